What follows belongs to an exercise in optimizing a design on an open flow for a short achievable clock period and few clock cycles; a production flow would make more cautious choices. RTL that was checked went through simulation tests only; none was proved equivalent to the original. The runs stand in the order in which they began. Some may have run side by side, so a run need not build on the results above it, and the first need not be the original design. Some runs may be left out. An edit can pass the tests and still lose a function that they never use. Function not checked in runs 1 to 3, 5 and 6: the RTL went through the layout flow alone. No activity file was given, so power comes from the tool's default toggle rates.

==> design.v <==
module bsb_cksum_engine (
    input  wire        clk,
    input  wire        rst,
    input  wire [7:0]  bus_addr,
    input  wire [7:0]  bus_wdata,
    input  wire        bus_we,
    output reg  [7:0]  bus_rdata,
    output wire [7:0]  status,
    output wire [15:0] cksum
);
    localparam [7:0] BUF_CAP = 8'd64;
    localparam [3:0] ERR_NONE     = 4'd0;
    localparam [3:0] ERR_OVERFLOW = 4'd6;
    localparam [3:0] ERR_BAD_OP   = 4'd8;
    localparam [3:0] OP_NOP  = 4'h0;
    localparam [3:0] OP_BSB  = 4'h2;
    localparam [3:0] OP_LPB  = 4'h3;
    localparam [3:0] OP_PPS  = 4'h4;
    localparam [1:0] PH_IDLE  = 2'd0;
    localparam [1:0] PH_EXEC  = 2'd1;
    localparam [1:0] PH_RUN   = 2'd2;
    localparam [1:0] PH_FINAL = 2'd3;
    reg [7:0]  txbuf [0:63];
    reg [7:0]  rxbuf [0:63];
    reg [7:0]  arg_q;
    reg [15:0] cksum_q;
    reg        busy_q, done_q, ok_q;
    reg [3:0]  err_q;
    reg [1:0]  phase_q;
    reg [7:0]  cmd_q;       
    reg [7:0]  n_q;         
    reg [6:0]  cnt_q;       
    reg [5:0]  idx_q;       
    reg [15:0] acc_q;       
    assign status = {err_q, 1'b0, ok_q, done_q, busy_q};
    assign cksum  = cksum_q;
    wire [3:0] cmd_op   = cmd_q[3:0];
    wire       cmd_bsel = cmd_q[4];
    wire host_wr   = bus_we && !busy_q;
    wire cmd_wr    = host_wr && (bus_addr == 8'h00);
    wire arg_wr    = host_wr && (bus_addr == 8'h01);
    wire tx_wr     = host_wr && (bus_addr[7:6] == 2'b01);
    wire rx_wr     = host_wr && (bus_addr[7:6] == 2'b10);
    always @(posedge clk) begin
        if (tx_wr) txbuf[bus_addr[5:0]] <= bus_wdata;
        if (rx_wr) rxbuf[bus_addr[5:0]] <= bus_wdata;
    end
    always @(*) begin
        case (bus_addr[7:6])
            2'b01: bus_rdata = txbuf[bus_addr[5:0]];
            2'b10: bus_rdata = rxbuf[bus_addr[5:0]];
            2'b00: begin
                case (bus_addr)
                    8'h01:   bus_rdata = arg_q;
                    8'h09:   bus_rdata = status;
                    8'h0B:   bus_rdata = cksum_q[7:0];
                    8'h0C:   bus_rdata = cksum_q[15:8];
                    default: bus_rdata = 8'h00;
                endcase
            end
            default: bus_rdata = 8'h00;
        endcase
    end
    wire [7:0] cur_byte = cmd_bsel ? rxbuf[idx_q] : txbuf[idx_q];
    function [15:0] crc16_byte;
        input [15:0] c;
        input [7:0]  b;
        integer k;
        reg [15:0] t;
        begin
            t = c ^ {b, 8'h00};
            for (k = 0; k < 8; k = k + 1)
                t = t[15] ? ((t << 1) ^ 16'h1021) : (t << 1);
            crc16_byte = t;
        end
    endfunction
    wire [15:0] acc_next = (cmd_op == OP_BSB) ? crc16_byte(acc_q, cur_byte)
                                              : acc_q + {8'h00, cur_byte};
    wire cmd_is_cksum = (cmd_op == OP_BSB) || (cmd_op == OP_LPB) || (cmd_op == OP_PPS);
    wire cmd_legal    = (cmd_q[7:5] == 3'b000) &&
                        (cmd_is_cksum || (cmd_q[4:0] == 5'h00));
    wire [6:0] n_bytes = (cmd_op == OP_LPB) ? ((n_q >= 8'd2) ? n_q[6:0] - 7'd1 : 7'd0)
                                            : n_q[6:0];
    wire [15:0] lpb_result = 16'h00FE - ({8'h00, n_q} * 16'd255) + acc_q;
    wire [15:0] pps_result = {8'h00, 8'h00 - acc_q[7:0]};
    always @(posedge clk) begin
        if (rst) begin
            arg_q   <= 8'h00;
            cksum_q <= 16'h0000;
            busy_q  <= 1'b0;
            done_q  <= 1'b0;
            ok_q    <= 1'b0;
            err_q   <= ERR_NONE;
            phase_q <= PH_IDLE;
            cmd_q   <= 8'h00;
            n_q     <= 8'h00;
            cnt_q   <= 7'd0;
            idx_q   <= 6'd0;
            acc_q   <= 16'h0000;
        end else begin
            if (arg_wr) arg_q <= bus_wdata;
            case (phase_q)
                PH_IDLE: begin
                    if (cmd_wr) begin
                        cmd_q   <= bus_wdata;
                        n_q     <= arg_q;
                        busy_q  <= 1'b1;
                        done_q  <= 1'b0;
                        ok_q    <= 1'b0;
                        err_q   <= ERR_NONE;
                        phase_q <= PH_EXEC;
                    end
                end
                PH_EXEC: begin
                    if (!cmd_legal) begin
                        err_q   <= ERR_BAD_OP;
                        busy_q  <= 1'b0;
                        done_q  <= 1'b1;
                        phase_q <= PH_IDLE;
                    end else if (cmd_op == OP_NOP) begin
                        ok_q    <= 1'b1;
                        busy_q  <= 1'b0;
                        done_q  <= 1'b1;
                        phase_q <= PH_IDLE;
                    end else if (n_q > BUF_CAP) begin
                        err_q   <= ERR_OVERFLOW;
                        busy_q  <= 1'b0;
                        done_q  <= 1'b1;
                        phase_q <= PH_IDLE;
                    end else begin
                        acc_q   <= 16'h0000;
                        idx_q   <= 6'd0;
                        cnt_q   <= n_bytes;
                        phase_q <= (n_bytes == 7'd0) ? PH_FINAL : PH_RUN;
                    end
                end
                PH_RUN: begin
                    acc_q <= acc_next;
                    idx_q <= idx_q + 6'd1;
                    cnt_q <= cnt_q - 7'd1;
                    if (cnt_q == 7'd1) phase_q <= PH_FINAL;
                end
                PH_FINAL: begin
                    case (cmd_op)
                        OP_BSB:  cksum_q <= acc_q;
                        OP_LPB:  cksum_q <= lpb_result;
                        default: cksum_q <= pps_result;
                    endcase
                    ok_q    <= 1'b1;
                    busy_q  <= 1'b0;
                    done_q  <= 1'b1;
                    phase_q <= PH_IDLE;
                end
            endcase
        end
    end
endmodule
==> run.sh <==
#!/bin/bash
# synth_recipe.tcl (not shown) runs the flow's synth.tcl, then flattens the netlist and writes it again
# the make line also repeats each setting of config.mk as NAME=value (left out here)
make -C /OpenROAD-flow-scripts/flow DESIGN_CONFIG=/design/flow/config.mk WORK_HOME=/design/flow/orfs CLKGATE_MAP_FILE= SYNTH_SCRIPT=/design/flow/synth_recipe.tcl finish
==> config.mk <==
export PLATFORM = sky130hd
export DESIGN_NAME = bsb_cksum_engine
export DESIGN_NICKNAME = bsb_cksum_engine
export VERILOG_FILES = /design/flow/design.v
export SDC_FILE = /design/flow/constraint.sdc
export NUM_CORES = 4
export LEC_CHECK = 0
export CAP_MARGIN = 20
export CORE_MARGIN = 2
export CORE_UTILIZATION = 40
export SLEW_MARGIN = 20
==> constraint.sdc <==
create_clock -name core_clock -period 8.0 [get_ports {clk}]
set_input_delay 1.6000 -clock core_clock [delete_from_list [all_inputs] [get_ports {clk}]]
set_output_delay 1.6000 -clock core_clock [all_outputs]
set_load 0.01 [all_outputs]
==> results of run 1 <==
## critical path, stage by stage
cell             delay [ps]
buf_8                   440
buf_12                  320
buf_12                  210
mux4_2                  520
mux4_2                  640
mux4_2                  610
a21oi_1                 200
o22ai_1                 240
clkdlybuf4s50_1         590
## final cells by class
cell class                      count  share of cell area (%)
Antenna cell                        1                0.004060
Clock buffer                      132                   4.929
Clock inverter                     88                   1.506
Inverter                           97                  0.5907
Multi-Input combinational cell   1663                   34.31
Sequential cell                  1106                   52.57
Tap cell                         1781                   3.615
Timing Repair Buffer              157                   2.470
## power by group through the flow
stage	Combinational [mW]	Sequential [mW]	Clock [mW]
floorplan	0.318	6.45	0
global placement	0.587	6.45	0
detailed placement	0.601	6.45	0
CTS	0.602	6.32	5.70
global route	0.628	6.32	5.92
finish	0.604	6.32	5.64
## stage by stage
stage               cells  worst slack, ps  hold WS [ps]
floorplan            3074             1939         431.5
global placement     4799            993.6         442.1
detailed placement   4803            955.4         452.3
CTS                  5023            958.8         461.4
global route         5024            878.2         483.8
finish               5025            922.7         465.9
## routing by layer
layer  share of wire [%]  GRT usage [%]  up-vias
li1                    -              -    12841
met5               0.047              0        -
met4                 3.9          8.711       12
met2                  49          39.20     1955
met1                  38          31.80    17273
met3                 9.8          4.951      347
## logic make-up after synthesis
kind of cell / share of synthesized area [%]
mux: 26.44
other cells: 0.006833
fa+ha+maj: 3.361
compound gates: 3.452
flops: 59.02
buf+inv: 2.579
simple gates: 4.309
xor+xnor: 0.8344
## worst paths after layout
path | startpoint | to | slack [ps] | cells past startpoint
setup / recovery | bus_addr[0] | bus_rdata[0] | 920 | 9
hold reg to reg | cmd_q[5] | cmd_q[5] | 470 | 2
hold / removal | cmd_q[5] | cmd_q[5] | 470 | 2
setup reg to reg | flop | acc_q[14] | 1740 | 17
## sequential cells by signal, summed over array words and instances (netlist names), 2 cells and up, named ones only
signal and cells:
rxbuf 512, n_q 8, err_q 2, acc_q 16, idx_q 6, cnt_q 7, cksum_q 16, txbuf 512
cmd_q 8, arg_q 8
## cells in the mapped netlist (25+ instances only)
library cell | number | area (um^2)
a21oi_1 | 85 | 425.4
a22oi_1 | 53 | 397.9
buf_1 | 40 | 150.1
buf_2 | 33 | 165.2
clkbuf_1 | 98 | 367.9
dfxtp_1 | 82 | 1642
edfxtp_1 | 1024 | 30750
fa_1 | 44 | 880.8
ha_1 | 77 | 963.4
inv_1 | 96 | 360.4
mux2i_1 | 48 | 480.5
mux4_2 | 613 | 13810
nand2_1 | 136 | 510.5
nand3_1 | 42 | 210.2
nor2_1 | 213 | 799.5
nor2b_1 | 26 | 162.7
nor3_1 | 25 | 125.1
o21ai_0 | 51 | 255.2
xnor2_1 | 30 | 262.8
==> results.ini, run 1 <==
[run_status]
status = finished clean

[setup_path]
required_ps = 6400
crit_arrival_ps = 5480
start_kind = input pin
path_class = input pin to output port
worst_setup_path_end_kind = output port
cp_max_fo = 47

[sta]
finalSetupViolations = 0
period_needed_ps = 7077
clock.fmax_ghz = 0.1413
slew_violations = 0
finalCritPeriodShare_pct = 88.47
finClkSkew_ps = 30.41
tightest_slew_ps = 1208
slew_headroom_pct = 19.17
tns_ps = 0
finalHoldViolCount = 0
rsz0062_at_grt = false

[route]
vias_per_cell = 6.453
route.detailed.drc = 0
drt-initial-drc-count = 4664
ant_nets = 0
wl_per_cell_um = 33.46
first_pass_iters = 8
via_count = 32428
wl_um = 168100

[power]
p_seq_share_pct = 50.3
internal_power_mw = 9.881
comb_power_share_pct = 4.8
sw_frac_of_total_pct = 21.41
totalPowerFinal_mw = 12.57
power_density_nw_per_um2 = 204.0
peakVddDrop_mv = 0.1681
clkPwrFrac_pct = 44.9
power_leakage_nw = 19.02
power.switching_mw = 2.692

[clocking]
cts_buffers = 117
cts_root_buf = clkbuf_16
clkLatencyLatePin_ps = 740
clockBufferDepth = 3
holdBufCountCts = 0
htree_levels = 3
cts_tree = done
clk_pin_slew_ps = 70
postCtsSetupRepairBufs = 0
cts.sinks = 1106
cts_resized = 0

[global_routing]
grt-ovfl-total = 0
grt.total_usage_pct = 23.98
grt_pass1_wl_um = 241700
grt_pass1_vias = 32700
grt_max_degree = 111
antenna_found_initial = 10

[floorplanning]
num_io_pins = 51
num_rows = 135
coreArea_um2 = 135800
die_w_um = 374.4
start_util_pct = 40.41
die-area_um2 = 140200
die_h_um = 374.4

[worst_hold_path]
hold_path_class = flop to flop

[placed_design]
numPortBuffers = 48
placed_area_um2 = 57630
place_congestion = 0.9045
dp.final_hpwl_um = 112300

[yosys]
async_reset_ff_share_pct = 0
syn-cell-area_um2 = 54880
ys_warn_count = 1
syn_inst = 3073
yosysSeqAreaShare_pct = 59.02
ys_ff_latch = 1106
avgSynthCellArea_um2 = 17.86
synth_edf_count = 1024
ys.flop_type = edfxtp_1
ys_types = 74

[cells_and_area]
layout-drive-gt1-share_pct = 29.94
finish.utilization_pct = 45.39
seqCellArea_um2 = 32400
mostFrequentLayoutCells = edfxtp_1 (1,024), mux4_2 (613), nor2_1 (190), nand2_1 (136), clkbuf_16 (118)
syn2layout_area_growth_pct = 12.32
final_net_count = 3282
fillers = 11495
multi_input_area_um2 = 21150
final_common_cell = edfxtp_1
fin_area_um2 = 61640

[flow_run]
cap_violations = 0

==> inputs of run 2 (changes only) <==
==> design.v (replaced) <==
module bsb_cksum_engine (
    input  wire        clk,
    input  wire        rst,
    input  wire [7:0]  bus_addr,
    input  wire [7:0]  bus_wdata,
    input  wire        bus_we,
    output reg  [7:0]  bus_rdata,
    output wire [7:0]  status,
    output wire [15:0] cksum
);
    localparam [3:0] ERR_NONE     = 4'd0;
    localparam [3:0] ERR_OVERFLOW = 4'd6;
    localparam [3:0] ERR_BAD_OP   = 4'd8;
    function [127:0] rom_r;
        input [5:0] j;
        begin
            case (j)
            6'd0: rom_r = 128'hb449d234691a348d9256492bac85de52;
            6'd1: rom_r = 128'h6f29bf845fc22fe19fe04ff027f813fc;
            6'd2: rom_r = 128'h09fe04ff8a6fcd27ee83ff51f7b87bdc;
            6'd3: rom_r = 128'h3dee1ef7876bcba5edc276e1b36059b0;
            6'd4: rom_r = 128'h2cd8166c0b36059b8addcd7e66bfbb4f;
            6'd5: rom_r = 128'hd5b7e2cbf975f4aa7a55b53a5a9da55e;
            6'd6: rom_r = 128'h52afa147d8b3e449fa347d1a3e8d9756;
            6'd7: rom_r = 128'h4babadc5def26f79bfac5fd62feb9fe5;
            6'd8: rom_r = 128'hc7e263f1b9e85cf42e7a173d838e41c7;
            6'd9: rom_r = 128'ha8f3dc69e6247312398994d44a6a2535;
            6'd10: rom_r = 128'h9a8a4d45aeb25759a3bc51de28ef9c67;
            6'd11: rom_r = 128'hc623eb01fd907ec83f641fb20fd98ffc;
            6'd12: rom_r = 128'h47fe23ff99efc4e7ea63fd21f6807b40;
            6'd13: rom_r = 128'h3da01ed00f6807b403da01ed88e64473;
            6'd14: rom_r = 128'haa29dd046e82374193b049d824ec1276;
            6'd15: rom_r = 128'h093b8c8dce56672bbb85d5d26ae9bd64;
            6'd16: rom_r = 128'h5eb22f599fbc4fde27ef9be7c5e3eae1;
            6'd17: rom_r = 128'hfd607eb03f581fac0fd607eb8be5cde2;
            6'd18: rom_r = 128'h66f1bb685db42eda176d83a641d3a8f9;
            6'd19: rom_r = 128'hdc6c6e36371b939dc1de60efb867d423;
            6'd20: rom_r = 128'he201f9107c883e441f220f918fd847ec;
            6'd21: rom_r = 128'h23f611fb80edc8666433ba09d5146a8a;
            6'd22: rom_r = 128'h354592b24959acbc565e2b2f9d87c6d3;
            6'd23: rom_r = 128'heb79fdac7ed63f6b97a5c3c261e1b8e0;
            6'd24: rom_r = 128'h5c702e38171c0b8e05c78af3cd69eea4;
            6'd25: rom_r = 128'h77523ba995c44ae225719aa84d5426aa;
            6'd26: rom_r = 128'h135581ba40dda87e543fa20fd917e49b;
            6'd27: rom_r = 128'hfa5df53e7a9fb55fd2bfe14ff8b7f44b;
            6'd28: rom_r = 128'hf235f10a7885b4525a29a50452822941;
            6'd29: rom_r = 128'h9cb04e58272c139609cb8cf5ce6a6735;
            6'd30: rom_r = 128'hbb8a5dc5a6f25379a1ac50d6286b9c25;
            6'd31: rom_r = 128'hc6026301b9905cc82e6417320b998ddc;
            6'd32: rom_r = 128'h46ee237799abc4c5ea727539b28c5946;
            6'd33: rom_r = 128'h2ca39e41c730639831cc18e60c738e29;
            6'd34: rom_r = 128'hcf04678233c191f048f8247c123e091f;
            6'd35: rom_r = 128'h8c9fce5fef3fff8ff7d7f3fbf1edf0e6;
            6'd36: rom_r = 128'h7873b429d20469023481925049282494;
            6'd37: rom_r = 128'h124a09258c824641ab3055982acc1566;
            6'd38: rom_r = 128'h0ab38d49ceb4675a33ad91c648e3ac61;
            6'd39: rom_r = 128'hde206f1037881bc40de206f18b6845b4;
            6'd40: rom_r = 128'h22da116d80a64053a839dc0c6e063703;
            6'd41: rom_r = 128'h9391c1d860ec3076183b840dca16650b;
            6'd42: rom_r = 128'hba95d55a6aadbd465ea3a741dbb06dd8;
            6'd43: rom_r = 128'h36ec1b760dbb8ecdcf7667bbbbcdd5f6;
            6'd44: rom_r = 128'h6afbbd6dd6a66b53bdb9d6cc6b6635b3;
            6'd45: rom_r = 128'h92c9c17460ba305d903e481fac1fde1f;
            6'd46: rom_r = 128'he71ffb9ff5dff2fff16ff0a7f043f031;
            6'd47: rom_r = 128'hf00878043c021e018710438821c410e2;
            6'd48: rom_r = 128'h08718c284614230a118580d24069a824;
            6'd49: rom_r = 128'h54122a099d144e8a27459bb24dd9aefc;
            6'd50: rom_r = 128'h577e2bbf9dcfc6f7eb6bfda5f6c27b61;
            6'd51: rom_r = 128'hb5a05ad02d6816b40b5a05ad8ac64563;
            6'd52: rom_r = 128'haaa1dd406ea037501ba80dd406ea0375;
            6'd53: rom_r = 128'h89aa44d5aa7a553da28e5147a0b3d849;
            6'd54: rom_r = 128'he434721a390d94964a4bad35de8a6f45;
            6'd55: rom_r = 128'hbfb25fd9a7fc53fe29ff9cefc667eb23;
            6'd56: rom_r = 128'hfd81f6d07b683db41eda0f6d8fa647d3;
            6'd57: rom_r = 128'habf9ddec6ef6377b93adc1c660e3b861;
            6'd58: rom_r = 128'hd4206a1035081a840d4206a18b4045a0;
            6'd59: rom_r = 128'h22d0116808b4045a022d89064483aa51;
            6'd60: rom_r = 128'hdd386e9c374e1ba785c3caf1ed6876b4;
            6'd61: rom_r = 128'h3b5a1dad86c64363a9a1dcc06e603730;
            6'd62: rom_r = 128'h1b980dcc06e6037389a9ccc466623331;
            6'd63: rom_r = 128'h918848c4246212318108408420421021;
            endcase
        end
    endfunction
    function [255:0] rom_m;
        input [6:0] n;
        begin
            case (n)
            7'd1: rom_m = 256'h39509ca84e54272aaac5d5626ab135589aac4d5626ab2a059502ca81e54072a0;
            7'd2: rom_m = 256'h0939049c024e012709aa84d5c26ae135709ab84d5c26272a939549ca24e51272;
            7'd3: rom_m = 256'h700938049c02ce0197094b8425c212e18970c4b8e25c012700938049c024e012;
            7'd4: rom_m = 256'h6e70b7385b9cadce38971c4b0e250712038981c440e2ce01e7007380b9c0dce0;
            7'd5: rom_m = 256'h556e2ab7155b0aad5038281c140e8a07c503e281f140adce56e7ab7355b9aadc;
            7'd6: rom_m = 256'hc055e02af015780a7c50be285f14af8a57c52be295f10aad055602ab015580aa;
            7'd7: rom_m = 256'hebc075e03af01d78e57cf2be795f3caf9e574f2b2795780abc055e02af01d780;
            7'd8: rom_m = 256'h90ebc875643ab21dc9e564f2b279d93c6c9e364f1b271d780ebc875e43af21d7;
            7'd9: rom_m = 256'h35909ac8cd64e6b2c6c9e364f1b278d93c6c1e360f1bb21d590eac87d6436b21;
            7'd10: rom_m = 256'hcf35679a33cd19e6c3c661e330f198784c3ca61e530fe6b2f35979ac3cd69e6b;
            7'd11: rom_m = 256'h40cfa0675033a81994c34a6125309298c94c64a6b25319e60cf30679033c819e;
            7'd12: rom_m = 256'h1d408ea0c75063a8ac94564aab255592aac9d5646ab2a819d40cea0675033a81;
            7'd13: rom_m = 256'h1b1d0d8e06c783635aac2d5616ab8b55c5aae2d5f16a63a8b1d4d8ea6c75363a;
            7'd14: rom_m = 256'h841bc20de1067083bc5ade2def16778b3bc51de20ef1836341b120d8106c0836;
            7'd15: rom_m = 256'h038401c200e1007083bcc1de60ef3077983bcc1de60e708338411c200e100708;
            7'd16: rom_m = 256'h18030c018600430039831cc10e608730c39861cc30e600708038c01c600e3007;
            7'd17: rom_m = 256'he218710cb886dc438c39461c230e118708c3846142304300218010c08860c430;
            7'd18: rom_m = 256'h66e2b371d9b86cdc508ca8465423aa11d508ea847542dc436e2137109b88cdc4;
            7'd19: rom_m = 256'he366f1b3f8d97c6cdd50eea8f754fbaa7dd53eea1f756cdc366e1b378d9bc6cd;
            7'd20: rom_m = 256'h43e321f110f8087cc7dde3eef1f7f8fbfc7dfe3e7f1f7c6c3e361f1b0f8d87c6;
            7'd21: rom_m = 256'h78433c219e10cf081fc70fe307f103f881fcc0fee07f087c843ec21fe10ff087;
            7'd22: rom_m = 256'he678f33c799ebccfb81f5c0f2e0797034b81a5c052e0cf08678433c299e1ccf0;
            7'd23: rom_m = 256'h15e60af3057902bc94b84a5c252e9297494ba4a55252bccf5e67af3357992bcc;
            7'd24: rom_m = 256'hc815e40a720539025494aa4a5525aa9255492aa4955202bc815e40af2057902b;
            7'd25: rom_m = 256'hc9c864e4b2725939655432aa19550caa8655c32ae19539029c814e4027209390;
            7'd26: rom_m = 256'h2ac995644ab2a559f865fc327e193f0c9f86cfc3e7e15939ac9c564eab275593;
            7'd27: rom_m = 256'h4d2aa695d34ae9a539f81cfc0e7e873f439fa1cfd0e7a559d2ac695634ab9a55;
            7'd28: rom_m = 256'h374d1ba60dd386e97439ba1cdd0eee87f7437ba1bdd0e9a574d2ba69dd346e9a;
            7'd29: rom_m = 256'hb437da1b6d0db6866f74b7ba5bdd2dee96f7cb7b65bd86e94374a1bad0dd686e;
            7'd30: rom_m = 256'h4db4a6da536da9b6996fccb7665bb32dd996eccbf665b686db436da136d09b68;
            7'd31: rom_m = 256'h0d4d86a6c353e1a97d993ecc9f664fb327d993ec49f6a9b6d4db6a6d35361a9b;
            7'd32: rom_m = 256'h570d2b8615c30ae1527da93ed49f6a4fb527da936d49e1a970d4b86a5c35ae1a;
            7'd33: rom_m = 256'hb057582bac15d60a5b52ada956d4ab6ad5b5eada756d0ae1057082b8c15c60ae;
            7'd34: rom_m = 256'h3eb01f588facc7d65d5b2ead17568bab45d5a2ead175d60aeb05f582fac17d60;
            7'd35: rom_m = 256'h263e931f498fa4c7f45d7a2e3d171e8b0f4587a2c3d1c7d663eb31f598fa4c7d;
            7'd36: rom_m = 256'hdd266e93b7495ba4f0f4787a3c3d9e1ecf0fe787f3c3a4c7d263e9317498ba4c;
            7'd37: rom_m = 256'he2ddf16e78b7bc5bbcf05e782f3c979ecbcfe5e772f35ba42dd216e98b74c5ba;
            7'd38: rom_m = 256'h95e24af1257892bcdcbc6e5e372f9b974dcba6e55372bc5b5e2daf16578b2bc5;
            7'd39: rom_m = 256'h0495824a4125209214dc8a6ec537629bb14d58a62c5392bc495e24af1257092b;
            7'd40: rom_m = 256'ha1045082a841d420cb14658a32c519620cb10658032c20921049082484124209;
            7'd41: rom_m = 256'h66a1335099a84cd440cba06550322819940cca066503d4206a1035089a84cd42;
            7'd42: rom_m = 256'hb2665933ac99d64c5940aca0d650eb28f594facafd654cd4266a9335c99a64cd;
            7'd43: rom_m = 256'h1eb20f5987acc3d67f593fac1fd68feb47f523fa91fdd64ceb26f5937ac93d64;
            7'd44: rom_m = 256'h261e130f098784c3e47f723fb91f5c8f2e479723cb91c3d661eb30f5987a4c3d;
            7'd45: rom_m = 256'hec26f6137b093d8472e439721cb98e5c472ea397d1cb84c3c2616130b098d84c;
            7'd46: rom_m = 256'hd9ec6cf6b67bdb3d34721a398d1c468e234791a3c8d13d849ec2cf6167b0b3d8;
            7'd47: rom_m = 256'hced9e76cf3b679dbf234791abc8d5e46af2357912bc8db3ded9e76cf3b679db3;
            7'd48: rom_m = 256'h93cec9e764f332790af2857942bca15e50afa857d42b79db3ced9e764f3b279d;
            7'd49: rom_m = 256'hc993e4c9f2647932f50afa857d42bea1df50efa8f7d43279993c4c9e264f9327;
            7'd50: rom_m = 256'he3c9f1e478f23c797df5befa5f7dafbed7df6bef35f779323c991e4c8f26c793;
            7'd51: rom_m = 256'h49e324f11278093ccd7d66beb35f59afacd7d66beb353c799e3c4f1e278f93c7;
            7'd52: rom_m = 256'h284994244a122509bacd5d662eb317590bac85d642eb093c849e424fa1275093;
            7'd53: rom_m = 256'h99284c94264a132510ba085d842ec217e10bf085784225099284c94264a13250;
            7'd54: rom_m = 256'h6899b44cda266d13de10ef087784bbc2dde1eef0f7781325899244c9a264d132;
            7'd55: rom_m = 256'h6b68b5b45adaad6d3dde9eefcf7767bb33dd19ee0cf76d13b6895b44ada2d6d1;
            7'd56: rom_m = 256'h656b32b5995accad033d019e00cf806740332019900cad6d56b62b5b95adcad6;
            7'd57: rom_m = 256'h26651332099984cc6403b2015900ac805640ab20d590ccad6656332b99954cca;
            7'd58: rom_m = 256'h14260a138509c28475643ab21d590eac875643ab21d584cc4266a1335099284c;
            7'd59: rom_m = 256'he614730ab9855cc24875243a921d490e248792434921c284614230a19850cc28;
            7'd60: rom_m = 256'h8ae6c57362b9315c12488924c4926249b1245892ac495cc2ae6157302b9815cc;
            7'd61: rom_m = 256'h298a14c50a6285316b1235891ac48d62c6b1635831ac315c98ae4c57a62b5315;
            7'd62: rom_m = 256'h84294214210a10858c6b4635231a118d08c60463023185314298214c10a60853;
            7'd63: rom_m = 256'h0084004200210010008c00460023001180084004200210850842042102100108;
            7'd64: rom_m = 256'h8000400020001000080004000200010000800040002000100008000400020001;
                default: rom_m = 256'h0;
            endcase
        end
    endfunction
    reg [511:0] txb, rxb;           
    reg [7:0]   arg_q;
    reg [15:0]  cksum_q;
    reg         busy_q, done_q, ok_q;
    reg [3:0]   err_q;
    reg [7:0]   cmd_q;
    reg [64:1]  seln_q;             
    reg [63:1]  selm_q;             
    reg [255:0] mat_q;              
    reg [15:0]  lpbc_q;             
    reg         ovf_q;              
    reg         pw_v, pw_b;
    reg [5:0]   pw_j;
    reg [63:0]  pw_mask;            
    reg [7:0]   pw_old, pw_new;
    reg [1023:0] ptx, prx;          
    reg [895:0]  stx, srx;          
    assign status = {err_q, 1'b0, ok_q, done_q, busy_q};
    assign cksum  = cksum_q;
    wire host_wr = bus_we && !busy_q;
    wire cmd_wr  = host_wr && (bus_addr == 8'h00);
    wire arg_wr  = host_wr && (bus_addr == 8'h01);
    wire tx_wr   = host_wr && (bus_addr[7:6] == 2'b01);
    wire rx_wr   = host_wr && (bus_addr[7:6] == 2'b10);
    reg [7:0] rd_tx, rd_rx;
    integer r;
    always @(*) begin
        rd_tx = 8'h00;
        rd_rx = 8'h00;
        for (r = 0; r < 64; r = r + 1) begin
            if (bus_addr[5:0] == r) begin
                rd_tx = txb[8*r +: 8];
                rd_rx = rxb[8*r +: 8];
            end
        end
    end
    always @(*) begin
        case (bus_addr[7:6])
            2'b01: bus_rdata = rd_tx;
            2'b10: bus_rdata = rd_rx;
            2'b00: begin
                case (bus_addr)
                    8'h01:   bus_rdata = arg_q;
                    8'h09:   bus_rdata = status;
                    8'h0B:   bus_rdata = cksum_q[7:0];
                    8'h0C:   bus_rdata = cksum_q[15:8];
                    default: bus_rdata = 8'h00;
                endcase
            end
            default: bus_rdata = 8'h00;
        endcase
    end
    genvar gi;
    generate
        for (gi = 0; gi < 64; gi = gi + 1) begin : g_buf
            always @(posedge clk) begin
                if (rst) begin
                    txb[8*gi +: 8] <= 8'h00;
                    rxb[8*gi +: 8] <= 8'h00;
                end else begin
                    if (tx_wr && bus_addr[5:0] == gi) txb[8*gi +: 8] <= bus_wdata;
                    if (rx_wr && bus_addr[5:0] == gi) rxb[8*gi +: 8] <= bus_wdata;
                end
            end
        end
    endgenerate
    integer t;
    always @(posedge clk) begin
        if (rst) begin
            pw_v    <= 1'b0;
            pw_b    <= 1'b0;
            pw_j    <= 6'd0;
            pw_mask <= 64'd0;
            pw_old  <= 8'h00;
            pw_new  <= 8'h00;
        end else begin
            pw_v   <= tx_wr || rx_wr;
            pw_b   <= bus_addr[7];
            pw_j   <= bus_addr[5:0];
            for (t = 0; t < 64; t = t + 1)
                pw_mask[t] <= (t >= bus_addr[5:0]);
            pw_old <= bus_addr[7] ? rd_rx : rd_tx;
            pw_new <= bus_wdata;
        end
    end
    wire [7:0]   dlt  = pw_old ^ pw_new;
    wire [127:0] rcol = rom_r(pw_j);
    reg  [15:0]  pw_w;
    integer k;
    always @(*) begin
        pw_w = 16'h0000;
        for (k = 0; k < 8; k = k + 1)
            if (dlt[k]) pw_w = pw_w ^ rcol[16*k +: 16];
    end
    wire [13:0] pw_d = {6'd0, pw_new} - {6'd0, pw_old};
    wire up_tx = pw_v && !pw_b;
    wire up_rx = pw_v &&  pw_b;
    generate
        for (gi = 0; gi < 64; gi = gi + 1) begin : g_pre
            always @(posedge clk) begin
                if (rst) begin
                    ptx[16*gi +: 16] <= 16'h0000;
                    prx[16*gi +: 16] <= 16'h0000;
                    stx[14*gi +: 14] <= 14'd0;
                    srx[14*gi +: 14] <= 14'd0;
                end else begin
                    if (up_tx && pw_mask[gi]) begin
                        ptx[16*gi +: 16] <= ptx[16*gi +: 16] ^ pw_w;
                        stx[14*gi +: 14] <= stx[14*gi +: 14] + pw_d;
                    end
                    if (up_rx && pw_mask[gi]) begin
                        prx[16*gi +: 16] <= prx[16*gi +: 16] ^ pw_w;
                        srx[14*gi +: 14] <= srx[14*gi +: 14] + pw_d;
                    end
                end
            end
        end
    endgenerate
    reg [15:0] pn_tx, pn_rx;
    reg [13:0] sn_tx, sn_rx, sm_tx, sm_rx;
    integer m;
    always @(*) begin
        pn_tx = 16'h0000; pn_rx = 16'h0000;
        sn_tx = 14'd0;    sn_rx = 14'd0;
        sm_tx = 14'd0;    sm_rx = 14'd0;
        for (m = 1; m <= 64; m = m + 1) begin
            pn_tx = pn_tx | (ptx[16*(m-1) +: 16] & {16{seln_q[m]}});
            pn_rx = pn_rx | (prx[16*(m-1) +: 16] & {16{seln_q[m]}});
            sn_tx = sn_tx | (stx[14*(m-1) +: 14] & {14{seln_q[m]}});
            sn_rx = sn_rx | (srx[14*(m-1) +: 14] & {14{seln_q[m]}});
        end
        for (m = 1; m <= 63; m = m + 1) begin
            sm_tx = sm_tx | (stx[14*(m-1) +: 14] & {14{selm_q[m]}});
            sm_rx = sm_rx | (srx[14*(m-1) +: 14] & {14{selm_q[m]}});
        end
    end
    reg [15:0] crc_tx, crc_rx;
    integer i;
    always @(*) begin
        for (i = 0; i < 16; i = i + 1) begin
            crc_tx[i] = ^(mat_q[16*i +: 16] & pn_tx);
            crc_rx[i] = ^(mat_q[16*i +: 16] & pn_rx);
        end
    end
    wire [15:0] lpb_tx = lpbc_q + {2'b00, sm_tx};
    wire [15:0] lpb_rx = lpbc_q + {2'b00, sm_rx};
    wire [7:0]  pps_tx = 8'h00 - sn_tx[7:0];
    wire [7:0]  pps_rx = 8'h00 - sn_rx[7:0];
    wire       fin   = busy_q || (cmd_wr && !pw_v);
    wire [7:0] c     = busy_q ? cmd_q : bus_wdata;
    wire [3:0] c_op  = c[3:0];
    wire       c_ck  = (c_op == 4'h2) || (c_op == 4'h3) || (c_op == 4'h4);
    wire       c_legal = (c[7:5] == 3'b000) && (c_ck || (c[4:0] == 5'h00));
    reg [15:0] res;
    always @(*) begin
        case ({c[4], c_op})
            5'h02:   res = crc_tx;
            5'h12:   res = crc_rx;
            5'h03:   res = lpb_tx;
            5'h13:   res = lpb_rx;
            5'h14:   res = {8'h00, pps_rx};
            default: res = {8'h00, pps_tx};
        endcase
    end
    integer a;
    always @(posedge clk) begin
        if (rst) begin
            arg_q   <= 8'h00;
            seln_q  <= 64'd0;
            selm_q  <= 63'd0;
            mat_q   <= 256'h0;
            lpbc_q  <= 16'h00FE;
            ovf_q   <= 1'b0;
            cksum_q <= 16'h0000;
            busy_q  <= 1'b0;
            done_q  <= 1'b0;
            ok_q    <= 1'b0;
            err_q   <= ERR_NONE;
            cmd_q   <= 8'h00;
        end else begin
            if (arg_wr) begin
                arg_q  <= bus_wdata;
                for (a = 1; a <= 64; a = a + 1) seln_q[a] <= (bus_wdata == a);
                for (a = 1; a <= 63; a = a + 1) selm_q[a] <= (bus_wdata == a + 1);
                mat_q  <= rom_m(bus_wdata[6:0]);
                lpbc_q <= 16'h00FE - {bus_wdata, 8'h00} + {8'h00, bus_wdata};
                ovf_q  <= (bus_wdata > 8'd64);
            end
            if (cmd_wr) cmd_q <= bus_wdata;
            if (fin) begin
                busy_q <= 1'b0;
                done_q <= 1'b1;
                if (!c_legal) begin
                    ok_q  <= 1'b0;
                    err_q <= ERR_BAD_OP;
                end else if (c_op == 4'h0) begin
                    ok_q  <= 1'b1;
                    err_q <= ERR_NONE;
                end else if (ovf_q) begin
                    ok_q  <= 1'b0;
                    err_q <= ERR_OVERFLOW;
                end else begin
                    ok_q    <= 1'b1;
                    err_q   <= ERR_NONE;
                    cksum_q <= res;
                end
            end else if (cmd_wr) begin
                busy_q <= 1'b1;
                done_q <= 1'b0;
                ok_q   <= 1'b0;
                err_q  <= ERR_NONE;
            end
        end
    end
endmodule
==> results.ini, run 2 <==
[run_status]
lastStage = 1_2_yosys
status = stopped before the end
error = ERROR: TCL interpreter returned an error: Source files actually used in the design:

[yosys]
ys_warn_count = 1

==> inputs of run 3 (changes only) <==
==> design.v: back to that of run 1 <==
--- a/config.mk
+++ b/config.mk
@@ -10,2 +10,4 @@
 export CORE_UTILIZATION = 40
+export SETUP_SLACK_MARGIN = 3
 export SLEW_MARGIN = 20
+export TNS_END_PERCENT = 10
==> results.ini, run 3 <==
[floorplanning]
start_util_pct = 40.41
die-area_um2 = 140200
die_h_um = 374.4
num_io_pins = 51
num_rows = 135
die_w_um = 374.4
coreArea_um2 = 135800

[sta]
tightest_slew_ps = 1194
clock.fmax_ghz = 0.1669
finalHoldViolCount = 0
setup_ws_ps = 2010
rsz0062_at_grt = true
slew_violations = 0
period_needed_ps = 5990
finalSetupViolations = 0
tns_ps = 0
finClkSkew_ps = 39.40
finalCritPeriodShare_pct = 74.87
slew_headroom_pct = 20.08

[cells_and_area]
syn2layout_area_growth_pct = 14.67
mostFrequentLayoutCells = edfxtp_1 (1,024), mux4_2 (613), nor2_1 (180), nand2_1 (136), clkbuf_16 (125)
layout-drive-gt1-share_pct = 32.11
final_net_count = 3336
final_common_cell = edfxtp_1
finish.utilization_pct = 46.34
fin_area_um2 = 62930
fillers = 11389

[yosys]
syn_inst = 3073
ys_types = 74
yosysSeqAreaShare_pct = 59.02
ys.flop_type = edfxtp_1
syn-cell-area_um2 = 54880
synth_common_cells = edfxtp_1 (1,024), mux4_2 (613), nor2_1 (213), nand2_1 (136), clkbuf_1 (98)
ys_warn_count = 1
async_reset_ff_share_pct = 0
yosys-top-cells-area = edfxtp_1 (56%), mux4_2 (25%), dfxtp_1 (3.0%)
avgSynthCellArea_um2 = 17.86
synth_top_area_share_pct = 56.03
synth.largest_area_cell = edfxtp_1
synth_edf_count = 1024
ys_ff_latch = 1106
synth.most_common_cell = edfxtp_1

[global_routing]
grt_max_degree = 95
grt-ovfl-total = 0
grt_pass1_wl_um = 247500
antenna_found_initial = 9
grt_pass1_vias = 32974
grt.total_usage_pct = 24.79

[setup_path]
ff2ff_path_depth = 19
rr_startpoint = n_q[2]
start_kind = input pin
crit_end = bus_rdata[7]
cp_max_fo = 6
required_ps = 6400
r2r_setup_slack_ps = 2360
path_class = input pin to output port
r2r-end = cksum_q[12]
worst_setup_path_end_kind = output port
crit_arrival_ps = 4390
setup.worst_path.start = bus_addr[0]

[placed_design]
numPortBuffers = 48
place_congestion = 0.9198
dp_slack_ps = 880.6
placed_area_um2 = 57430
dp.final_hpwl_um = 113300

[clocking]
cts.sinks = 1106
clockBufferDepth = 3
clk_pin_slew_ps = 60
cts_tree = done
clkLatencyLatePin_ps = 750
htree_levels = 3
cts_buffers = 116
cts_root_buf = clkbuf_16

[route]
vias_per_cell = 6.502
wl_per_cell_um = 34.86
wl_um = 177000
via_count = 33010
route.detailed.drc = 0
drt-initial-drc-count = 4895
ant_nets = 0
first_pass_iters = 6

[run_status]
status = finished clean

[worst_hold_path]
hold_path_class = flop to flop
holdCritStartpoint = cmd_q[5]
worstHoldPathCells = 2

[power]
power_density_nw_per_um2 = 196.4
power_leakage_nw = 19.62
peakVddDrop_mv = 0.1721

[flow_run]
cap_violations = 0

[run 3: layout make-up]
cell class	count	area, um^2	area share [%]
Clock inverter	76	649.4	1.032
Tap cell	1781	2228	3.541
Timing Repair Buffer	212	2820	4.482
Multi-Input combinational cell	1663	21390	34.00
Sequential cell	1106	32400	51.50
Inverter	97	367.9	0.5846
Antenna cell	1	2.502	0.003977
Clock buffer	141	3060	4.863
[run 3: how the worst min path moves through the flow]
stage	to
6_report	cmd_q[5]
5_1_grt	cmd_q[6]
4_1_cts	cmd_q[5]
3_5_place_dp	cmd_q[5]
3_3_place_gp	cmd_q[5]
2_1_floorplan	cmd_q[7]
[run 3: worst max-delay path, cell delays in order]
cell	delay [ps]
buf_16	140
buf_12	150
buf_16	140
mux4_2	490
mux4_2	570
mux4_2	590
a22oi_2	360
nand3_2	160
buf_6	150
[run 3: routing by layer]
layer	track usage, %	part of all wire [%]	wire length, um	up-vias
met3	5.668	11	19520	339
met4	9.913	4.2	7439	4
li1	-	-	-	12989
met1	33.29	37	66090	17519
met2	39.24	47	83890	2159
met5	0	0.013	23	-
[run 3: cells by family (layout without fill, tap and decap cells)]
family / after synthesis / in the layout / share of synthesized area [%]
other: 1 / 3 / 0.006833
AOI/OAI and AO/OA: 295 / 295 / 3.452
DFF: 1106 / 1106 / 59.02
xor gates and xnor gates: 49 / 49 / 0.8344
adders and majority gates: 121 / 121 / 3.361
and+or+nand+nor: 522 / 522 / 4.309
muxes: 674 / 674 / 26.44
buffers and inverters: 305 / 526 / 2.579
[run 3: repair_timing]
item | in CTS | in global routing
pin swaps | 9 | 5
gates resized for setup | 116 | 31
setup endpoints to repair | 27 | 30
setup buffers | 17 | 31
hold buffers | 0 | 0
cloned | 21 | 5
[run 3: power breakdown]
part | internal [mW] | switching (mW) | leakage, nW
sequential | 6.32 | 0.00532 | 9.87
clock | 3.03 | 2.31 | 1.81
combinational | 0.287 | 0.410 | 7.94
[run 3: through the flow]
| stage | total power, mW | cells | hold slack [ps] |
|---|---|---|---|
| detailed placement | 7.059 | 4781 | 452.0 |
| finish | 12.36 | 5077 | 460.0 |
| global placement | 7.044 | 4779 | 442.7 |
| CTS | 12.41 | 5036 | 460.9 |
| floorplan | 6.789 | 3074 | 431.5 |
| global route | 12.63 | 5076 | 491.4 |
==> inputs of run 4 (changes only) <==
==> design.v (replaced) <==
module bsb_cksum_engine (
    input  wire        clk,
    input  wire        rst,
    input  wire [7:0]  bus_addr,
    input  wire [7:0]  bus_wdata,
    input  wire        bus_we,
    output reg  [7:0]  bus_rdata,
    output wire [7:0]  status,
    output wire [15:0] cksum
);
    localparam [3:0] ERR_NONE     = 4'd0;
    localparam [3:0] ERR_OVERFLOW = 4'd6;
    localparam [3:0] ERR_BAD_OP   = 4'd8;
    function [127:0] rom_r;
        input [5:0] j;
        begin
            case (j)
            6'd0: rom_r = 128'hb449d234691a348d9256492bac85de52;
            6'd1: rom_r = 128'h6f29bf845fc22fe19fe04ff027f813fc;
            6'd2: rom_r = 128'h09fe04ff8a6fcd27ee83ff51f7b87bdc;
            6'd3: rom_r = 128'h3dee1ef7876bcba5edc276e1b36059b0;
            6'd4: rom_r = 128'h2cd8166c0b36059b8addcd7e66bfbb4f;
            6'd5: rom_r = 128'hd5b7e2cbf975f4aa7a55b53a5a9da55e;
            6'd6: rom_r = 128'h52afa147d8b3e449fa347d1a3e8d9756;
            6'd7: rom_r = 128'h4babadc5def26f79bfac5fd62feb9fe5;
            6'd8: rom_r = 128'hc7e263f1b9e85cf42e7a173d838e41c7;
            6'd9: rom_r = 128'ha8f3dc69e6247312398994d44a6a2535;
            6'd10: rom_r = 128'h9a8a4d45aeb25759a3bc51de28ef9c67;
            6'd11: rom_r = 128'hc623eb01fd907ec83f641fb20fd98ffc;
            6'd12: rom_r = 128'h47fe23ff99efc4e7ea63fd21f6807b40;
            6'd13: rom_r = 128'h3da01ed00f6807b403da01ed88e64473;
            6'd14: rom_r = 128'haa29dd046e82374193b049d824ec1276;
            6'd15: rom_r = 128'h093b8c8dce56672bbb85d5d26ae9bd64;
            6'd16: rom_r = 128'h5eb22f599fbc4fde27ef9be7c5e3eae1;
            6'd17: rom_r = 128'hfd607eb03f581fac0fd607eb8be5cde2;
            6'd18: rom_r = 128'h66f1bb685db42eda176d83a641d3a8f9;
            6'd19: rom_r = 128'hdc6c6e36371b939dc1de60efb867d423;
            6'd20: rom_r = 128'he201f9107c883e441f220f918fd847ec;
            6'd21: rom_r = 128'h23f611fb80edc8666433ba09d5146a8a;
            6'd22: rom_r = 128'h354592b24959acbc565e2b2f9d87c6d3;
            6'd23: rom_r = 128'heb79fdac7ed63f6b97a5c3c261e1b8e0;
            6'd24: rom_r = 128'h5c702e38171c0b8e05c78af3cd69eea4;
            6'd25: rom_r = 128'h77523ba995c44ae225719aa84d5426aa;
            6'd26: rom_r = 128'h135581ba40dda87e543fa20fd917e49b;
            6'd27: rom_r = 128'hfa5df53e7a9fb55fd2bfe14ff8b7f44b;
            6'd28: rom_r = 128'hf235f10a7885b4525a29a50452822941;
            6'd29: rom_r = 128'h9cb04e58272c139609cb8cf5ce6a6735;
            6'd30: rom_r = 128'hbb8a5dc5a6f25379a1ac50d6286b9c25;
            6'd31: rom_r = 128'hc6026301b9905cc82e6417320b998ddc;
            6'd32: rom_r = 128'h46ee237799abc4c5ea727539b28c5946;
            6'd33: rom_r = 128'h2ca39e41c730639831cc18e60c738e29;
            6'd34: rom_r = 128'hcf04678233c191f048f8247c123e091f;
            6'd35: rom_r = 128'h8c9fce5fef3fff8ff7d7f3fbf1edf0e6;
            6'd36: rom_r = 128'h7873b429d20469023481925049282494;
            6'd37: rom_r = 128'h124a09258c824641ab3055982acc1566;
            6'd38: rom_r = 128'h0ab38d49ceb4675a33ad91c648e3ac61;
            6'd39: rom_r = 128'hde206f1037881bc40de206f18b6845b4;
            6'd40: rom_r = 128'h22da116d80a64053a839dc0c6e063703;
            6'd41: rom_r = 128'h9391c1d860ec3076183b840dca16650b;
            6'd42: rom_r = 128'hba95d55a6aadbd465ea3a741dbb06dd8;
            6'd43: rom_r = 128'h36ec1b760dbb8ecdcf7667bbbbcdd5f6;
            6'd44: rom_r = 128'h6afbbd6dd6a66b53bdb9d6cc6b6635b3;
            6'd45: rom_r = 128'h92c9c17460ba305d903e481fac1fde1f;
            6'd46: rom_r = 128'he71ffb9ff5dff2fff16ff0a7f043f031;
            6'd47: rom_r = 128'hf00878043c021e018710438821c410e2;
            6'd48: rom_r = 128'h08718c284614230a118580d24069a824;
            6'd49: rom_r = 128'h54122a099d144e8a27459bb24dd9aefc;
            6'd50: rom_r = 128'h577e2bbf9dcfc6f7eb6bfda5f6c27b61;
            6'd51: rom_r = 128'hb5a05ad02d6816b40b5a05ad8ac64563;
            6'd52: rom_r = 128'haaa1dd406ea037501ba80dd406ea0375;
            6'd53: rom_r = 128'h89aa44d5aa7a553da28e5147a0b3d849;
            6'd54: rom_r = 128'he434721a390d94964a4bad35de8a6f45;
            6'd55: rom_r = 128'hbfb25fd9a7fc53fe29ff9cefc667eb23;
            6'd56: rom_r = 128'hfd81f6d07b683db41eda0f6d8fa647d3;
            6'd57: rom_r = 128'habf9ddec6ef6377b93adc1c660e3b861;
            6'd58: rom_r = 128'hd4206a1035081a840d4206a18b4045a0;
            6'd59: rom_r = 128'h22d0116808b4045a022d89064483aa51;
            6'd60: rom_r = 128'hdd386e9c374e1ba785c3caf1ed6876b4;
            6'd61: rom_r = 128'h3b5a1dad86c64363a9a1dcc06e603730;
            6'd62: rom_r = 128'h1b980dcc06e6037389a9ccc466623331;
            6'd63: rom_r = 128'h918848c4246212318108408420421021;
            endcase
        end
    endfunction
    function [255:0] rom_m;
        input [1:0] r;
        begin
            case (r)
            2'd0: rom_m = 256'h298a14c50a6285316b1235891ac48d62c6b1635831ac315c98ae4c57a62b5315;
            2'd1: rom_m = 256'h84294214210a10858c6b4635231a118d08c60463023185314298214c10a60853;
            2'd2: rom_m = 256'h0084004200210010008c00460023001180084004200210850842042102100108;
            2'd3: rom_m = 256'h8000400020001000080004000200010000800040002000100008000400020001;
            endcase
        end
    endfunction
    function [15:0] nmul;
        input integer    q;
        input [15:0]     w;
        begin
            nmul = w;
            case (q)
            1: begin
                nmul[0] = ^(w & 16'h21d7);
                nmul[1] = ^(w & 16'h43af);
                nmul[2] = ^(w & 16'h875e);
                nmul[3] = ^(w & 16'h0ebc);
                nmul[4] = ^(w & 16'h1d78);
                nmul[5] = ^(w & 16'h1b27);
                nmul[6] = ^(w & 16'h364f);
                nmul[7] = ^(w & 16'h6c9e);
                nmul[8] = ^(w & 16'hd93c);
                nmul[9] = ^(w & 16'hb279);
                nmul[10] = ^(w & 16'h64f2);
                nmul[11] = ^(w & 16'hc9e5);
                nmul[12] = ^(w & 16'hb21d);
                nmul[13] = ^(w & 16'h643a);
                nmul[14] = ^(w & 16'hc875);
                nmul[15] = ^(w & 16'h90eb);
            end
            2: begin
                nmul[0] = ^(w & 16'h3a81);
                nmul[1] = ^(w & 16'h7503);
                nmul[2] = ^(w & 16'hea06);
                nmul[3] = ^(w & 16'hd40c);
                nmul[4] = ^(w & 16'ha819);
                nmul[5] = ^(w & 16'h6ab2);
                nmul[6] = ^(w & 16'hd564);
                nmul[7] = ^(w & 16'haac9);
                nmul[8] = ^(w & 16'h5592);
                nmul[9] = ^(w & 16'hab25);
                nmul[10] = ^(w & 16'h564a);
                nmul[11] = ^(w & 16'hac94);
                nmul[12] = ^(w & 16'h63a8);
                nmul[13] = ^(w & 16'hc750);
                nmul[14] = ^(w & 16'h8ea0);
                nmul[15] = ^(w & 16'h1d40);
            end
            3: begin
                nmul[0] = ^(w & 16'h3007);
                nmul[1] = ^(w & 16'h600e);
                nmul[2] = ^(w & 16'hc01c);
                nmul[3] = ^(w & 16'h8038);
                nmul[4] = ^(w & 16'h0070);
                nmul[5] = ^(w & 16'h30e6);
                nmul[6] = ^(w & 16'h61cc);
                nmul[7] = ^(w & 16'hc398);
                nmul[8] = ^(w & 16'h8730);
                nmul[9] = ^(w & 16'h0e60);
                nmul[10] = ^(w & 16'h1cc1);
                nmul[11] = ^(w & 16'h3983);
                nmul[12] = ^(w & 16'h4300);
                nmul[13] = ^(w & 16'h8600);
                nmul[14] = ^(w & 16'h0c01);
                nmul[15] = ^(w & 16'h1803);
            end
            4: begin
                nmul[0] = ^(w & 16'h87c6);
                nmul[1] = ^(w & 16'h0f8d);
                nmul[2] = ^(w & 16'h1f1b);
                nmul[3] = ^(w & 16'h3e36);
                nmul[4] = ^(w & 16'h7c6c);
                nmul[5] = ^(w & 16'h7f1f);
                nmul[6] = ^(w & 16'hfe3e);
                nmul[7] = ^(w & 16'hfc7d);
                nmul[8] = ^(w & 16'hf8fb);
                nmul[9] = ^(w & 16'hf1f7);
                nmul[10] = ^(w & 16'he3ee);
                nmul[11] = ^(w & 16'hc7dd);
                nmul[12] = ^(w & 16'h087c);
                nmul[13] = ^(w & 16'h10f8);
                nmul[14] = ^(w & 16'h21f1);
                nmul[15] = ^(w & 16'h43e3);
            end
            5: begin
                nmul[0] = ^(w & 16'h902b);
                nmul[1] = ^(w & 16'h2057);
                nmul[2] = ^(w & 16'h40af);
                nmul[3] = ^(w & 16'h815e);
                nmul[4] = ^(w & 16'h02bc);
                nmul[5] = ^(w & 16'h9552);
                nmul[6] = ^(w & 16'h2aa4);
                nmul[7] = ^(w & 16'h5549);
                nmul[8] = ^(w & 16'haa92);
                nmul[9] = ^(w & 16'h5525);
                nmul[10] = ^(w & 16'haa4a);
                nmul[11] = ^(w & 16'h5494);
                nmul[12] = ^(w & 16'h3902);
                nmul[13] = ^(w & 16'h7205);
                nmul[14] = ^(w & 16'he40a);
                nmul[15] = ^(w & 16'hc815);
            end
            6: begin
                nmul[0] = ^(w & 16'h6e9a);
                nmul[1] = ^(w & 16'hdd34);
                nmul[2] = ^(w & 16'hba69);
                nmul[3] = ^(w & 16'h74d2);
                nmul[4] = ^(w & 16'he9a5);
                nmul[5] = ^(w & 16'hbdd0);
                nmul[6] = ^(w & 16'h7ba1);
                nmul[7] = ^(w & 16'hf743);
                nmul[8] = ^(w & 16'hee87);
                nmul[9] = ^(w & 16'hdd0e);
                nmul[10] = ^(w & 16'hba1c);
                nmul[11] = ^(w & 16'h7439);
                nmul[12] = ^(w & 16'h86e9);
                nmul[13] = ^(w & 16'h0dd3);
                nmul[14] = ^(w & 16'h1ba6);
                nmul[15] = ^(w & 16'h374d);
            end
            7: begin
                nmul[0] = ^(w & 16'hae1a);
                nmul[1] = ^(w & 16'h5c35);
                nmul[2] = ^(w & 16'hb86a);
                nmul[3] = ^(w & 16'h70d4);
                nmul[4] = ^(w & 16'he1a9);
                nmul[5] = ^(w & 16'h6d49);
                nmul[6] = ^(w & 16'hda93);
                nmul[7] = ^(w & 16'hb527);
                nmul[8] = ^(w & 16'h6a4f);
                nmul[9] = ^(w & 16'hd49f);
                nmul[10] = ^(w & 16'ha93e);
                nmul[11] = ^(w & 16'h527d);
                nmul[12] = ^(w & 16'h0ae1);
                nmul[13] = ^(w & 16'h15c3);
                nmul[14] = ^(w & 16'h2b86);
                nmul[15] = ^(w & 16'h570d);
            end
            8: begin
                nmul[0] = ^(w & 16'hba4c);
                nmul[1] = ^(w & 16'h7498);
                nmul[2] = ^(w & 16'he931);
                nmul[3] = ^(w & 16'hd263);
                nmul[4] = ^(w & 16'ha4c7);
                nmul[5] = ^(w & 16'hf3c3);
                nmul[6] = ^(w & 16'he787);
                nmul[7] = ^(w & 16'hcf0f);
                nmul[8] = ^(w & 16'h9e1e);
                nmul[9] = ^(w & 16'h3c3d);
                nmul[10] = ^(w & 16'h787a);
                nmul[11] = ^(w & 16'hf0f4);
                nmul[12] = ^(w & 16'h5ba4);
                nmul[13] = ^(w & 16'hb749);
                nmul[14] = ^(w & 16'h6e93);
                nmul[15] = ^(w & 16'hdd26);
            end
            9: begin
                nmul[0] = ^(w & 16'h4209);
                nmul[1] = ^(w & 16'h8412);
                nmul[2] = ^(w & 16'h0824);
                nmul[3] = ^(w & 16'h1049);
                nmul[4] = ^(w & 16'h2092);
                nmul[5] = ^(w & 16'h032c);
                nmul[6] = ^(w & 16'h0658);
                nmul[7] = ^(w & 16'h0cb1);
                nmul[8] = ^(w & 16'h1962);
                nmul[9] = ^(w & 16'h32c5);
                nmul[10] = ^(w & 16'h658a);
                nmul[11] = ^(w & 16'hcb14);
                nmul[12] = ^(w & 16'hd420);
                nmul[13] = ^(w & 16'ha841);
                nmul[14] = ^(w & 16'h5082);
                nmul[15] = ^(w & 16'ha104);
            end
            10: begin
                nmul[0] = ^(w & 16'h4c3d);
                nmul[1] = ^(w & 16'h987a);
                nmul[2] = ^(w & 16'h30f5);
                nmul[3] = ^(w & 16'h61eb);
                nmul[4] = ^(w & 16'hc3d6);
                nmul[5] = ^(w & 16'hcb91);
                nmul[6] = ^(w & 16'h9723);
                nmul[7] = ^(w & 16'h2e47);
                nmul[8] = ^(w & 16'h5c8f);
                nmul[9] = ^(w & 16'hb91f);
                nmul[10] = ^(w & 16'h723f);
                nmul[11] = ^(w & 16'he47f);
                nmul[12] = ^(w & 16'h84c3);
                nmul[13] = ^(w & 16'h0987);
                nmul[14] = ^(w & 16'h130f);
                nmul[15] = ^(w & 16'h261e);
            end
            11: begin
                nmul[0] = ^(w & 16'h279d);
                nmul[1] = ^(w & 16'h4f3b);
                nmul[2] = ^(w & 16'h9e76);
                nmul[3] = ^(w & 16'h3ced);
                nmul[4] = ^(w & 16'h79db);
                nmul[5] = ^(w & 16'hd42b);
                nmul[6] = ^(w & 16'ha857);
                nmul[7] = ^(w & 16'h50af);
                nmul[8] = ^(w & 16'ha15e);
                nmul[9] = ^(w & 16'h42bc);
                nmul[10] = ^(w & 16'h8579);
                nmul[11] = ^(w & 16'h0af2);
                nmul[12] = ^(w & 16'h3279);
                nmul[13] = ^(w & 16'h64f3);
                nmul[14] = ^(w & 16'hc9e7);
                nmul[15] = ^(w & 16'h93ce);
            end
            12: begin
                nmul[0] = ^(w & 16'h5093);
                nmul[1] = ^(w & 16'ha127);
                nmul[2] = ^(w & 16'h424f);
                nmul[3] = ^(w & 16'h849e);
                nmul[4] = ^(w & 16'h093c);
                nmul[5] = ^(w & 16'h42eb);
                nmul[6] = ^(w & 16'h85d6);
                nmul[7] = ^(w & 16'h0bac);
                nmul[8] = ^(w & 16'h1759);
                nmul[9] = ^(w & 16'h2eb3);
                nmul[10] = ^(w & 16'h5d66);
                nmul[11] = ^(w & 16'hbacd);
                nmul[12] = ^(w & 16'h2509);
                nmul[13] = ^(w & 16'h4a12);
                nmul[14] = ^(w & 16'h9424);
                nmul[15] = ^(w & 16'h2849);
            end
            13: begin
                nmul[0] = ^(w & 16'hcad6);
                nmul[1] = ^(w & 16'h95ad);
                nmul[2] = ^(w & 16'h2b5b);
                nmul[3] = ^(w & 16'h56b6);
                nmul[4] = ^(w & 16'had6d);
                nmul[5] = ^(w & 16'h900c);
                nmul[6] = ^(w & 16'h2019);
                nmul[7] = ^(w & 16'h4033);
                nmul[8] = ^(w & 16'h8067);
                nmul[9] = ^(w & 16'h00cf);
                nmul[10] = ^(w & 16'h019e);
                nmul[11] = ^(w & 16'h033d);
                nmul[12] = ^(w & 16'hccad);
                nmul[13] = ^(w & 16'h995a);
                nmul[14] = ^(w & 16'h32b5);
                nmul[15] = ^(w & 16'h656b);
            end
            14: begin
                nmul[0] = ^(w & 16'h15cc);
                nmul[1] = ^(w & 16'h2b98);
                nmul[2] = ^(w & 16'h5730);
                nmul[3] = ^(w & 16'hae61);
                nmul[4] = ^(w & 16'h5cc2);
                nmul[5] = ^(w & 16'hac49);
                nmul[6] = ^(w & 16'h5892);
                nmul[7] = ^(w & 16'hb124);
                nmul[8] = ^(w & 16'h6249);
                nmul[9] = ^(w & 16'hc492);
                nmul[10] = ^(w & 16'h8924);
                nmul[11] = ^(w & 16'h1248);
                nmul[12] = ^(w & 16'h315c);
                nmul[13] = ^(w & 16'h62b9);
                nmul[14] = ^(w & 16'hc573);
                nmul[15] = ^(w & 16'h8ae6);
            end
            15: begin
                nmul[0] = ^(w & 16'h0001);
                nmul[1] = ^(w & 16'h0002);
                nmul[2] = ^(w & 16'h0004);
                nmul[3] = ^(w & 16'h0008);
                nmul[4] = ^(w & 16'h0010);
                nmul[5] = ^(w & 16'h0020);
                nmul[6] = ^(w & 16'h0040);
                nmul[7] = ^(w & 16'h0080);
                nmul[8] = ^(w & 16'h0100);
                nmul[9] = ^(w & 16'h0200);
                nmul[10] = ^(w & 16'h0400);
                nmul[11] = ^(w & 16'h0800);
                nmul[12] = ^(w & 16'h1000);
                nmul[13] = ^(w & 16'h2000);
                nmul[14] = ^(w & 16'h4000);
                nmul[15] = ^(w & 16'h8000);
            end
                default: nmul = w;
            endcase
        end
    endfunction
    reg [511:0] txb, rxb;           
    reg [7:0]   arg_q;
    reg [15:0]  cksum_q;
    reg         busy_q, done_q, ok_q;
    reg [3:0]   err_q;
    reg [7:0]   cmd_q;
    reg [15:0]  selk_q;             
    reg [3:0]   mskc_q;             
    reg [2:0]   mskl_q;             
    reg [255:0] mat_q;              
    reg [15:0]  lpbc_q;             
    reg         ovf_q;              
    reg         pw_v, pw_b;
    reg [5:0]   pw_j;
    reg [7:0]   pw_old, pw_new;
    reg [255:16] dtx, drx;          
    reg [223:14] stx, srx;          
    assign status = {err_q, 1'b0, ok_q, done_q, busy_q};
    assign cksum  = cksum_q;
    wire host_wr = bus_we && !busy_q;
    wire cmd_wr  = host_wr && (bus_addr == 8'h00);
    wire arg_wr  = host_wr && (bus_addr == 8'h01);
    wire tx_wr   = host_wr && (bus_addr[7:6] == 2'b01);
    wire rx_wr   = host_wr && (bus_addr[7:6] == 2'b10);
    wire [7:0] rd_buf;              
    bsb_rdmux u_rdmux (.bufs({rxb, txb}), .addr(bus_addr), .rd(rd_buf));
    reg [7:0] rd_reg;
    always @(*) begin
        case (bus_addr)
            8'h01:   rd_reg = arg_q;
            8'h09:   rd_reg = status;
            8'h0B:   rd_reg = cksum_q[7:0];
            8'h0C:   rd_reg = cksum_q[15:8];
            default: rd_reg = 8'h00;
        endcase
        bus_rdata = rd_buf | rd_reg;
    end
    genvar gi;
    generate
        for (gi = 0; gi < 64; gi = gi + 1) begin : g_buf
            always @(posedge clk) begin
                if (rst) begin
                    txb[8*gi +: 8] <= 8'h00;
                    rxb[8*gi +: 8] <= 8'h00;
                end else begin
                    if (tx_wr && bus_addr[5:0] == gi) txb[8*gi +: 8] <= bus_wdata;
                    if (rx_wr && bus_addr[5:0] == gi) rxb[8*gi +: 8] <= bus_wdata;
                end
            end
        end
    endgenerate
    always @(posedge clk) begin
        if (rst) begin
            pw_v   <= 1'b0;
            pw_b   <= 1'b0;
            pw_j   <= 6'd0;
            pw_old <= 8'h00;
            pw_new <= 8'h00;
        end else begin
            pw_v   <= tx_wr || rx_wr;
            pw_b   <= bus_addr[7];
            pw_j   <= bus_addr[5:0];
            pw_old <= rd_buf;
            pw_new <= bus_wdata;
        end
    end
    wire [7:0]   dlt  = pw_old ^ pw_new;
    wire [127:0] rcol = rom_r(pw_j);
    reg  [15:0]  pw_w;              
    integer k;
    always @(*) begin
        pw_w = 16'h0000;
        for (k = 0; k < 8; k = k + 1)
            if (dlt[k]) pw_w = pw_w ^ rcol[16*k +: 16];
    end
    wire [13:0] pw_d;               
    bsb_sub8 u_sub (.x(pw_new), .y(pw_old), .z(pw_d));
    wire up_tx = pw_v && !pw_b;
    wire up_rx = pw_v &&  pw_b;
    generate
        for (gi = 1; gi < 16; gi = gi + 1) begin : g_pre
            wire        hit = (pw_j[5:2] < gi);
            wire [15:0] wq  = nmul(gi, pw_w);
            wire [13:0] stx_n, srx_n;
            bsb_add14 u_atx (.x(stx[14*gi +: 14]), .y(pw_d), .z(stx_n));
            bsb_add14 u_arx (.x(srx[14*gi +: 14]), .y(pw_d), .z(srx_n));
            always @(posedge clk) begin
                if (rst) begin
                    dtx[16*gi +: 16] <= 16'h0000;
                    drx[16*gi +: 16] <= 16'h0000;
                    stx[14*gi +: 14] <= 14'd0;
                    srx[14*gi +: 14] <= 14'd0;
                end else begin
                    if (up_tx && hit) begin
                        dtx[16*gi +: 16] <= dtx[16*gi +: 16] ^ wq;
                        stx[14*gi +: 14] <= stx_n;
                    end
                    if (up_rx && hit) begin
                        drx[16*gi +: 16] <= drx[16*gi +: 16] ^ wq;
                        srx[14*gi +: 14] <= srx_n;
                    end
                end
            end
        end
    endgenerate
    wire [31:0] blk_tx, blk_rx;
    wire [15:0] a_tx, a_rx;
    wire [13:0] s_tx, s_rx;
    wire [15:0] crc_tx, crc_rx, lpb_tx, lpb_rx;
    wire [7:0]  pps_tx, pps_rx;
    bsb_blksel u_sel_tx (.buff(txb), .d(dtx), .s(stx), .selk(selk_q),
                         .blk(blk_tx), .a(a_tx), .ss(s_tx));
    bsb_blksel u_sel_rx (.buff(rxb), .d(drx), .s(srx), .selk(selk_q),
                         .blk(blk_rx), .a(a_rx), .ss(s_rx));
    bsb_crcfin u_crc_tx (.blk(blk_tx), .a(a_tx), .mskc(mskc_q), .mat(mat_q), .crc(crc_tx));
    bsb_crcfin u_crc_rx (.blk(blk_rx), .a(a_rx), .mskc(mskc_q), .mat(mat_q), .crc(crc_rx));
    bsb_lpbfin u_lpb_tx (.blk(blk_tx), .s(s_tx), .mskl(mskl_q), .lpbc(lpbc_q), .lpb(lpb_tx));
    bsb_lpbfin u_lpb_rx (.blk(blk_rx), .s(s_rx), .mskl(mskl_q), .lpbc(lpbc_q), .lpb(lpb_rx));
    bsb_ppsfin u_pps_tx (.blk(blk_tx), .s(s_tx[7:0]), .mskc(mskc_q), .pps(pps_tx));
    bsb_ppsfin u_pps_rx (.blk(blk_rx), .s(s_rx[7:0]), .mskc(mskc_q), .pps(pps_rx));
    wire       fin   = busy_q || (cmd_wr && !pw_v);
    wire [7:0] c     = busy_q ? cmd_q : bus_wdata;
    wire [3:0] c_op  = c[3:0];
    wire       c_ck  = (c_op == 4'h2) || (c_op == 4'h3) || (c_op == 4'h4);
    wire       c_legal = (c[7:5] == 3'b000) && (c_ck || (c[4:0] == 5'h00));
    reg [15:0] res;
    always @(*) begin
        case ({c[4], c_op})
            5'h02:   res = crc_tx;
            5'h12:   res = crc_rx;
            5'h03:   res = lpb_tx;
            5'h13:   res = lpb_rx;
            5'h14:   res = {8'h00, pps_rx};
            default: res = {8'h00, pps_tx};
        endcase
    end
    wire [7:0] nm1    = bus_wdata - 8'd1;
    wire       nvalid = (bus_wdata != 8'd0) && (bus_wdata <= 8'd64);
    integer a;
    always @(posedge clk) begin
        if (rst) begin
            arg_q   <= 8'h00;
            selk_q  <= 16'd0;
            mskc_q  <= 4'd0;
            mskl_q  <= 3'd0;
            mat_q   <= 256'h0;
            lpbc_q  <= 16'h00FE;
            ovf_q   <= 1'b0;
            cksum_q <= 16'h0000;
            busy_q  <= 1'b0;
            done_q  <= 1'b0;
            ok_q    <= 1'b0;
            err_q   <= ERR_NONE;
            cmd_q   <= 8'h00;
        end else begin
            if (arg_wr) begin
                arg_q  <= bus_wdata;
                for (a = 0; a < 16; a = a + 1)
                    selk_q[a] <= nvalid && (nm1[5:2] == a);
                for (a = 0; a < 4; a = a + 1)
                    mskc_q[a] <= nvalid && (a <= nm1[1:0]);
                for (a = 0; a < 3; a = a + 1)
                    mskl_q[a] <= nvalid && (a < nm1[1:0]);
                mat_q  <= rom_m(nm1[1:0]);
                lpbc_q <= 16'h00FE - {bus_wdata, 8'h00} + {8'h00, bus_wdata};
                ovf_q  <= (bus_wdata > 8'd64);
            end
            if (cmd_wr) cmd_q <= bus_wdata;
            if (fin) begin
                busy_q <= 1'b0;
                done_q <= 1'b1;
                if (!c_legal) begin
                    ok_q  <= 1'b0;
                    err_q <= ERR_BAD_OP;
                end else if (c_op == 4'h0) begin
                    ok_q  <= 1'b1;
                    err_q <= ERR_NONE;
                end else if (ovf_q) begin
                    ok_q  <= 1'b0;
                    err_q <= ERR_OVERFLOW;
                end else begin
                    ok_q    <= 1'b1;
                    err_q   <= ERR_NONE;
                    cksum_q <= res;
                end
            end else if (cmd_wr) begin
                busy_q <= 1'b1;
                done_q <= 1'b0;
                ok_q   <= 1'b0;
                err_q  <= ERR_NONE;
            end
        end
    end
endmodule
module bsb_ks16 (
    input  wire [15:0] x,
    input  wire [15:0] y,
    output wire [15:0] z
);
    reg [15:0] g, p;
    integer d, j;
    always @(*) begin
        g = x & y;
        p = x ^ y;
        for (d = 1; d < 16; d = d * 2)
            for (j = 15; j >= d; j = j - 1) begin
                g[j] = g[j] | (p[j] & g[j-d]);
                p[j] = p[j] & p[j-d];
            end
    end
    assign z = (x ^ y) ^ {g[14:0], 1'b0};
endmodule
module bsb_add14 (
    input  wire [13:0] x,
    input  wire [13:0] y,
    output wire [13:0] z
);
    wire [15:0] t;
    bsb_ks16 u_ks (.x({2'b00, x}), .y({2'b00, y}), .z(t));
    assign z = t[13:0];
endmodule
module bsb_sub8 (
    input  wire [7:0]  x,
    input  wire [7:0]  y,
    output wire [13:0] z
);
    assign z = {6'd0, x} - {6'd0, y};
endmodule
module bsb_rdmux (
    input  wire [1023:0] bufs,
    input  wire [7:0]    addr,
    output wire [7:0]    rd
);
    wire [127:0] sel;
    bsb_rddec   u_dec (.addr(addr), .sel(sel));
    bsb_rdandor u_ao  (.bufs(bufs), .sel(sel), .rd(rd));
endmodule
module bsb_rddec (
    input  wire [7:0]   addr,
    output wire [127:0] sel
);
    wire [7:0]  sel_lo;
    wire [15:0] sel_hi;
    genvar gs;
    generate
        for (gs = 0; gs < 8; gs = gs + 1) begin : g_slo
            assign sel_lo[gs] = (addr[2:0] == gs);
        end
        for (gs = 0; gs < 8; gs = gs + 1) begin : g_shi
            assign sel_hi[gs]     = (addr[7:3] == 5'b01000 + gs);
            assign sel_hi[gs + 8] = (addr[7:3] == 5'b10000 + gs);
        end
        for (gs = 0; gs < 128; gs = gs + 1) begin : g_sel
            assign sel[gs] = sel_hi[gs / 8] & sel_lo[gs % 8];
        end
    endgenerate
endmodule
module bsb_rdandor (
    input  wire [1023:0] bufs,
    input  wire [127:0]  sel,
    output reg  [7:0]    rd
);
    integer r;
    always @(*) begin
        rd = 8'h00;
        for (r = 0; r < 128; r = r + 1)
            rd = rd | (bufs[8*r +: 8] & {8{sel[r]}});
    end
endmodule
module bsb_blksel (
    input  wire [511:0]  buff,
    input  wire [255:16] d,
    input  wire [223:14] s,
    input  wire [15:0]   selk,
    output reg  [31:0]   blk,
    output reg  [15:0]   a,
    output reg  [13:0]   ss
);
    integer q;
    always @(*) begin
        blk = 32'd0;
        a   = 16'h0000;
        ss  = 14'd0;
        for (q = 0; q < 16; q = q + 1)
            blk = blk | (buff[32*q +: 32] & {32{selk[q]}});
        for (q = 1; q < 16; q = q + 1) begin
            a  = a  | (d[16*q +: 16] & {16{selk[q]}});
            ss = ss | (s[14*q +: 14] & {14{selk[q]}});
        end
    end
endmodule
module bsb_crcfin (
    input  wire [31:0]  blk,
    input  wire [15:0]  a,
    input  wire [3:0]   mskc,
    input  wire [255:0] mat,
    output reg  [15:0]  crc
);
    function [15:0] kfun;
        input [31:0] x;
        begin
            kfun[0] = ^(x & 32'h1119581c);
            kfun[1] = ^(x & 32'h2232b038);
            kfun[2] = ^(x & 32'h44646071);
            kfun[3] = ^(x & 32'h88c8c0e2);
            kfun[4] = ^(x & 32'h109181c5);
            kfun[5] = ^(x & 32'h313b5b97);
            kfun[6] = ^(x & 32'h6276b62e);
            kfun[7] = ^(x & 32'hc4ec6c5d);
            kfun[8] = ^(x & 32'h88d9d9ba);
            kfun[9] = ^(x & 32'h10b3b375);
            kfun[10] = ^(x & 32'h206667eb);
            kfun[11] = ^(x & 32'h40ccced6);
            kfun[12] = ^(x & 32'h9181c5b1);
            kfun[13] = ^(x & 32'h22038b63);
            kfun[14] = ^(x & 32'h440616c7);
            kfun[15] = ^(x & 32'h880c2c8e);
        end
    endfunction
    reg [31:0] kx;
    integer b, i;
    reg [15:0] y;
    always @(*) begin
        for (b = 0; b < 4; b = b + 1)
            kx[8*b +: 8] = blk[8*b +: 8] & {8{mskc[b]}};
        y = a ^ kfun(kx);
        for (i = 0; i < 16; i = i + 1)
            crc[i] = ^(mat[16*i +: 16] & y);
    end
endmodule
module bsb_csa16 (
    input  wire [15:0] x,
    input  wire [15:0] y,
    input  wire [15:0] z,
    output wire [15:0] s,
    output wire [15:0] c
);
    wire [15:0] m = (x & y) | (x & z) | (y & z);
    assign s = x ^ y ^ z;
    assign c = {m[14:0], 1'b0};
endmodule
module bsb_lpbfin (
    input  wire [31:0] blk,
    input  wire [13:0] s,
    input  wire [2:0]  mskl,
    input  wire [15:0] lpbc,
    output wire [15:0] lpb
);
    wire [7:0] x0 = blk[7:0]   & {8{mskl[0]}};
    wire [7:0] x1 = blk[15:8]  & {8{mskl[1]}};
    wire [7:0] x2 = blk[23:16] & {8{mskl[2]}};
    wire [15:0] s1, c1, s2, c2, s3, c3;
    bsb_csa16 u_c1 (.x(lpbc), .y({2'b00, s}), .z({8'h00, x0}), .s(s1), .c(c1));
    bsb_csa16 u_c2 (.x(s1), .y(c1), .z({8'h00, x1}), .s(s2), .c(c2));
    bsb_csa16 u_c3 (.x(s2), .y(c2), .z({8'h00, x2}), .s(s3), .c(c3));
    bsb_ks16  u_ks (.x(s3), .y(c3), .z(lpb));
endmodule
module bsb_ppsfin (
    input  wire [31:0] blk,
    input  wire [7:0]  s,
    input  wire [3:0]  mskc,
    output wire [7:0]  pps
);
    wire [7:0] x0 = blk[7:0]   & {8{mskc[0]}};
    wire [7:0] x1 = blk[15:8]  & {8{mskc[1]}};
    wire [7:0] x2 = blk[23:16] & {8{mskc[2]}};
    wire [7:0] x3 = blk[31:24] & {8{mskc[3]}};
    wire [15:0] s1, c1, s2, c2, s3, c3, s4, c4, z;
    bsb_csa16 u_c1 (.x({8'h00, ~s}),  .y({8'h00, ~x0}), .z({8'h00, ~x1}), .s(s1), .c(c1));
    bsb_csa16 u_c2 (.x({8'h00, ~x2}), .y({8'h00, ~x3}), .z(16'd5),        .s(s2), .c(c2));
    bsb_csa16 u_c3 (.x(s1), .y(c1), .z(s2), .s(s3), .c(c3));
    bsb_csa16 u_c4 (.x(s3), .y(c3), .z(c2), .s(s4), .c(c4));
    bsb_ks16  u_ks (.x(s4), .y(c4), .z(z));
    assign pps = z[7:0];
endmodule
--- a/config.mk
+++ b/config.mk
@@ -12,2 +12,5 @@
 export SLEW_MARGIN = 20
+export SYNTH_HIERARCHICAL = 1
+export SYNTH_MEMORY_MAX_BITS = 65536
+export SYNTH_MINIMUM_KEEP_SIZE = 0
 export TNS_END_PERCENT = 10
==> results.ini, run 4 <==
[placed_design]
dp.final_hpwl_um = 642700
dp_slack_ps = 501.0
place_congestion = 1.130
placed_area_um2 = 146800
placed_cells = 21586
numPortBuffers = 48

[route]
first_pass_iters = 9
wl_per_cell_um = 38.38
via_count = 145765
drt-initial-drc-count = 20712
ant_nets = 0
vias_per_cell = 6.509
wl_um = 859300
route.detailed.drc = 0

[yosys]
avgSynthCellArea_um2 = 8.030
ys_warn_count = 11
syn_inst = 17547
syn-cell-area_um2 = 140900

[clocking]
clockBufferDepth = 4
clk_pin_slew_ps = 60
clkLatencyLatePin_ps = 1050
htree_levels = 4
cts_buffers = 244
cts_root_buf = clkbuf_16
cts.sinks = 2058
cts_tree = done
holdBufCountCts = 0

[cells_and_area]
syn2layout_area_growth_pct = 14.86
mostFrequentLayoutCells = nand2_1 (3,846), a21oi_1 (2,198), dfxtp_1 (2,037), xnor2_1 (805), buf_4 (639)
fillers = 34427
layout-drive-gt1-share_pct = 12.59
final_net_count = 18195
instances_no_fill = 22393
final_common_cell = nand2_1
fin_area_um2 = 161800

[floorplanning]
die_h_um = 597.5
num_rows = 217
start_util_pct = 40.26
die-area_um2 = 357000
coreArea_um2 = 350000
die_w_um = 597.5
num_io_pins = 51

[sta]
finalCritPeriodShare_pct = 75.94
tns_ps = 0
slew_headroom_pct = 13.26
clock.fmax_ghz = 0.1646
finClkSkew_ps = 142.3
finalSetupViolations = 0
tightest_slew_ps = 1301
slew_violations = 0
period_needed_ps = 6075
setup_ws_ps = 1925
rsz0062_at_grt = true
finalHoldViolCount = 0

[setup_path]
start_kind = input pin
crit_arrival_ps = 4480
path_class = input pin to output port
cp_slowest_cell = nor2_1
path_cells = buf_12, buf_6, buf_4, nor2_1, nand2_2, nor2_1, buf_4, a21oi_2, nand3_1, clkdlybuf4s15_1
required_ps = 6400
cp_max_fo = 22
worst_setup_path_end_kind = output port
cpPeakStageDelay_ps = 690

[global_routing]
grt-ovfl-total = 0
grt.total_usage_pct = 45.46
grt_pass1_vias = 128172
antenna_found_initial = 118
grt_pass1_wl_um = 1124000
grt_max_degree = 208

[power]
peakVddDrop_mv = 0.3165
power_density_nw_per_um2 = 223.8
power_leakage_nw = 58.46

[worst_hold_path]
hold_path_class = flop to flop

[run_status]
status = finished clean

[flow_run]
cap_violations = 0

## run 4: final timing paths
kind               startpoint  cells past startpoint  slack, ps            to
setup / recovery  bus_addr[1]                     10       1920  bus_rdata[5]
hold / removal       cmd_q[6]                      2        450      cmd_q[6]
setup reg to reg    selk_q[3]                     18       2050   cksum_q[12]
hold reg to reg      cmd_q[6]                      2        450      cmd_q[6]
## run 4: repair_timing
item                                    CTS  global route
pin swaps                               105           229
resized for setup                       361           407
endpoints found under the setup margin   40           155
setup buffers                            71           171
gates cloned                              5            16
## run 4: worst max-delay path, delay by kind of cell
family / cells / cell delay [ps]
AO/OA/AOI/OAI: 1 / 80
buffers and inverters: 5 / 980
AND/OR/NAND/NOR: 4 / 1740
## run 4: power by group
part           total, mW  switching (mW)  internal (mW)
Combinational       13.5            8.97           4.49
Clock               11.9            5.10           6.82
Sequential          10.8           0.295           10.6
Total               36.2            14.4           21.9
## run 4: layer usage
layer / part of all wire (%) / track usage (%) / vias up
li1: - / - / 62700
met2: 41 / 66.58 / 9337
met4: 10 / 37.89 / 40
met5: 0.040 / 0 / -
met3: 11 / 11.97 / 2513
met1: 37 / 55.70 / 71175
## run 4: area by class of cell
cell class	count	area (um^2)	share of cell area (%)
Antenna cell	90	225.2	0.1392
Clock buffer	364	7192	4.444
Clock inverter	89	1131	0.6989
Inverter	139	521.8	0.3224
Multi-Input combinational cell	14184	97220	60.07
Sequential cell	2058	41270	25.50
Tap cell	4599	5754	3.556
Timing Repair Buffer	870	8522	5.266
## run 4: through the flow
step	util [%]	power [mW]	hold WS, ps
after floorplan	-	19.11	431.6
after global placement	41.92	23.68	441.6
after detailed placement	41.93	23.79	445.7
after CTS	45.01	35.59	452.2
after global routing	46.20	36.90	467.5
final	46.24	36.23	453.6
Testbench counts for the RTL of run 4, summed over its fixed seeds: cycles 12,838.
==> inputs of run 5 (changes only) <==
--- a/design.v
+++ b/design.v
@@ -6,3 +6,3 @@
     input  wire        bus_we,
-    output reg  [7:0]  bus_rdata,
+    output wire [7:0]  bus_rdata,
     output wire [7:0]  status,
@@ -399,15 +399,4 @@
     wire rx_wr   = host_wr && (bus_addr[7:6] == 2'b10);
-    wire [7:0] rd_buf;              
-    bsb_rdmux u_rdmux (.bufs({rxb, txb}), .addr(bus_addr), .rd(rd_buf));
-    reg [7:0] rd_reg;
-    always @(*) begin
-        case (bus_addr)
-            8'h01:   rd_reg = arg_q;
-            8'h09:   rd_reg = status;
-            8'h0B:   rd_reg = cksum_q[7:0];
-            8'h0C:   rd_reg = cksum_q[15:8];
-            default: rd_reg = 8'h00;
-        endcase
-        bus_rdata = rd_buf | rd_reg;
-    end
+    bsb_rdmux u_rdmux (.bufs({rxb, txb}), .regs({cksum_q, status, arg_q}),
+                       .addr(bus_addr), .rd(bus_rdata));
     genvar gi;
@@ -437,3 +426,3 @@
             pw_j   <= bus_addr[5:0];
-            pw_old <= rd_buf;
+            pw_old <= bus_rdata;            
             pw_new <= bus_wdata;
@@ -605,2 +594,3 @@
     input  wire [1023:0] bufs,
+    input  wire [31:0]   regs,
     input  wire [7:0]    addr,
@@ -608,5 +598,5 @@
 );
-    wire [127:0] sel;
+    wire [131:0] sel;
     bsb_rddec   u_dec (.addr(addr), .sel(sel));
-    bsb_rdandor u_ao  (.bufs(bufs), .sel(sel), .rd(rd));
+    bsb_rdandor u_ao  (.data({regs, bufs}), .sel(sel), .rd(rd));
 endmodule
@@ -614,3 +604,3 @@
     input  wire [7:0]   addr,
-    output wire [127:0] sel
+    output wire [131:0] sel
 );
@@ -631,6 +621,10 @@
     endgenerate
+    assign sel[128] = (addr == 8'h01);
+    assign sel[129] = (addr == 8'h09);
+    assign sel[130] = (addr == 8'h0B);
+    assign sel[131] = (addr == 8'h0C);
 endmodule
 module bsb_rdandor (
-    input  wire [1023:0] bufs,
-    input  wire [127:0]  sel,
+    input  wire [1055:0] data,
+    input  wire [131:0]  sel,
     output reg  [7:0]    rd
@@ -640,4 +634,4 @@
         rd = 8'h00;
-        for (r = 0; r < 128; r = r + 1)
-            rd = rd | (bufs[8*r +: 8] & {8{sel[r]}});
+        for (r = 0; r < 132; r = r + 1)
+            rd = rd | (data[8*r +: 8] & {8{sel[r]}});
     end
==> flow/run.sh (new file) <==
#!/bin/bash
set -o pipefail
export PRE_IO_PLACEMENT_TCL="$PWD/flow/io.tcl"
export PRE_GLOBAL_PLACE_TCL="$PWD/flow/fence.tcl"
export POST_GLOBAL_PLACE_TCL="$PWD/flow/unfence.tcl"
bash standard.sh 2>&1 | tee flow.log
==> flow/cone.tcl (new file) <==
# Collect the combinational fan-in cone of the bus_rdata ports (stops at
# flip-flops and input ports) and fence it into a box next to those ports
# for global placement.
proc my_rd_cone {block} {
  set seen [dict create]
  set queue {}
  foreach bt [$block getBTerms] {
    if {[string match "bus_rdata*" [$bt getName]]} { lappend queue [$bt getNet] }
  }
  while {[llength $queue]} {
    set net [lindex $queue end]
    set queue [lrange $queue 0 end-1]
    if {$net eq "NULL" || $net eq ""} continue
    foreach it [$net getITerms] {
      if {![$it isOutputSignal]} continue
      set inst [$it getInst]
      set nm [$inst getName]
      if {[dict exists $seen $nm]} continue
      if {[[$inst getMaster] isSequential]} continue
      dict set seen $nm $inst
      foreach in [$inst getITerms] {
        if {[$in isInputSignal]} { lappend queue [$in getNet] }
      }
    }
  }
  return [dict values $seen]
}
==> flow/fence.tcl (new file) <==
# Before global placement: fence the combinational fan-in cone of bus_rdata
# (the buffers' read multiplexer and its address decode) into a box next to
# the host bus pins, so that the address-to-read-data path is short. The
# fence is removed right after global placement (unfence.tcl).
source [file join [file dirname [info script]] cone.tcl]
set block [ord::get_db_block]
set cone [my_rd_cone $block]
set area 0.0
foreach i $cone {
  set m [$i getMaster]
  set area [expr {$area + double([$m getWidth]) * [$m getHeight]}]
}
set side [expr {int(sqrt($area / 0.5))}]
set core [$block getCoreArea]
set n 0; set sx 0.0; set sy 0.0
foreach bt [$block getBTerms] {
  if {[string match "bus_addr*" [$bt getName]] || [string match "bus_rdata*" [$bt getName]]} {
    set bb [$bt getBBox]
    set sx [expr {$sx + ([$bb xMin] + [$bb xMax]) / 2.0}]
    set sy [expr {$sy + ([$bb yMin] + [$bb yMax]) / 2.0}]
    incr n
  }
}
set cx [expr {$sx / $n}]
set cy [expr {$sy / $n}]
set x0 [expr {int($cx - $side / 2)}]
set y0 [expr {int($cy - $side / 2)}]
if {$x0 < [$core xMin]} { set x0 [$core xMin] }
if {$y0 < [$core yMin]} { set y0 [$core yMin] }
if {$x0 + $side > [$core xMax]} { set x0 [expr {[$core xMax] - $side}] }
if {$y0 + $side > [$core yMax]} { set y0 [expr {[$core yMax] - $side}] }
set region [odb::dbRegion_create $block my_rd_region]
odb::dbBox_create $region $x0 $y0 [expr {$x0 + $side}] [expr {$y0 + $side}]
set group [odb::dbGroup_create $region my_rd_group]
foreach i $cone { $group addInst $i }
puts "bench fence: [llength $cone] cells, [expr {$area / 1e6}] um2, box ($x0 $y0) side $side"
==> flow/io.tcl (new file) <==
# Host bus pins together on the left edge, read port first.
set bus_pins {}
foreach b {0 1 2 3 4 5 6 7} { lappend bus_pins "bus_rdata\[$b\]" "bus_addr\[$b\]" }
foreach b {0 1 2 3 4 5 6 7} { lappend bus_pins "bus_wdata\[$b\]" }
lappend bus_pins bus_we
set_io_pin_constraint -group -order -region left:* -pin_names $bus_pins
==> flow/unfence.tcl (new file) <==
# After global placement: remove the fence set up by fence.tcl.
set block [ord::get_db_block]
foreach g [$block getGroups] { odb::dbGroup_destroy $g }
foreach r [$block getRegions] { odb::dbRegion_destroy $r }
puts "bench fence removed: [llength [$block getGroups]] groups, [llength [$block getRegions]] regions left"
==> standard.sh (new file) <==
#!/bin/bash
# synth_recipe.tcl (not shown) runs the flow's synth.tcl, then flattens the netlist and writes it again
# the make line also repeats each setting of config.mk as NAME=value (left out here)
make -C /OpenROAD-flow-scripts/flow DESIGN_CONFIG=/design/flow/config.mk WORK_HOME=/design/flow/orfs CLKGATE_MAP_FILE= SYNTH_SCRIPT=/design/flow/synth_recipe.tcl "${@:-finish}"
removed: run.sh
==> results.ini, run 5 <==
[floorplanning]
die_h_um = 599.0
start_util_pct = 40.19
num_io_pins = 51
num_rows = 218
die_w_um = 599.0

[placed_design]
numPortBuffers = 48
placed_cells = 21563
placed_area_um2 = 145800
dp.final_hpwl_um = 551100
dp_slack_ps = 955.0

[yosys]
syn_inst = 17609
ys_warn_count = 11
syn-cell-area_um2 = 141600
avgSynthCellArea_um2 = 8.042

[clocking]
cts_root_buf = clkbuf_16
htree_levels = 4
holdBufCountCts = 0
cts_buffers = 229
clockBufferDepth = 4

[run_status]
status = stopped before the end
error = [ERROR GRT-0116] Global routing finished with congestion. Check the congestion regions in the DRC Viewer.
lastStage = 5_1_grt

[global_routing]
grt_pass1_vias = 154847
grt.total_usage_pct = 61.36
grt_pass1_wl_um = 1532000
grt_max_degree = 237
grt-ovfl-total = 5361

## run 5: worst max path at each step
stage / endpoint / slack [ps] / cells past startpoint
CTS: cksum_q[0] / 2410 / 18
floorplan: bus_rdata[4] / 3000 / 11
global placement: bus_rdata[0] / 890 / 9
detailed placement: bus_rdata[0] / 950 / 9
## run 5: layer usage
layer	track usage, %	GRT overflow
met3	47.76	631
met2	74.21	2617
met5	32.02	102
met4	47.24	861
met1	67.06	1150
## run 5: timing repair
item / 4_1_cts
resized for setup: 443
cloned: 26
pin swaps: 179
setup endpoints to repair: 24
setup buffers: 198
## run 5: power groups by stage
stage / registers [mW] / logic, mW / clock network (mW)
after floorplan: 11.0 / 9.20 / 0
after global placement: 11.1 / 13.6 / 0
after detailed placement: 11.1 / 13.7 / 0
after CTS: 10.9 / 13.9 / 11.6
==> inputs of run 6 (changes only) <==
--- a/flow/fence.tcl
+++ b/flow/fence.tcl
@@ -12,3 +12,3 @@
 }
-set side [expr {int(sqrt($area / 0.5))}]
+set side [expr {int(sqrt($area / 0.2))}]
 set core [$block getCoreArea]
==> results.ini, run 6 <==
[global_routing]
grt_pass1_vias = 143952
grt_pass1_wl_um = 1366000
grt-ovfl-total = 5
grt_max_degree = 200
grt.total_usage_pct = 56.20

[yosys]
syn-cell-area_um2 = 141600
ys_warn_count = 11
avgSynthCellArea_um2 = 8.042
syn_inst = 17609

[clocking]
cts_buffers = 245
cts_root_buf = clkbuf_16
holdBufCountCts = 0
htree_levels = 4
clockBufferDepth = 4

[run_status]
status = stopped before the end
lastStage = 5_1_grt
error = [ERROR GRT-0116] Global routing finished with congestion. Check the congestion regions in the DRC Viewer.

[floorplanning]
die_h_um = 599.0
num_io_pins = 51
die_w_um = 599.0
num_rows = 218
start_util_pct = 40.19

[placed_design]
dp.final_hpwl_um = 674700
placed_cells = 21764
numPortBuffers = 48

run 6: how the worst min path moves through the flow:
| stage | start | end | cells past startpoint |
|---|---|---|---|
| detailed placement | stx[171] | stx[171] | 2 |
| floorplan | arg_q[6] | arg_q[6] | 2 |
| CTS | stx[171] | stx[171] | 2 |
| global placement | stx[210] | stx[210] | 2 |
run 6: repair_timing:
action	4_1_cts
setup buffers	132
resized for setup	259
pin swaps	89
endpoints found under the setup margin	42
cloned	2
run 6: power by group through the flow:
stage / Clock [mW] / Sequential [mW] / Combinational [mW]
after floorplan: 0 / 11.0 / 9.20
after global placement: 0 / 11.1 / 13.8
after detailed placement: 0 / 11.1 / 13.9
after CTS: 12.8 / 10.9 / 14.0
run 6: stage by stage:
step	cell area (um^2)	utilization [%]	setup WS, ps	hold WS [ps]
2_1_floorplan	142400	-	3003	436.0
3_3_place_gp	147500	41.86	314.7	462.7
3_5_place_dp	147500	41.86	313.0	466.1
4_1_cts	158800	45.06	2214	474.4
run 6: per-layer routing:
| metal | overflow | track usage (%) |
|---|---|---|
| met2 | 1 | 71.47 |
| met4 | 3 | 48.60 |
| met3 | 1 | 40.93 |
| met5 | 0 | 24.97 |
| met1 | 0 | 58.68 |
==> inputs of run 7 (changes only) <==
--- a/design.v
+++ b/design.v
@@ -84,13 +84,2 @@
     endfunction
-    function [255:0] rom_m;
-        input [1:0] r;
-        begin
-            case (r)
-            2'd0: rom_m = 256'h298a14c50a6285316b1235891ac48d62c6b1635831ac315c98ae4c57a62b5315;
-            2'd1: rom_m = 256'h84294214210a10858c6b4635231a118d08c60463023185314298214c10a60853;
-            2'd2: rom_m = 256'h0084004200210010008c00460023001180084004200210850842042102100108;
-            2'd3: rom_m = 256'h8000400020001000080004000200010000800040002000100008000400020001;
-            endcase
-        end
-    endfunction
     function [15:0] nmul;
@@ -102,2 +91,20 @@
             1: begin
+                nmul[0] = ^(w & 16'hdce0);
+                nmul[1] = ^(w & 16'hb9c0);
+                nmul[2] = ^(w & 16'h7380);
+                nmul[3] = ^(w & 16'he700);
+                nmul[4] = ^(w & 16'hce01);
+                nmul[5] = ^(w & 16'h40e2);
+                nmul[6] = ^(w & 16'h81c4);
+                nmul[7] = ^(w & 16'h0389);
+                nmul[8] = ^(w & 16'h0712);
+                nmul[9] = ^(w & 16'h0e25);
+                nmul[10] = ^(w & 16'h1c4b);
+                nmul[11] = ^(w & 16'h3897);
+                nmul[12] = ^(w & 16'hadce);
+                nmul[13] = ^(w & 16'h5b9c);
+                nmul[14] = ^(w & 16'hb738);
+                nmul[15] = ^(w & 16'h6e70);
+            end
+            2: begin
                 nmul[0] = ^(w & 16'h21d7);
@@ -119,3 +126,3 @@
             end
-            2: begin
+            3: begin
                 nmul[0] = ^(w & 16'h3a81);
@@ -137,3 +144,3 @@
             end
-            3: begin
+            4: begin
                 nmul[0] = ^(w & 16'h3007);
@@ -155,3 +162,3 @@
             end
-            4: begin
+            5: begin
                 nmul[0] = ^(w & 16'h87c6);
@@ -173,3 +180,3 @@
             end
-            5: begin
+            6: begin
                 nmul[0] = ^(w & 16'h902b);
@@ -191,3 +198,3 @@
             end
-            6: begin
+            7: begin
                 nmul[0] = ^(w & 16'h6e9a);
@@ -209,3 +216,3 @@
             end
-            7: begin
+            8: begin
                 nmul[0] = ^(w & 16'hae1a);
@@ -227,3 +234,3 @@
             end
-            8: begin
+            9: begin
                 nmul[0] = ^(w & 16'hba4c);
@@ -245,3 +252,3 @@
             end
-            9: begin
+            10: begin
                 nmul[0] = ^(w & 16'h4209);
@@ -263,3 +270,3 @@
             end
-            10: begin
+            11: begin
                 nmul[0] = ^(w & 16'h4c3d);
@@ -281,3 +288,3 @@
             end
-            11: begin
+            12: begin
                 nmul[0] = ^(w & 16'h279d);
@@ -299,3 +306,3 @@
             end
-            12: begin
+            13: begin
                 nmul[0] = ^(w & 16'h5093);
@@ -317,3 +324,3 @@
             end
-            13: begin
+            14: begin
                 nmul[0] = ^(w & 16'hcad6);
@@ -335,3 +342,3 @@
             end
-            14: begin
+            15: begin
                 nmul[0] = ^(w & 16'h15cc);
@@ -353,20 +360,2 @@
             end
-            15: begin
-                nmul[0] = ^(w & 16'h0001);
-                nmul[1] = ^(w & 16'h0002);
-                nmul[2] = ^(w & 16'h0004);
-                nmul[3] = ^(w & 16'h0008);
-                nmul[4] = ^(w & 16'h0010);
-                nmul[5] = ^(w & 16'h0020);
-                nmul[6] = ^(w & 16'h0040);
-                nmul[7] = ^(w & 16'h0080);
-                nmul[8] = ^(w & 16'h0100);
-                nmul[9] = ^(w & 16'h0200);
-                nmul[10] = ^(w & 16'h0400);
-                nmul[11] = ^(w & 16'h0800);
-                nmul[12] = ^(w & 16'h1000);
-                nmul[13] = ^(w & 16'h2000);
-                nmul[14] = ^(w & 16'h4000);
-                nmul[15] = ^(w & 16'h8000);
-            end
                 default: nmul = w;
@@ -382,5 +371,5 @@
     reg [15:0]  selk_q;             
-    reg [3:0]   mskc_q;             
-    reg [2:0]   mskl_q;             
-    reg [255:0] mat_q;              
+    reg [3:0]   selr_q;             
+    reg [31:0]  sels_q;             
+    reg [31:0]  selx_q;             
     reg [15:0]  lpbc_q;             
@@ -391,3 +380,3 @@
     reg [255:16] dtx, drx;          
-    reg [223:14] stx, srx;          
+    reg [447:14] stx, srx;          
     assign status = {err_q, 1'b0, ok_q, done_q, busy_q};
@@ -440,3 +429,3 @@
     wire [13:0] pw_d;               
-    bsb_sub8 u_sub (.x(pw_new), .y(pw_old), .z(pw_d));
+    bsb_sub8 u_sub (.n(pw_new), .o(pw_old), .z(pw_d));
     wire up_tx = pw_v && !pw_b;
@@ -447,5 +436,2 @@
             wire [15:0] wq  = nmul(gi, pw_w);
-            wire [13:0] stx_n, srx_n;
-            bsb_add14 u_atx (.x(stx[14*gi +: 14]), .y(pw_d), .z(stx_n));
-            bsb_add14 u_arx (.x(srx[14*gi +: 14]), .y(pw_d), .z(srx_n));
             always @(posedge clk) begin
@@ -454,2 +440,16 @@
                     drx[16*gi +: 16] <= 16'h0000;
+                end else begin
+                    if (up_tx && hit) dtx[16*gi +: 16] <= dtx[16*gi +: 16] ^ wq;
+                    if (up_rx && hit) drx[16*gi +: 16] <= drx[16*gi +: 16] ^ wq;
+                end
+            end
+        end
+    endgenerate
+    generate
+        for (gi = 1; gi < 32; gi = gi + 1) begin : g_sum
+            wire        hit = (pw_j[5:1] < gi);
+            wire [13:0] s_n;
+            bsb_add14 u_add (.x(pw_b ? srx[14*gi +: 14] : stx[14*gi +: 14]), .d(pw_d), .z(s_n));
+            always @(posedge clk) begin
+                if (rst) begin
                     stx[14*gi +: 14] <= 14'd0;
@@ -457,10 +457,4 @@
                 end else begin
-                    if (up_tx && hit) begin
-                        dtx[16*gi +: 16] <= dtx[16*gi +: 16] ^ wq;
-                        stx[14*gi +: 14] <= stx_n;
-                    end
-                    if (up_rx && hit) begin
-                        drx[16*gi +: 16] <= drx[16*gi +: 16] ^ wq;
-                        srx[14*gi +: 14] <= srx_n;
-                    end
+                    if (up_tx && hit) stx[14*gi +: 14] <= s_n;
+                    if (up_rx && hit) srx[14*gi +: 14] <= s_n;
                 end
@@ -472,14 +466,17 @@
     wire [13:0] s_tx, s_rx;
+    wire [7:0]  x0_tx, x0_rx, y0_tx, y0_rx, y1_tx, y1_rx;
     wire [15:0] crc_tx, crc_rx, lpb_tx, lpb_rx;
     wire [7:0]  pps_tx, pps_rx;
-    bsb_blksel u_sel_tx (.buff(txb), .d(dtx), .s(stx), .selk(selk_q),
-                         .blk(blk_tx), .a(a_tx), .ss(s_tx));
-    bsb_blksel u_sel_rx (.buff(rxb), .d(drx), .s(srx), .selk(selk_q),
-                         .blk(blk_rx), .a(a_rx), .ss(s_rx));
-    bsb_crcfin u_crc_tx (.blk(blk_tx), .a(a_tx), .mskc(mskc_q), .mat(mat_q), .crc(crc_tx));
-    bsb_crcfin u_crc_rx (.blk(blk_rx), .a(a_rx), .mskc(mskc_q), .mat(mat_q), .crc(crc_rx));
-    bsb_lpbfin u_lpb_tx (.blk(blk_tx), .s(s_tx), .mskl(mskl_q), .lpbc(lpbc_q), .lpb(lpb_tx));
-    bsb_lpbfin u_lpb_rx (.blk(blk_rx), .s(s_rx), .mskl(mskl_q), .lpbc(lpbc_q), .lpb(lpb_rx));
-    bsb_ppsfin u_pps_tx (.blk(blk_tx), .s(s_tx[7:0]), .mskc(mskc_q), .pps(pps_tx));
-    bsb_ppsfin u_pps_rx (.blk(blk_rx), .s(s_rx[7:0]), .mskc(mskc_q), .pps(pps_rx));
+    bsb_crcsel u_csel_tx (.buff(txb), .d(dtx), .selk(selk_q), .blk(blk_tx), .a(a_tx));
+    bsb_crcsel u_csel_rx (.buff(rxb), .d(drx), .selk(selk_q), .blk(blk_rx), .a(a_rx));
+    bsb_sumsel u_ssel_tx (.buff(txb), .s(stx), .sels(sels_q), .selx(selx_q),
+                          .ss(s_tx), .x0(x0_tx), .y0(y0_tx), .y1(y1_tx));
+    bsb_sumsel u_ssel_rx (.buff(rxb), .s(srx), .sels(sels_q), .selx(selx_q),
+                          .ss(s_rx), .x0(x0_rx), .y0(y0_rx), .y1(y1_rx));
+    bsb_crcfin u_crc_tx (.blk(blk_tx), .a(a_tx), .selr(selr_q), .crc(crc_tx));
+    bsb_crcfin u_crc_rx (.blk(blk_rx), .a(a_rx), .selr(selr_q), .crc(crc_rx));
+    bsb_lpbfin u_lpb_tx (.s(s_tx), .x0(x0_tx), .lpbc(lpbc_q), .lpb(lpb_tx));
+    bsb_lpbfin u_lpb_rx (.s(s_rx), .x0(x0_rx), .lpbc(lpbc_q), .lpb(lpb_rx));
+    bsb_ppsfin u_pps_tx (.s(s_tx[7:0]), .y0(y0_tx), .y1(y1_tx), .pps(pps_tx));
+    bsb_ppsfin u_pps_rx (.s(s_rx[7:0]), .y0(y0_rx), .y1(y1_rx), .pps(pps_rx));
     wire       fin   = busy_q || (cmd_wr && !pw_v);
@@ -507,5 +504,5 @@
             selk_q  <= 16'd0;
-            mskc_q  <= 4'd0;
-            mskl_q  <= 3'd0;
-            mat_q   <= 256'h0;
+            selr_q  <= 4'd0;
+            sels_q  <= 32'd0;
+            selx_q  <= 32'd0;
             lpbc_q  <= 16'h00FE;
@@ -524,6 +521,7 @@
                 for (a = 0; a < 4; a = a + 1)
-                    mskc_q[a] <= nvalid && (a <= nm1[1:0]);
-                for (a = 0; a < 3; a = a + 1)
-                    mskl_q[a] <= nvalid && (a < nm1[1:0]);
-                mat_q  <= rom_m(nm1[1:0]);
+                    selr_q[a] <= nvalid && (nm1[1:0] == a);
+                for (a = 0; a < 32; a = a + 1) begin
+                    sels_q[a] <= nvalid && (nm1[5:1] == a);
+                    selx_q[a] <= nvalid && (nm1[5:1] == a) && nm1[0];
+                end
                 lpbc_q <= 16'h00FE - {bus_wdata, 8'h00} + {8'h00, bus_wdata};
@@ -578,15 +576,13 @@
     input  wire [13:0] x,
-    input  wire [13:0] y,
+    input  wire [13:0] d,
     output wire [13:0] z
 );
-    wire [15:0] t;
-    bsb_ks16 u_ks (.x({2'b00, x}), .y({2'b00, y}), .z(t));
-    assign z = t[13:0];
+    assign z = x + d;
 endmodule
 module bsb_sub8 (
-    input  wire [7:0]  x,
-    input  wire [7:0]  y,
+    input  wire [7:0]  n,
+    input  wire [7:0]  o,
     output wire [13:0] z
 );
-    assign z = {6'd0, x} - {6'd0, y};
+    assign z = {6'd0, n} - {6'd0, o};
 endmodule
@@ -638,10 +634,8 @@
 endmodule
-module bsb_blksel (
+module bsb_crcsel (
     input  wire [511:0]  buff,
     input  wire [255:16] d,
-    input  wire [223:14] s,
     input  wire [15:0]   selk,
     output reg  [31:0]   blk,
-    output reg  [15:0]   a,
-    output reg  [13:0]   ss
+    output reg  [15:0]   a
 );
@@ -651,50 +645,107 @@
         a   = 16'h0000;
-        ss  = 14'd0;
         for (q = 0; q < 16; q = q + 1)
             blk = blk | (buff[32*q +: 32] & {32{selk[q]}});
-        for (q = 1; q < 16; q = q + 1) begin
-            a  = a  | (d[16*q +: 16] & {16{selk[q]}});
-            ss = ss | (s[14*q +: 14] & {14{selk[q]}});
-        end
+        for (q = 1; q < 16; q = q + 1)
+            a = a | (d[16*q +: 16] & {16{selk[q]}});
     end
 endmodule
-module bsb_crcfin (
-    input  wire [31:0]  blk,
-    input  wire [15:0]  a,
-    input  wire [3:0]   mskc,
-    input  wire [255:0] mat,
-    output reg  [15:0]  crc
+module bsb_sumsel (
+    input  wire [511:0]  buff,
+    input  wire [447:14] s,
+    input  wire [31:0]   sels,
+    input  wire [31:0]   selx,
+    output reg  [13:0]   ss,
+    output reg  [7:0]    x0,
+    output reg  [7:0]    y0,
+    output reg  [7:0]    y1
 );
-    function [15:0] kfun;
-        input [31:0] x;
-        begin
-            kfun[0] = ^(x & 32'h1119581c);
-            kfun[1] = ^(x & 32'h2232b038);
-            kfun[2] = ^(x & 32'h44646071);
-            kfun[3] = ^(x & 32'h88c8c0e2);
-            kfun[4] = ^(x & 32'h109181c5);
-            kfun[5] = ^(x & 32'h313b5b97);
-            kfun[6] = ^(x & 32'h6276b62e);
-            kfun[7] = ^(x & 32'hc4ec6c5d);
-            kfun[8] = ^(x & 32'h88d9d9ba);
-            kfun[9] = ^(x & 32'h10b3b375);
-            kfun[10] = ^(x & 32'h206667eb);
-            kfun[11] = ^(x & 32'h40ccced6);
-            kfun[12] = ^(x & 32'h9181c5b1);
-            kfun[13] = ^(x & 32'h22038b63);
-            kfun[14] = ^(x & 32'h440616c7);
-            kfun[15] = ^(x & 32'h880c2c8e);
-        end
-    endfunction
-    reg [31:0] kx;
-    integer b, i;
-    reg [15:0] y;
+    integer q;
     always @(*) begin
-        for (b = 0; b < 4; b = b + 1)
-            kx[8*b +: 8] = blk[8*b +: 8] & {8{mskc[b]}};
-        y = a ^ kfun(kx);
-        for (i = 0; i < 16; i = i + 1)
-            crc[i] = ^(mat[16*i +: 16] & y);
+        ss = 14'd0;
+        x0 = 8'h00;
+        y0 = 8'h00;
+        y1 = 8'h00;
+        for (q = 1; q < 32; q = q + 1)
+            ss = ss | (s[14*q +: 14] & {14{sels[q]}});
+        for (q = 0; q < 32; q = q + 1) begin
+            y0 = y0 | (buff[16*q +: 8]     & {8{sels[q]}});
+            x0 = x0 | (buff[16*q +: 8]     & {8{selx[q]}});
+            y1 = y1 | (buff[16*q + 8 +: 8] & {8{selx[q]}});
+        end
     end
 endmodule
+module bsb_crcfin (
+    input  wire [31:0] blk,
+    input  wire [15:0] a,
+    input  wire [3:0]  selr,
+    output wire [15:0] crc
+);
+    wire [15:0] c1, c2, c3, c4;     
+    assign c1[0] = ^(a & 16'h1100) ^ ^(blk & 32'h00000011);
+    assign c1[1] = ^(a & 16'h2200) ^ ^(blk & 32'h00000022);
+    assign c1[2] = ^(a & 16'h4400) ^ ^(blk & 32'h00000044);
+    assign c1[3] = ^(a & 16'h8800) ^ ^(blk & 32'h00000088);
+    assign c1[4] = ^(a & 16'h1000) ^ ^(blk & 32'h00000010);
+    assign c1[5] = ^(a & 16'h3100) ^ ^(blk & 32'h00000031);
+    assign c1[6] = ^(a & 16'h6200) ^ ^(blk & 32'h00000062);
+    assign c1[7] = ^(a & 16'hc400) ^ ^(blk & 32'h000000c4);
+    assign c1[8] = ^(a & 16'h8801) ^ ^(blk & 32'h00000088);
+    assign c1[9] = ^(a & 16'h1002) ^ ^(blk & 32'h00000010);
+    assign c1[10] = ^(a & 16'h2004) ^ ^(blk & 32'h00000020);
+    assign c1[11] = ^(a & 16'h4008) ^ ^(blk & 32'h00000040);
+    assign c1[12] = ^(a & 16'h9110) ^ ^(blk & 32'h00000091);
+    assign c1[13] = ^(a & 16'h2220) ^ ^(blk & 32'h00000022);
+    assign c1[14] = ^(a & 16'h4440) ^ ^(blk & 32'h00000044);
+    assign c1[15] = ^(a & 16'h8880) ^ ^(blk & 32'h00000088);
+    assign c2[0] = ^(a & 16'h1911) ^ ^(blk & 32'h00001119);
+    assign c2[1] = ^(a & 16'h3222) ^ ^(blk & 32'h00002232);
+    assign c2[2] = ^(a & 16'h6444) ^ ^(blk & 32'h00004464);
+    assign c2[3] = ^(a & 16'hc888) ^ ^(blk & 32'h000088c8);
+    assign c2[4] = ^(a & 16'h9110) ^ ^(blk & 32'h00001091);
+    assign c2[5] = ^(a & 16'h3b31) ^ ^(blk & 32'h0000313b);
+    assign c2[6] = ^(a & 16'h7662) ^ ^(blk & 32'h00006276);
+    assign c2[7] = ^(a & 16'hecc4) ^ ^(blk & 32'h0000c4ec);
+    assign c2[8] = ^(a & 16'hd988) ^ ^(blk & 32'h000088d9);
+    assign c2[9] = ^(a & 16'hb310) ^ ^(blk & 32'h000010b3);
+    assign c2[10] = ^(a & 16'h6620) ^ ^(blk & 32'h00002066);
+    assign c2[11] = ^(a & 16'hcc40) ^ ^(blk & 32'h000040cc);
+    assign c2[12] = ^(a & 16'h8191) ^ ^(blk & 32'h00009181);
+    assign c2[13] = ^(a & 16'h0322) ^ ^(blk & 32'h00002203);
+    assign c2[14] = ^(a & 16'h0644) ^ ^(blk & 32'h00004406);
+    assign c2[15] = ^(a & 16'h0c88) ^ ^(blk & 32'h0000880c);
+    assign c3[0] = ^(a & 16'h5819) ^ ^(blk & 32'h00111958);
+    assign c3[1] = ^(a & 16'hb032) ^ ^(blk & 32'h002232b0);
+    assign c3[2] = ^(a & 16'h6064) ^ ^(blk & 32'h00446460);
+    assign c3[3] = ^(a & 16'hc0c8) ^ ^(blk & 32'h0088c8c0);
+    assign c3[4] = ^(a & 16'h8191) ^ ^(blk & 32'h00109181);
+    assign c3[5] = ^(a & 16'h5b3b) ^ ^(blk & 32'h00313b5b);
+    assign c3[6] = ^(a & 16'hb676) ^ ^(blk & 32'h006276b6);
+    assign c3[7] = ^(a & 16'h6cec) ^ ^(blk & 32'h00c4ec6c);
+    assign c3[8] = ^(a & 16'hd9d9) ^ ^(blk & 32'h0088d9d9);
+    assign c3[9] = ^(a & 16'hb3b3) ^ ^(blk & 32'h0010b3b3);
+    assign c3[10] = ^(a & 16'h6766) ^ ^(blk & 32'h00206667);
+    assign c3[11] = ^(a & 16'hcecc) ^ ^(blk & 32'h0040ccce);
+    assign c3[12] = ^(a & 16'hc581) ^ ^(blk & 32'h009181c5);
+    assign c3[13] = ^(a & 16'h8b03) ^ ^(blk & 32'h0022038b);
+    assign c3[14] = ^(a & 16'h1606) ^ ^(blk & 32'h00440616);
+    assign c3[15] = ^(a & 16'h2c0c) ^ ^(blk & 32'h00880c2c);
+    assign c4[0] = ^(a & 16'h1c58) ^ ^(blk & 32'h1119581c);
+    assign c4[1] = ^(a & 16'h38b0) ^ ^(blk & 32'h2232b038);
+    assign c4[2] = ^(a & 16'h7160) ^ ^(blk & 32'h44646071);
+    assign c4[3] = ^(a & 16'he2c0) ^ ^(blk & 32'h88c8c0e2);
+    assign c4[4] = ^(a & 16'hc581) ^ ^(blk & 32'h109181c5);
+    assign c4[5] = ^(a & 16'h975b) ^ ^(blk & 32'h313b5b97);
+    assign c4[6] = ^(a & 16'h2eb6) ^ ^(blk & 32'h6276b62e);
+    assign c4[7] = ^(a & 16'h5d6c) ^ ^(blk & 32'hc4ec6c5d);
+    assign c4[8] = ^(a & 16'hbad9) ^ ^(blk & 32'h88d9d9ba);
+    assign c4[9] = ^(a & 16'h75b3) ^ ^(blk & 32'h10b3b375);
+    assign c4[10] = ^(a & 16'heb67) ^ ^(blk & 32'h206667eb);
+    assign c4[11] = ^(a & 16'hd6ce) ^ ^(blk & 32'h40ccced6);
+    assign c4[12] = ^(a & 16'hb1c5) ^ ^(blk & 32'h9181c5b1);
+    assign c4[13] = ^(a & 16'h638b) ^ ^(blk & 32'h22038b63);
+    assign c4[14] = ^(a & 16'hc716) ^ ^(blk & 32'h440616c7);
+    assign c4[15] = ^(a & 16'h8e2c) ^ ^(blk & 32'h880c2c8e);
+    assign crc = ({16{selr[0]}} & c1) | ({16{selr[1]}} & c2) |
+                 ({16{selr[2]}} & c3) | ({16{selr[3]}} & c4);
+endmodule
 module bsb_csa16 (
@@ -711,5 +762,4 @@
 module bsb_lpbfin (
-    input  wire [31:0] blk,
     input  wire [13:0] s,
-    input  wire [2:0]  mskl,
+    input  wire [7:0]  x0,
     input  wire [15:0] lpbc,
@@ -717,27 +767,16 @@
 );
-    wire [7:0] x0 = blk[7:0]   & {8{mskl[0]}};
-    wire [7:0] x1 = blk[15:8]  & {8{mskl[1]}};
-    wire [7:0] x2 = blk[23:16] & {8{mskl[2]}};
-    wire [15:0] s1, c1, s2, c2, s3, c3;
+    wire [15:0] s1, c1;
     bsb_csa16 u_c1 (.x(lpbc), .y({2'b00, s}), .z({8'h00, x0}), .s(s1), .c(c1));
-    bsb_csa16 u_c2 (.x(s1), .y(c1), .z({8'h00, x1}), .s(s2), .c(c2));
-    bsb_csa16 u_c3 (.x(s2), .y(c2), .z({8'h00, x2}), .s(s3), .c(c3));
-    bsb_ks16  u_ks (.x(s3), .y(c3), .z(lpb));
+    bsb_ks16  u_ks (.x(s1), .y(c1), .z(lpb));
 endmodule
 module bsb_ppsfin (
-    input  wire [31:0] blk,
-    input  wire [7:0]  s,
-    input  wire [3:0]  mskc,
-    output wire [7:0]  pps
-);
-    wire [7:0] x0 = blk[7:0]   & {8{mskc[0]}};
-    wire [7:0] x1 = blk[15:8]  & {8{mskc[1]}};
-    wire [7:0] x2 = blk[23:16] & {8{mskc[2]}};
-    wire [7:0] x3 = blk[31:24] & {8{mskc[3]}};
-    wire [15:0] s1, c1, s2, c2, s3, c3, s4, c4, z;
-    bsb_csa16 u_c1 (.x({8'h00, ~s}),  .y({8'h00, ~x0}), .z({8'h00, ~x1}), .s(s1), .c(c1));
-    bsb_csa16 u_c2 (.x({8'h00, ~x2}), .y({8'h00, ~x3}), .z(16'd5),        .s(s2), .c(c2));
-    bsb_csa16 u_c3 (.x(s1), .y(c1), .z(s2), .s(s3), .c(c3));
-    bsb_csa16 u_c4 (.x(s3), .y(c3), .z(c2), .s(s4), .c(c4));
-    bsb_ks16  u_ks (.x(s4), .y(c4), .z(z));
+    input  wire [7:0] s,
+    input  wire [7:0] y0,
+    input  wire [7:0] y1,
+    output wire [7:0] pps
+);
+    wire [15:0] s1, c1, s2, c2, z;
+    bsb_csa16 u_c1 (.x({8'h00, ~s}), .y({8'h00, ~y0}), .z({8'h00, ~y1}), .s(s1), .c(c1));
+    bsb_csa16 u_c2 (.x(s1), .y(c1), .z(16'd3), .s(s2), .c(c2));
+    bsb_ks16  u_ks (.x(s2), .y(c2), .z(z));
     assign pps = z[7:0];
--- a/flow/fence.tcl
+++ b/flow/fence.tcl
@@ -12,3 +12,3 @@
 }
-set side [expr {int(sqrt($area / 0.2))}]
+set side [expr {int(sqrt($area / 0.16))}]
 set core [$block getCoreArea]
==> results.ini, run 7 <==
[run_status]
status = stopped before the end
lastStage = 3_3_place_gp
error = [ERROR GPL-0307] RePlAce divergence detected: Current overflow is low and increasing relative to minimum,and the HPWL has significantly worsened. Consider re-running w...

[floorplanning]
start_util_pct = 40.16
die_w_um = 658.8
num_io_pins = 51
num_rows = 240
die_h_um = 658.8

[yosys]
avgSynthCellArea_um2 = 7.902
ys_warn_count = 11
syn_inst = 21703
syn-cell-area_um2 = 171500

[placed_design]
numPortBuffers = 48

Testbench counts for the RTL of run 7, summed over its fixed seeds: cycles 12,838.
==> inputs of run 8 (changes only) <==
--- a/flow/fence.tcl
+++ b/flow/fence.tcl
@@ -27,3 +27,3 @@
 set y0 [expr {int($cy - $side / 2)}]
-if {$x0 < [$core xMin]} { set x0 [$core xMin] }
+if {$x0 < [$core xMin] + 20000} { set x0 [expr {[$core xMin] + 20000}] }
 if {$y0 < [$core yMin]} { set y0 [$core yMin] }
==> results.ini, run 8 <==
[run_status]
status = stopped before the end
lastStage = 3_3_place_gp
error = [ERROR GPL-0307] RePlAce divergence detected: Current overflow is low and increasing relative to minimum,and the HPWL has significantly worsened. Consider re-running w...

[floorplanning]
num_io_pins = 51
die_h_um = 658.8
start_util_pct = 40.16
num_rows = 240
die_w_um = 658.8

[yosys]
ys_warn_count = 11
syn-cell-area_um2 = 171500
avgSynthCellArea_um2 = 7.902
syn_inst = 21703

[placed_design]
numPortBuffers = 48

==> inputs of run 9 (changes only) <==
--- a/design.v
+++ b/design.v
@@ -390,2 +390,4 @@
                        .addr(bus_addr), .rd(bus_rdata));
+    wire [7:0] rd_old;
+    bsb_rdmux u_rdold (.bufs({rxb, txb}), .regs(32'd0), .addr(bus_addr), .rd(rd_old));
     genvar gi;
@@ -415,3 +417,3 @@
             pw_j   <= bus_addr[5:0];
-            pw_old <= bus_rdata;            
+            pw_old <= rd_old;
             pw_new <= bus_wdata;
--- a/flow/fence.tcl
+++ b/flow/fence.tcl
@@ -12,3 +12,3 @@
 }
-set side [expr {int(sqrt($area / 0.16))}]
+set side [expr {int(sqrt($area / 0.12))}]
 set core [$block getCoreArea]
@@ -27,3 +27,3 @@
 set y0 [expr {int($cy - $side / 2)}]
-if {$x0 < [$core xMin] + 20000} { set x0 [expr {[$core xMin] + 20000}] }
+if {$x0 < [$core xMin]} { set x0 [$core xMin] }
 if {$y0 < [$core yMin]} { set y0 [$core yMin] }
==> results.ini, run 9 <==
[placed_design]
placed_area_um2 = 192400
dp_slack_ps = 49.78
dp.final_hpwl_um = 1209000
numPortBuffers = 48
placed_cells = 28451

[run_status]
status = stopped before the end
error = [ERROR GRT-0116] Global routing finished with congestion. Check the congestion regions in the DRC Viewer.
lastStage = 5_1_grt

[floorplanning]
num_rows = 245
start_util_pct = 40.13
die_h_um = 672.2
num_io_pins = 51
die_w_um = 672.2

[clocking]
clockBufferDepth = 4
cts_buffers = 305
cts.sinks = 2562
htree_levels = 5
cts_root_buf = clkbuf_16

[global_routing]
grt_pass1_vias = 244075
grt.total_usage_pct = 87.44
grt_pass1_wl_um = 2783000
grt-ovfl-total = 5423
grt_max_degree = 206

[yosys]
syn-cell-area_um2 = 178600
avgSynthCellArea_um2 = 7.862
ys_warn_count = 11
syn_inst = 22719

==> run 9: how the worst max path moves through the flow <==
stage / start / to / slack, ps / cells past startpoint
2_1_floorplan: bus_addr[4] / bus_rdata[4] / 3020 / 11
3_3_place_gp: bus_addr[7] / bus_rdata[4] / 2 / 15
3_5_place_dp: bus_addr[7] / bus_rdata[4] / 50 / 15
4_1_cts: bus_addr[7] / bus_rdata[4] / 1860 / 15
==> run 9: what timing repair did <==
item / 4_1_cts
gates cloned: 8
gates resized for setup: 587
hold buffers: 0
pin swaps: 178
endpoints found under the setup margin: 337
setup buffers: 210
==> run 9: power by group through the flow <==
| stage | logic (mW) | registers, mW | clock network [mW] |
|---|---|---|---|
| 4_1_cts | 13.8 | 13.4 | 14.9 |
| 3_5_place_dp | 13.6 | 13.7 | 0 |
| 3_3_place_gp | 13.4 | 13.7 | 0 |
| 2_1_floorplan | 8.84 | 13.6 | 0 |
==> run 9: metal layers <==
layer	GRT usage, %	GRT overflow
met5	60.53	54
met4	81.58	1674
met3	79.92	404
met2	97.30	2947
met1	88.53	344
Testbench counts for the RTL of run 9, summed over its fixed seeds: cycles 12,838.
==> inputs of run 10 (changes only) <==
--- a/design.v
+++ b/design.v
@@ -390,4 +390,2 @@
                        .addr(bus_addr), .rd(bus_rdata));
-    wire [7:0] rd_old;
-    bsb_rdmux u_rdold (.bufs({rxb, txb}), .regs(32'd0), .addr(bus_addr), .rd(rd_old));
     genvar gi;
@@ -417,3 +415,3 @@
             pw_j   <= bus_addr[5:0];
-            pw_old <= rd_old;
+            pw_old <= bus_rdata;            
             pw_new <= bus_wdata;
--- a/flow/fence.tcl
+++ b/flow/fence.tcl
@@ -12,3 +12,3 @@
 }
-set side [expr {int(sqrt($area / 0.12))}]
+set side [expr {int(sqrt($area / 0.06))}]
 set core [$block getCoreArea]
==> results.ini, run 10 <==
[floorplanning]
die_w_um = 658.8
start_util_pct = 40.16
die_h_um = 658.8
num_io_pins = 51
num_rows = 240

[yosys]
avgSynthCellArea_um2 = 7.902
syn_inst = 21703
syn-cell-area_um2 = 171500
ys_warn_count = 11

[run_status]
status = stopped before the end
lastStage = 3_3_place_gp
error = [ERROR GPL-0305] RePlAce diverged during gradient descent calculation, resulting in an invalid step length (Inf or NaN). This is often caused by numerical instability ...

[placed_design]
numPortBuffers = 48

Testbench counts for the RTL of run 10, summed over its fixed seeds: cycles 12,838.

==> separate check: timing with driven ports <==
In the flow no input, the clock included, has a driving cell. The finished layouts below were timed again as built, in two steps.
Step 1, drivers: a clkbuf_16 drives clk and a buf_2 each remaining input, both assumed.
Step 2 adds t to the input delays and takes it off the output delays; t is the mean of the earliest and latest rising clock arrival at the registers after step 1. Input paths then give back, and output paths get back, about the clock's delay inside the block.
Three values: ideal ports, drivers, drivers and shift; two values: the first two.
run | shift t [ns] | setup WS [ns] | clock arrival spread, ns | worst register clock-pin slew, ns
run 1 | 0.806 | 0.923 / 0.866 / 0.866 | 0.040 / 0.040 | 0.07 / 0.07
run 3 | 0.805 | 2.010 / 1.470 / 1.470 | 0.041 / 0.042 | 0.07 / 0.07
run 4 | 1.102 | 1.925 / 1.831 / 1.831 | 0.142 / 0.142 | 0.10 / 0.10
After both steps every run listed still meets setup and hold. For run 3, which loses most, drivers alone change the setup slack by -0.540 ns; drivers and shift together by -0.540 ns.
